This is an optimization exercise on Yosys and OpenROAD, whose aim is a short achievable clock period and few clock cycles per item, not a production implementation. At most, simulation tests tie the RTL to the original design; equivalence was not proved. The runs stand in the order in which they began. Some may have run side by side, so a run need not build on the results above it, and the first need not be the original design. Some runs may be left out. An edit can pass the tests and still lose a function that they never use. For runs 4, 5 and 8, only the layout was checked, not whether the RTL still works. Power is estimated from default activity; no workload was simulated.

===== design/flow/config.mk =====
export PLATFORM = sky130hd
export DESIGN_NAME = ada_rx
export DESIGN_NICKNAME = ada_rx
export VERILOG_FILES = /design/flow/design.v
export SDC_FILE = /design/flow/constraint.sdc
export NUM_CORES = 4
export LEC_CHECK = 0
export CAP_MARGIN = 20
export CORE_MARGIN = 2
export CORE_UTILIZATION = 40
export SLEW_MARGIN = 20

===== design/flow/constraint.sdc =====
create_clock -name core_clock -period 11.0 [get_ports {clk}]
set_input_delay 2.2000 -clock core_clock [delete_from_list [all_inputs] [get_ports {clk}]]
set_output_delay 2.2000 -clock core_clock [all_outputs]
set_load 0.01 [all_outputs]

===== design/flow/design.v =====
module ada_rx (
    input  wire        clk,
    input  wire        rst,         
    input  wire        in_valid,
    input  wire [7:0]  in_data,
    output wire        in_ready,
    output wire        out_valid,
    input  wire        out_ready,
    output wire [1:0]  out_kind,    
    output wire [31:0] out_data,
    output wire        out_last
);
    localparam integer NAME_MAX   = 32;
    localparam integer LEN_CAP    = 50000;
    localparam integer PBUF_BYTES = 128;
    localparam [2:0] SEEK_MARKER  = 3'd0,
                     READ_NAME    = 3'd1,
                     READ_LENGTH  = 3'd2,
                     READ_PAYLOAD = 3'd3,
                     READ_CRC     = 3'd4;
    localparam [7:0] ERR_CRC           = 8'h01,
                     ERR_OVERSIZE      = 8'h02,
                     ERR_UNKNOWN_NAME  = 8'h03,
                     ERR_NAME_TOO_LONG = 8'h04,
                     ERR_RESYNC        = 8'h05,
                     ERR_MALFORMED     = 8'h06,
                     ERR_ALLOC         = 8'h07;
    localparam [1:0] KIND_ERR  = 2'd1,
                     KIND_HDR  = 2'd2,
                     KIND_WORD = 2'd3;
    function [31:0] crc_update(input [31:0] c_in, input [7:0] b);
        integer k;
        reg [31:0] c;
        begin
            c = c_in ^ {24'd0, b};
            for (k = 0; k < 8; k = k + 1)
                c = c[0] ? ((c >> 1) ^ 32'hEDB88320) : (c >> 1);
            crc_update = c;
        end
    endfunction
    reg [2:0]   phase;
    reg [7:0]   mhist [0:2];           
    reg [1:0]   mh_len;                
    reg [255:0] name_sh;               
    reg [5:0]   name_len;
    reg [3:0]   name_id;
    reg [31:0]  len_acc;
    reg [1:0]   len_cnt;
    reg [31:0]  plen;
    reg [31:0]  pay_cnt;
    reg [7:0]   pbuf [0:PBUF_BYTES-1];
    reg [31:0]  crc_run;
    reg [31:0]  crc_acc;
    reg [1:0]   crc_cnt;
    reg         o_busy;
    reg [1:0]   o_kind;
    reg [31:0]  o_data;
    reg         o_last;
    reg [5:0]   o_nwords;
    reg [5:0]   o_widx;
    assign in_ready  = !o_busy;
    assign out_valid = o_busy;
    assign out_kind  = o_kind;
    assign out_data  = o_data;
    assign out_last  = o_last;
    wire       take = in_valid && in_ready;
    wire [7:0] b    = in_data;
    wire marker_hit = (mh_len == 2'd3) &&
                      (mhist[0] == 8'h7E) && (mhist[1] == 8'h41) &&
                      (mhist[2] == 8'h44) && (b == 8'h41);
    reg       name_known;
    reg [3:0] name_match;
    always @* begin
        name_known = 1'b1;
        name_match = 4'd0;
        if      (name_len ==  8 && name_sh[ 63:0] == "SetColor")       name_match = 4'd0;
        else if (name_len ==  7 && name_sh[ 55:0] == "Breathe")        name_match = 4'd1;
        else if (name_len ==  8 && name_sh[ 63:0] == "Gradient")       name_match = 4'd2;
        else if (name_len == 14 && name_sh[111:0] == "MovingGradient") name_match = 4'd3;
        else if (name_len ==  9 && name_sh[ 71:0] == "CrossFade")      name_match = 4'd4;
        else if (name_len ==  7 && name_sh[ 55:0] == "Rainbow")        name_match = 4'd5;
        else if (name_len ==  4 && name_sh[ 31:0] == "Fire")           name_match = 4'd6;
        else if (name_len ==  7 && name_sh[ 55:0] == "Twinkle")        name_match = 4'd7;
        else if (name_len == 10 && name_sh[ 79:0] == "NeuralDrop")     name_match = 4'd8;
        else if (name_len ==  9 && name_sh[ 71:0] == "WaterDrop")      name_match = 4'd9;
        else if (name_len ==  9 && name_sh[ 71:0] == "StartRain")      name_match = 4'd10;
        else if (name_len ==  8 && name_sh[ 63:0] == "StopRain")       name_match = 4'd11;
        else if (name_len ==  6 && name_sh[ 47:0] == "Status")         name_match = 4'd12;
        else if (name_len == 13 && name_sh[103:0] == "EncodedBuffer")  name_match = 4'd13;
        else if (name_len == 10 && name_sh[ 79:0] == "FullBuffer")     name_match = 4'd14;
        else if (name_len ==  9 && name_sh[ 71:0] == "SpeedTest")      name_match = 4'd15;
        else                                                          name_known = 1'b0;
    end
    wire [31:0] len_full = {b, len_acc[23:0]};
    wire [31:0] w0   = {pbuf[3], pbuf[2], pbuf[1], pbuf[0]};
    wire [31:0] w1   = {pbuf[7], pbuf[6], pbuf[5], pbuf[4]};
    wire [63:0] prod = w0 * w1;                   
    reg malformed;
    always @* begin
        case (name_id)
            4'd0:  malformed = (plen <  8) || ((plen -  8) % 4 != 0);   
            4'd1:  malformed = (plen != 12);                           
            4'd2:  malformed = (plen < 12) || ((plen - 12) % 4 != 0);   
            4'd3:  malformed = (plen < 12) || ((plen - 12) % 4 != 0);   
            4'd4:  malformed = (plen <  4) || ((plen -  4) % 4 != 0);   
            4'd5:  malformed = (plen !=  8);                           
            4'd6:  malformed = (plen != 12);                           
            4'd7:  malformed = (plen != 16);                           
            4'd8:  malformed = (plen !=  4);                           
            4'd9:  malformed = (plen != 12);                           
            4'd10: malformed = (plen !=  8);                           
            4'd11: malformed = (plen !=  0);                           
            4'd12: malformed = (plen !=  0);                           
            4'd13: malformed = (plen < 12) || ((plen - 12) % 8 != 0);   
            4'd14: malformed = (plen < 12) ||                           
                               ({prod, 2'b00} != {34'd0, plen - 32'd12});
            default: malformed = (plen != 0);                         
        endcase
    end
    reg        ev;            
    reg [7:0]  ev_code;       
    always @* begin
        ev      = 1'b0;
        ev_code = 8'h00;
        if (marker_hit) begin
            if (phase != SEEK_MARKER) begin
                ev = 1'b1; ev_code = ERR_RESYNC;
            end
        end else begin
            case (phase)
                READ_NAME:
                    if (b == 8'h00) begin
                        if (!name_known) begin
                            ev = 1'b1; ev_code = ERR_UNKNOWN_NAME;
                        end
                    end else if (name_len == NAME_MAX) begin
                        ev = 1'b1; ev_code = ERR_NAME_TOO_LONG;
                    end
                READ_LENGTH:
                    if (len_cnt == 2'd3) begin
                        if (len_full > LEN_CAP) begin
                            ev = 1'b1; ev_code = ERR_OVERSIZE;
                        end else if (len_full > PBUF_BYTES) begin
                            ev = 1'b1; ev_code = ERR_ALLOC;
                        end
                    end
                READ_CRC:
                    if (crc_cnt == 2'd3) begin
                        ev = 1'b1;
                        if ({b, crc_acc[23:0]} != ~crc_run)
                            ev_code = ERR_CRC;
                        else if (malformed)
                            ev_code = ERR_MALFORMED;
                    end
                default: ;
            endcase
        end
    end
    always @(posedge clk) begin
        if (rst) begin
            phase    <= SEEK_MARKER;
            mh_len   <= 2'd0;
            name_len <= 6'd0;
            name_id  <= 4'd0;
            len_acc  <= 32'd0;
            len_cnt  <= 2'd0;
            plen     <= 32'd0;
            pay_cnt  <= 32'd0;
            crc_run  <= 32'hFFFFFFFF;
            crc_acc  <= 32'd0;
            crc_cnt  <= 2'd0;
            o_busy   <= 1'b0;
            o_kind   <= 2'd0;
            o_data   <= 32'd0;
            o_last   <= 1'b0;
            o_nwords <= 6'd0;
            o_widx   <= 6'd0;
        end else begin
            if (o_busy && out_ready) begin
                if (o_last) begin
                    o_busy <= 1'b0;
                end else begin
                    o_kind <= KIND_WORD;
                    o_data <= {pbuf[4*o_widx+3], pbuf[4*o_widx+2],
                               pbuf[4*o_widx+1], pbuf[4*o_widx]};
                    o_last <= (o_widx + 6'd1 == o_nwords);
                    o_widx <= o_widx + 6'd1;
                end
            end
            if (take) begin
                mhist[0] <= mhist[1];
                mhist[1] <= mhist[2];
                mhist[2] <= b;
                if (marker_hit)
                    mh_len <= 2'd0;
                else if (mh_len != 2'd3)
                    mh_len <= mh_len + 2'd1;
                if (ev) begin
                    o_busy   <= 1'b1;
                    o_widx   <= 6'd0;
                    o_nwords <= plen[7:2];
                    if (ev_code != 8'h00) begin
                        o_kind <= KIND_ERR;
                        o_data <= {24'd0, ev_code};
                        o_last <= 1'b1;
                    end else begin
                        o_kind <= KIND_HDR;
                        o_data <= {16'd0, 2'b00, plen[7:2], 4'd0, name_id};
                        o_last <= (plen == 32'd0);
                    end
                end
                if (marker_hit || ev) begin
                    name_len <= 6'd0;
                    len_acc  <= 32'd0;
                    len_cnt  <= 2'd0;
                    plen     <= 32'd0;
                    pay_cnt  <= 32'd0;
                    crc_run  <= 32'hFFFFFFFF;
                    crc_acc  <= 32'd0;
                    crc_cnt  <= 2'd0;
                    phase    <= marker_hit ? READ_NAME : SEEK_MARKER;
                end else begin
                    case (phase)
                        READ_NAME:
                            if (b == 8'h00) begin
                                name_id <= name_match;
                                len_acc <= 32'd0;
                                len_cnt <= 2'd0;
                                phase   <= READ_LENGTH;
                            end else begin
                                name_sh  <= {name_sh[247:0], b};
                                name_len <= name_len + 6'd1;
                            end
                        READ_LENGTH:
                            if (len_cnt != 2'd3) begin
                                len_acc <= len_acc | ({24'd0, b} << (8 * len_cnt));
                                len_cnt <= len_cnt + 2'd1;
                            end else begin
                                plen    <= len_full;
                                pay_cnt <= 32'd0;
                                crc_run <= 32'hFFFFFFFF;
                                crc_acc <= 32'd0;
                                crc_cnt <= 2'd0;
                                len_cnt <= 2'd0;
                                phase   <= (len_full == 32'd0) ? READ_CRC : READ_PAYLOAD;
                            end
                        READ_PAYLOAD: begin
                            pbuf[pay_cnt[6:0]] <= b;
                            crc_run <= crc_update(crc_run, b);
                            pay_cnt <= pay_cnt + 32'd1;
                            if (pay_cnt + 32'd1 == plen)
                                phase <= READ_CRC;
                        end
                        READ_CRC:
                            if (crc_cnt != 2'd3) begin
                                crc_acc <= crc_acc | ({24'd0, b} << (8 * crc_cnt));
                                crc_cnt <= crc_cnt + 2'd1;
                            end
                        default: ;
                    endcase
                end
            end
        end
    end
endmodule

===== design/flow/run.sh =====
#!/bin/bash
# synth_recipe.tcl (not shown) runs the flow's synth.tcl, then flattens the netlist and writes it again
# the make line also repeats each setting of config.mk as NAME=value (left out here)
make -C /OpenROAD-flow-scripts/flow DESIGN_CONFIG=/design/flow/config.mk WORK_HOME=/design/flow/orfs CLKGATE_MAP_FILE= SYNTH_SCRIPT=/design/flow/synth_recipe.tcl finish

==> flow_summary.ini, run 1 <==
[outcome]
status = complete, no violations

[worst_setup_path]
startpoint_type = register
crit_arrival_ns = 10.71
cp.required_ns = 11.63
path_max_fanout = 18
crit_type = register to register
cp-end-kind = register

[final_layout]
final-instance-count-excl-fill = 9793
mostFrequentLayoutCell = edfxtp_1
synthToLayoutAreaGrowth_pct = 9.47
ff_latch_area_sq_mm = 0.0391
final.fill_count = 20000
multi_input_area_sq_mm = 0.0456
finalNetCount = 8003
final_cell_mix = edfxtp_1 (1,160), fa_1 (896), nand2_1 (855)
drive_above_1_share_pct = 10.7
antenna_cells = 0

[synth]
syn_nets = 8066
yosysSeqAreaShare_pct = 44.3
syn_avg_cell_area_sq_um = 12.8
ys_warn_count = 2
synth-edff-count = 1160
synth_seq_cells = 1371
ys.flop_type = edfxtp_1
ys_types = 89
synthCells = 6881
syn_area_sq_mm = 0.0882
ys_async_sr_fraction_pct = 0

[floorplanning]
pin_count = 49
rows = 172
die-area_sq_mm = 0.224
die_h_microns = 474
coreArea_sq_mm = 0.220
die_w_microns = 474
start_util_pct = 40.2

[cts]
clk_path_buf_depth = 3
cts_max_level = 4
clk_latency_ns = 0.79
hold_buffers = 0
cts-root-buf = clkbuf_16
numCtsBuffers = 137
cts_setup_buffers = 0
clkSinkCount = 1371
cts_resized = 0
path_clk_slew_ns = 0.07
cts_tree = done

[placement]
numPortBuffers = 48
gp_congestion = 0.939
placed_cells = 9545
dpl.hpwl_mm = 174

[min_path]
holdCritPathClass = register to register

[sta]
hold_violations = 0
slew_violations = 0
fin_skew_ns = 0.0476
relSlewSlack_pct = 25.7
rsz0062_at_grt = no
max_freq_mhz = 99.3
fin_tns_setup_ns = 0
period_share_pct = 91.6
finalCriticalPeriod_ns = 10.07
tightest_slew_ns = 1.11
finalSetupViolCount = 0

[drt]
vias_per_cell = 5.61
final_antenna_net_count = 0
avgRoutedWirePerCell_microns = 24.4
vias = 54900
drt-initial-drc-count = 4976
drt-total-wl_mm = 239
drc = 0
drtPass1Iterations = 7

[flow_run]
drv_cap = 0

[global_route]
grt_max_degree = 140
antenna_found_initial = 9
grt_pass1_vias = 58000
grt_pass1_wl_mm = 366
grt_usage_pct = 21.6
grt_overflow = 0
through the flow:
stage          utilization [%]  hold WS, ns  setup slack, ns  cell area, sq um
5_1_grt                   44.0        0.456            0.553             96600
2_1_floorplan                -        0.417             2.95             88200
4_1_cts                   44.0        0.440             1.11             96500
3_5_place_dp              42.0        0.430             1.18             92100
6_report                  44.0        0.441            0.926             96600
3_3_place_gp              41.9        0.427            0.963             92000
registers in the layout, indices dropped and copies added (netlist names), 3 cells and up:
signal    flops
pbuf       1024
name_sh     112
crc_run      32
o_data       32
pay_cnt      32
plen         32
crc_acc      24
len_acc      24
mhist        24
name_len      6
o_nwords      6
o_widx        6
name_id       4
phase         3
cells in the mapped netlist (79+ instances only):
library cell	number	area, sq um
nand4_1	79	494
dfxtp_1	211	4220
edfxtp_1	1160	34800
inv_1	548	2060
mux4_2	320	7210
o21ai_0	114	571
clkbuf_1	368	1380
nor3_1	100	500
and2_1	387	2420
nand2_1	856	3210
xnor2_1	174	1520
fa_1	896	17900
xor2_1	90	788
a21oi_1	204	1020
nor2_1	409	1540
ha_1	277	3470
cells by family after synthesis:
group,synth area share (%)
AND/OR/NAND/NOR,12.2
flip-flops,44.3
adder cells (fa/ha/maj),24.3
buffers and inverters,4.10
AO/OA/AOI/OAI,3.82
multiplexers,8.71
XOR/XNOR,2.62
final timing paths:
check	start	end	slack, ns	cells after the start
setup / recovery	pbuf[1][1]	o_last	0.93	24
hold / removal	name_sh[93]	name_sh[101]	0.44	0
setup reg to reg	pbuf[1][1]	o_last	0.93	24
hold reg to reg	name_sh[93]	name_sh[101]	0.44	0
layer usage:
metal,track usage (%),routed length (microns),vias to the layer above
met4,6.48,6750,2
met3,2.80,13800,346
met1,29.5,101000,29100
met2,36.0,118000,1794
li1,-,-,23700
met5,0,10,-
cell type report:
class / instances / area share, %
clock inverters: 69 / 0.662
well taps: 2871 / 3.72
inverters: 548 / 2.13
repair buffers: 211 / 1.93
multi-input cells: 4549 / 47.2
clock buffers: 174 / 3.89
flip-flops and latches: 1371 / 40.5
critical path, cell delays in order, from the launching register on:
cell      delay, ns
edfxtp_1       1.07
buf_4          0.38
nand2_1        0.11
fa_1           0.57
fa_1           0.45
fa_1           0.57
fa_1           0.45
fa_1           0.56
fa_1           0.45
fa_1           0.51
fa_1           0.54
inv_1          0.06
ha_1           0.38
a21oi_1        0.24
o21ai_0        0.14
a21oi_1        0.29
nor2_1         0.10
a211oi_1       0.65
o21ai_1        0.32
or4_1          0.54
a31oi_1        0.17
nand4_1        0.17
o31ai_1        0.82
and2_1         0.26
a211oi_1       0.08
Testbench counts, summed over its fixed seeds: cycles 55,159, bytes 47,847.
Power of run 1 is not shown: the default activity estimate is doubtful for this run.
==> run 2, diff against run 1 <==
==> design/flow/design.v (replaced) <==
module ada_rx (
    input  wire        clk,
    input  wire        rst,         
    input  wire        in_valid,
    input  wire [7:0]  in_data,
    output wire        in_ready,
    output wire        out_valid,
    input  wire        out_ready,
    output wire [1:0]  out_kind,    
    output wire [31:0] out_data,
    output wire        out_last
);
    localparam [7:0] ERR_CRC           = 8'h01,
                     ERR_OVERSIZE      = 8'h02,
                     ERR_UNKNOWN_NAME  = 8'h03,
                     ERR_NAME_TOO_LONG = 8'h04,
                     ERR_RESYNC        = 8'h05,
                     ERR_MALFORMED     = 8'h06,
                     ERR_ALLOC         = 8'h07;
    localparam [1:0] KIND_ERR  = 2'd1,
                     KIND_HDR  = 2'd2,
                     KIND_WORD = 2'd3;
    function [31:0] crc_update(input [31:0] c_in, input [7:0] bb);
        integer k;
        reg [31:0] c;
        begin
            c = c_in ^ {24'd0, bb};
            for (k = 0; k < 8; k = k + 1)
                c = c[0] ? ((c >> 1) ^ 32'hEDB88320) : (c >> 1);
            crc_update = c;
        end
    endfunction
    reg        rst_q;
    reg        in_rdy;
    reg        v0;
    reg [7:0]  b0;
    reg [6:0]  rd;        
    reg [6:0]  wc;        
    reg [6:0]  wc_vis;    
    reg [6:0]  ws;        
    wire [6:0] used = ws - rd;
    wire       room = (used <= 7'd56);
    assign in_ready = in_rdy;
    always @(posedge clk) begin
        rst_q  <= rst;
        in_rdy <= !rst && room;
        v0     <= in_valid && in_rdy;
        b0     <= in_data;
    end
    reg         v1;
    reg [7:0]   b1;
    reg [127:0] ceq;       
    reg         is00;
    integer     ci;
    always @(posedge clk) begin
        v1   <= v0 && !rst_q;
        b1   <= b0;
        is00 <= (b0 == 8'h00);
        for (ci = 0; ci < 128; ci = ci + 1)
            ceq[ci] <= (b0 == ci);
    end
    reg [1:0]  ms;         
    reg        ph_seek, ph_name, ph_len, ph_pay, ph_crc;
    reg [13:0] npos;       
    reg [5:0]  nlen;       
    reg        nfull;      
    reg [15:0] m;          
    reg [15:0] e;          
    reg [3:0]  id;
    reg [1:0]  lcnt;
    reg [7:0]  l0;         
    reg        l0_gt50, l0_gt80;
    reg        l1_nz, l1_gtC3, l1_eqC3;
    reg        ov_pre, al_pre;
    reg        lay_s;      
    reg        is_fb;      
    reg [4:0]  fb_t;       
    reg [7:0]  rem;        
    reg        plast;      
    reg [1:0]  bidx;       
    reg [23:0] wacc;       
    reg [1:0]  widx;       
    reg [31:0] w0r, w1r;   
    reg [31:0] crc;
    reg        cok;        
    reg [1:0]  ccnt;
    reg        q_we;
    reg [5:0]  q_wa;
    reg [34:0] q_wd;
    reg        fz2, fh2, fz3, fh3, fbok;
    reg [7:0]  fpa;
    reg [6:0]  fpb;
    reg [9:0]  fprod;
    always @(posedge clk) begin
        fz2   <= (w0r == 32'd0) || (w1r == 32'd0);
        fh2   <= (w0r[31:5] == 27'd0) && (w1r[31:5] == 27'd0);
        fpa   <= w0r[4:0] * w1r[2:0];
        fpb   <= w0r[4:0] * w1r[4:3];
        fz3   <= fz2;
        fh3   <= fh2;
        fprod <= {2'b00, fpa} + {fpb, 3'b000};
        fbok  <= fz3 ? (fb_t == 5'd0) : (fh3 && fprod == {5'd0, fb_t});
    end
    wire [15:0] m_app, e_app;
    assign m_app[0] = m[0] & (
        (npos[0] & ceq[8'h53]) |
        (npos[1] & ceq[8'h65]) |
        (npos[2] & ceq[8'h74]) |
        (npos[3] & ceq[8'h43]) |
        (npos[4] & ceq[8'h6F]) |
        (npos[5] & ceq[8'h6C]) |
        (npos[6] & ceq[8'h6F]) |
        (npos[7] & ceq[8'h72]));
    assign e_app[0] = m[0] & npos[7] & ceq[8'h72];
    assign m_app[1] = m[1] & (
        (npos[0] & ceq[8'h42]) |
        (npos[1] & ceq[8'h72]) |
        (npos[2] & ceq[8'h65]) |
        (npos[3] & ceq[8'h61]) |
        (npos[4] & ceq[8'h74]) |
        (npos[5] & ceq[8'h68]) |
        (npos[6] & ceq[8'h65]));
    assign e_app[1] = m[1] & npos[6] & ceq[8'h65];
    assign m_app[2] = m[2] & (
        (npos[0] & ceq[8'h47]) |
        (npos[1] & ceq[8'h72]) |
        (npos[2] & ceq[8'h61]) |
        (npos[3] & ceq[8'h64]) |
        (npos[4] & ceq[8'h69]) |
        (npos[5] & ceq[8'h65]) |
        (npos[6] & ceq[8'h6E]) |
        (npos[7] & ceq[8'h74]));
    assign e_app[2] = m[2] & npos[7] & ceq[8'h74];
    assign m_app[3] = m[3] & (
        (npos[0] & ceq[8'h4D]) |
        (npos[1] & ceq[8'h6F]) |
        (npos[2] & ceq[8'h76]) |
        (npos[3] & ceq[8'h69]) |
        (npos[4] & ceq[8'h6E]) |
        (npos[5] & ceq[8'h67]) |
        (npos[6] & ceq[8'h47]) |
        (npos[7] & ceq[8'h72]) |
        (npos[8] & ceq[8'h61]) |
        (npos[9] & ceq[8'h64]) |
        (npos[10] & ceq[8'h69]) |
        (npos[11] & ceq[8'h65]) |
        (npos[12] & ceq[8'h6E]) |
        (npos[13] & ceq[8'h74]));
    assign e_app[3] = m[3] & npos[13] & ceq[8'h74];
    assign m_app[4] = m[4] & (
        (npos[0] & ceq[8'h43]) |
        (npos[1] & ceq[8'h72]) |
        (npos[2] & ceq[8'h6F]) |
        (npos[3] & ceq[8'h73]) |
        (npos[4] & ceq[8'h73]) |
        (npos[5] & ceq[8'h46]) |
        (npos[6] & ceq[8'h61]) |
        (npos[7] & ceq[8'h64]) |
        (npos[8] & ceq[8'h65]));
    assign e_app[4] = m[4] & npos[8] & ceq[8'h65];
    assign m_app[5] = m[5] & (
        (npos[0] & ceq[8'h52]) |
        (npos[1] & ceq[8'h61]) |
        (npos[2] & ceq[8'h69]) |
        (npos[3] & ceq[8'h6E]) |
        (npos[4] & ceq[8'h62]) |
        (npos[5] & ceq[8'h6F]) |
        (npos[6] & ceq[8'h77]));
    assign e_app[5] = m[5] & npos[6] & ceq[8'h77];
    assign m_app[6] = m[6] & (
        (npos[0] & ceq[8'h46]) |
        (npos[1] & ceq[8'h69]) |
        (npos[2] & ceq[8'h72]) |
        (npos[3] & ceq[8'h65]));
    assign e_app[6] = m[6] & npos[3] & ceq[8'h65];
    assign m_app[7] = m[7] & (
        (npos[0] & ceq[8'h54]) |
        (npos[1] & ceq[8'h77]) |
        (npos[2] & ceq[8'h69]) |
        (npos[3] & ceq[8'h6E]) |
        (npos[4] & ceq[8'h6B]) |
        (npos[5] & ceq[8'h6C]) |
        (npos[6] & ceq[8'h65]));
    assign e_app[7] = m[7] & npos[6] & ceq[8'h65];
    assign m_app[8] = m[8] & (
        (npos[0] & ceq[8'h4E]) |
        (npos[1] & ceq[8'h65]) |
        (npos[2] & ceq[8'h75]) |
        (npos[3] & ceq[8'h72]) |
        (npos[4] & ceq[8'h61]) |
        (npos[5] & ceq[8'h6C]) |
        (npos[6] & ceq[8'h44]) |
        (npos[7] & ceq[8'h72]) |
        (npos[8] & ceq[8'h6F]) |
        (npos[9] & ceq[8'h70]));
    assign e_app[8] = m[8] & npos[9] & ceq[8'h70];
    assign m_app[9] = m[9] & (
        (npos[0] & ceq[8'h57]) |
        (npos[1] & ceq[8'h61]) |
        (npos[2] & ceq[8'h74]) |
        (npos[3] & ceq[8'h65]) |
        (npos[4] & ceq[8'h72]) |
        (npos[5] & ceq[8'h44]) |
        (npos[6] & ceq[8'h72]) |
        (npos[7] & ceq[8'h6F]) |
        (npos[8] & ceq[8'h70]));
    assign e_app[9] = m[9] & npos[8] & ceq[8'h70];
    assign m_app[10] = m[10] & (
        (npos[0] & ceq[8'h53]) |
        (npos[1] & ceq[8'h74]) |
        (npos[2] & ceq[8'h61]) |
        (npos[3] & ceq[8'h72]) |
        (npos[4] & ceq[8'h74]) |
        (npos[5] & ceq[8'h52]) |
        (npos[6] & ceq[8'h61]) |
        (npos[7] & ceq[8'h69]) |
        (npos[8] & ceq[8'h6E]));
    assign e_app[10] = m[10] & npos[8] & ceq[8'h6E];
    assign m_app[11] = m[11] & (
        (npos[0] & ceq[8'h53]) |
        (npos[1] & ceq[8'h74]) |
        (npos[2] & ceq[8'h6F]) |
        (npos[3] & ceq[8'h70]) |
        (npos[4] & ceq[8'h52]) |
        (npos[5] & ceq[8'h61]) |
        (npos[6] & ceq[8'h69]) |
        (npos[7] & ceq[8'h6E]));
    assign e_app[11] = m[11] & npos[7] & ceq[8'h6E];
    assign m_app[12] = m[12] & (
        (npos[0] & ceq[8'h53]) |
        (npos[1] & ceq[8'h74]) |
        (npos[2] & ceq[8'h61]) |
        (npos[3] & ceq[8'h74]) |
        (npos[4] & ceq[8'h75]) |
        (npos[5] & ceq[8'h73]));
    assign e_app[12] = m[12] & npos[5] & ceq[8'h73];
    assign m_app[13] = m[13] & (
        (npos[0] & ceq[8'h45]) |
        (npos[1] & ceq[8'h6E]) |
        (npos[2] & ceq[8'h63]) |
        (npos[3] & ceq[8'h6F]) |
        (npos[4] & ceq[8'h64]) |
        (npos[5] & ceq[8'h65]) |
        (npos[6] & ceq[8'h64]) |
        (npos[7] & ceq[8'h42]) |
        (npos[8] & ceq[8'h75]) |
        (npos[9] & ceq[8'h66]) |
        (npos[10] & ceq[8'h66]) |
        (npos[11] & ceq[8'h65]) |
        (npos[12] & ceq[8'h72]));
    assign e_app[13] = m[13] & npos[12] & ceq[8'h72];
    assign m_app[14] = m[14] & (
        (npos[0] & ceq[8'h46]) |
        (npos[1] & ceq[8'h75]) |
        (npos[2] & ceq[8'h6C]) |
        (npos[3] & ceq[8'h6C]) |
        (npos[4] & ceq[8'h42]) |
        (npos[5] & ceq[8'h75]) |
        (npos[6] & ceq[8'h66]) |
        (npos[7] & ceq[8'h66]) |
        (npos[8] & ceq[8'h65]) |
        (npos[9] & ceq[8'h72]));
    assign e_app[14] = m[14] & npos[9] & ceq[8'h72];
    assign m_app[15] = m[15] & (
        (npos[0] & ceq[8'h53]) |
        (npos[1] & ceq[8'h70]) |
        (npos[2] & ceq[8'h65]) |
        (npos[3] & ceq[8'h65]) |
        (npos[4] & ceq[8'h64]) |
        (npos[5] & ceq[8'h54]) |
        (npos[6] & ceq[8'h65]) |
        (npos[7] & ceq[8'h73]) |
        (npos[8] & ceq[8'h74]));
    assign e_app[15] = m[15] & npos[8] & ceq[8'h74];
    wire       name_known = |e;
    wire [3:0] name_id = {|(e & 16'hFF00), |(e & 16'hF0F0),
                          |(e & 16'hCCCC), |(e & 16'hAAAA)};
    wire hit = (ms == 2'd3) && ceq[8'h41];
    wire b_nz     = !is00;
    wire oversize = b_nz || ov_pre;
    wire alloc    = b_nz || al_pre;
    wire crc_good = cok && (b1 == ~crc[7:0]);
    wire lay_ok   = is_fb ? fbok : lay_s;
    reg lay_s_n;
    always @* begin
        case (id)
            4'd0:  lay_s_n = (l0 >=  8) && (l0[1:0] == 2'd0);
            4'd1:  lay_s_n = (l0 == 12);
            4'd2:  lay_s_n = (l0 >= 12) && (l0[1:0] == 2'd0);
            4'd3:  lay_s_n = (l0 >= 12) && (l0[1:0] == 2'd0);
            4'd4:  lay_s_n = (l0 >=  4) && (l0[1:0] == 2'd0);
            4'd5:  lay_s_n = (l0 ==  8);
            4'd6:  lay_s_n = (l0 == 12);
            4'd7:  lay_s_n = (l0 == 16);
            4'd8:  lay_s_n = (l0 ==  4);
            4'd9:  lay_s_n = (l0 == 12);
            4'd10: lay_s_n = (l0 ==  8);
            4'd11: lay_s_n = (l0 ==  0);
            4'd12: lay_s_n = (l0 ==  0);
            4'd13: lay_s_n = (l0 >= 12) && (l0[2:0] == 3'd4);
            4'd14: lay_s_n = 1'b0;
            default: lay_s_n = (l0 == 0);
        endcase
    end
    wire       is_fb_n = (id == 4'd14) && (l0 >= 12) && (l0[1:0] == 2'd0);
    wire [7:0] l0_m12  = l0 - 8'd12;
    reg        ev_err;     
    reg        ev_hdr;     
    reg [2:0]  ev_code;
    always @* begin
        ev_err  = 1'b0;
        ev_hdr  = 1'b0;
        ev_code = 3'd0;
        if (hit) begin
            if (!ph_seek) begin
                ev_err = 1'b1; ev_code = ERR_RESYNC[2:0];
            end
        end else if (ph_name) begin
            if (is00) begin
                if (!name_known) begin
                    ev_err = 1'b1; ev_code = ERR_UNKNOWN_NAME[2:0];
                end
            end else if (nfull) begin
                ev_err = 1'b1; ev_code = ERR_NAME_TOO_LONG[2:0];
            end
        end else if (ph_len) begin
            if (lcnt == 2'd3) begin
                if (oversize) begin
                    ev_err = 1'b1; ev_code = ERR_OVERSIZE[2:0];
                end else if (alloc) begin
                    ev_err = 1'b1; ev_code = ERR_ALLOC[2:0];
                end
            end
        end else if (ph_crc) begin
            if (ccnt == 2'd3) begin
                if (!crc_good) begin
                    ev_err = 1'b1; ev_code = ERR_CRC[2:0];
                end else if (!lay_ok) begin
                    ev_err = 1'b1; ev_code = ERR_MALFORMED[2:0];
                end else
                    ev_hdr = 1'b1;
            end
        end
    end
    wire word_we = !hit && ph_pay && (bidx == 2'd3);
    always @(posedge clk) begin
        if (rst_q) begin
            ms      <= 2'd0;
            ph_seek <= 1'b1;
            ph_name <= 1'b0;
            ph_len  <= 1'b0;
            ph_pay  <= 1'b0;
            ph_crc  <= 1'b0;
            wc      <= 7'd0;
            ws      <= 7'd1;
            q_we    <= 1'b0;
        end else begin
            q_we <= 1'b0;
            if (v1) begin
                if (hit)                        ms <= 2'd0;
                else if (ceq[8'h7E])            ms <= 2'd1;
                else if (ms == 2'd1 && ceq[8'h41]) ms <= 2'd2;
                else if (ms == 2'd2 && ceq[8'h44]) ms <= 2'd3;
                else                            ms <= 2'd0;
                if (ev_err) begin
                    q_we <= 1'b1;
                    q_wa <= wc[5:0];
                    q_wd <= {KIND_ERR, 1'b1, 29'd0, ev_code};
                    wc   <= wc + 7'd1;
                    ws   <= wc + 7'd2;
                end else if (ev_hdr) begin
                    q_we <= 1'b1;
                    q_wa <= wc[5:0];
                    q_wd <= {KIND_HDR, (l0 == 8'd0), 18'd0, l0[7:2], 4'd0, id};
                    wc   <= ws;
                    ws   <= ws + 7'd1;
                end else if (word_we) begin
                    q_we <= 1'b1;
                    q_wa <= ws[5:0];
                    q_wd <= {KIND_WORD, plast, b1, wacc};
                    ws   <= ws + 7'd1;
                end
                if (hit) begin
                    ph_seek <= 1'b0; ph_name <= 1'b1; ph_len <= 1'b0;
                    ph_pay  <= 1'b0; ph_crc  <= 1'b0;
                    npos  <= 14'd1;
                    nlen  <= 6'd0;
                    nfull <= 1'b0;
                    m     <= 16'hFFFF;
                    e     <= 16'h0000;
                    lcnt  <= 2'd0;
                    crc   <= 32'hFFFFFFFF;
                end else if (ev_err || ev_hdr) begin
                    ph_seek <= 1'b1; ph_name <= 1'b0; ph_len <= 1'b0;
                    ph_pay  <= 1'b0; ph_crc  <= 1'b0;
                end else begin
                    if (ph_name) begin
                        if (is00) begin
                            id      <= name_id;
                            ph_name <= 1'b0;
                            ph_len  <= 1'b1;
                        end else begin
                            npos  <= {npos[12:0], 1'b0};
                            nlen  <= nlen + 6'd1;
                            nfull <= (nlen == 6'd31);
                            m     <= m_app;
                            e     <= e_app;
                        end
                    end
                    if (ph_len) begin
                        lcnt <= lcnt + 2'd1;
                        case (lcnt)
                            2'd0: begin
                                l0      <= b1;
                                l0_gt50 <= (b1 > 8'h50);
                                l0_gt80 <= (b1 > 8'h80);
                            end
                            2'd1: begin
                                l1_nz   <= b_nz;
                                l1_gtC3 <= (b1 > 8'hC3);
                                l1_eqC3 <= (b1 == 8'hC3);
                            end
                            2'd2: begin
                                ov_pre <= b_nz || l1_gtC3 || (l1_eqC3 && l0_gt50);
                                al_pre <= b_nz || l1_nz || l0_gt80;
                                lay_s  <= lay_s_n;
                                is_fb  <= is_fb_n;
                                fb_t   <= l0_m12[6:2];
                            end
                            default: begin
                                ph_len <= 1'b0;
                                if (l0 == 8'd0) ph_crc <= 1'b1;
                                else            ph_pay <= 1'b1;
                                rem   <= l0;
                                plast <= (l0 == 8'd1);
                                bidx  <= 2'd0;
                                widx  <= 2'd0;
                                cok   <= 1'b1;
                                ccnt  <= 2'd0;
                            end
                        endcase
                    end
                    if (ph_pay) begin
                        crc  <= crc_update(crc, b1);
                        rem  <= rem - 8'd1;
                        plast <= (rem == 8'd2);
                        bidx <= bidx + 2'd1;
                        wacc <= {b1, wacc[23:8]};
                        if (bidx == 2'd3) begin
                            if (widx == 2'd0) w0r <= {b1, wacc};
                            if (widx == 2'd1) w1r <= {b1, wacc};
                            if (widx != 2'd2) widx <= widx + 2'd1;
                        end
                        if (plast) begin
                            ph_pay <= 1'b0;
                            ph_crc <= 1'b1;
                        end
                    end
                    if (ph_crc) begin
                        cok  <= crc_good;
                        ccnt <= ccnt + 2'd1;
                        crc  <= {8'd0, crc[31:8]};
                    end
                end
            end
        end
    end
    reg [34:0] q [0:63];
    always @(posedge clk)
        if (q_we) q[q_wa] <= q_wd;
    reg        o_valid;
    reg [1:0]  o_kind;
    reg [31:0] o_data;
    reg        o_last;
    wire avail = (rd != wc_vis);
    wire ld    = !o_valid || out_ready;
    always @(posedge clk) begin
        if (rst_q) begin
            wc_vis  <= 7'd0;
            rd      <= 7'd0;
            o_valid <= 1'b0;
        end else begin
            wc_vis <= wc;
            if (ld) begin
                o_valid <= avail;
                if (avail) begin
                    {o_kind, o_last, o_data} <= q[rd[5:0]];
                    rd <= rd + 7'd1;
                end
            end
        end
    end
    assign out_valid = o_valid;
    assign out_kind  = o_kind;
    assign out_data  = o_data;
    assign out_last  = o_last;
endmodule
--- a/design/flow/config.mk
+++ b/design/flow/config.mk
@@ -5,6 +5,7 @@
 export SDC_FILE = /design/flow/constraint.sdc
 export NUM_CORES = 4
 export LEC_CHECK = 0
+export ABC_CLOCK_PERIOD_IN_PS = 3000
 export CAP_MARGIN = 20
 export CORE_MARGIN = 2
 export CORE_UTILIZATION = 40
==> run 2 against run 1 <==
Against the previous run: synthesized cell count is 30% lower; still clean; critical path depth fell by 13; via count is 6.7% lower.
==> flow_summary.ini, run 2 <==
[outcome]
status = complete, no violations

[sta]
hold_slack_ns = 0.330
slew_violations = 0
fin_tns_setup_ns = 0
fin_skew_ns = 0.0795
rsz0062_at_grt = no
max_freq_mhz = 218
finalSetupViolCount = 0
relSlewSlack_pct = 21.3
finalCriticalPeriod_ns = 4.58
hold_violations = 0
setup_ws_ns = 6.42
tightest_slew_ns = 1.18
period_share_pct = 41.6

[cts]
path_clk_slew_ns = 0.06
clk_path_buf_depth = 4
cts_tree = done
clk_latency_ns = 0.94
numCtsBuffers = 285
cts-root-buf = clkbuf_16
cts_setup_buffers = 0
clkSinkCount = 2655
hold_buffers = 0
cts_max_level = 5
cts_resized = 0

[power_and_ir_drop]
leakage_uw = 0.0357
vdd_ir_drop_max_uv = 168
p_per_area_mw_per_mm2 = 192

[placement]
numPortBuffers = 48
gp_congestion = 0.792
placed_cells = 8133
dpl.hpwl_mm = 139
place_ws_ns = 6.01

[global_route]
grt_pass1_vias = 50600
grt_pass1_wl_mm = 387
grt_overflow = 0
grt_usage_pct = 21.1
grt_max_degree = 140
antenna_found_initial = 3

[worst_setup_path]
startpoint = b1[5]
startpoint_type = register
critPathBufInv = 2
path_max_fanout = 23
path_cells = xnor2_1, inv_1, ha_1, nand4_1, or4_4, a21bo_2, a31o_1, nor2_1, o21ai_0, a21oi_4, buf_16
cp-end-kind = register
timing.rr.start = b1[5]
cp.required_ns = 11.56
critPathTopFamily = simple AND/OR/NAND/NOR gates
r2r_setup_slack_ns = 6.42
max_stage_delay_ns = 0.69
crit_slowest_cell = nor2_1
crit_type = register to register
crit_arrival_ns = 5.14

[drt]
drtPass1Iterations = 8
drt-total-wl_mm = 277
avgRoutedWirePerCell_microns = 32.1
drt-initial-drc-count = 7544
final_antenna_net_count = 0
vias = 51200
vias_per_cell = 5.95
drc = 0

[floorplanning]
start_util_pct = 40.3
coreArea_sq_mm = 0.254
pin_count = 49
die_h_microns = 510
rows = 185
die-area_sq_mm = 0.260
die_w_microns = 510

[synth]
synth_commonest_cells = edfxtp_1 (2,533), mux4_2 (697), nand2_1 (237)
syn_avg_cell_area_sq_um = 21.2
synth-edff-count = 2533
ys_async_sr_fraction_pct = 0
yosysSeqAreaShare_pct = 76.6
syn_nets = 4886
yosysMostFrequentCell = edfxtp_1
synthTopCellsByArea = edfxtp_1 (74%), mux4_2 (15%), dfxtp_1 (2.4%), nand2_1 (0.87%), xnor2_1 (0.71%)
syn_area_sq_mm = 0.102
ys_warn_count = 1
ys_types = 71
synth_seq_cells = 2655
ys.flop_type = edfxtp_1
synth_top_area_share_pct = 74.2
synth_top_area_cell = edfxtp_1
synthCells = 4825

[final_layout]
final-instance-count-excl-fill = 8611
synthToLayoutAreaGrowth_pct = 13.7
mostFrequentLayoutCell = edfxtp_1
drive_above_1_share_pct = 24.8
finalNetCount = 5116
multi_input_area_sq_mm = 0.0232
largest_register_ffs = 2240
final.fill_count = 21000
final_cell_mix = edfxtp_1 (2,533), mux4_2 (697), clkbuf_16 (293)
antenna_cells = 0
ff_latch_area_sq_mm = 0.0785

[min_path]
min_from = fz2
holdCritPathClass = register to register

[flow_run]
drv_cap = 0
## run 2: changes by cell type after synthesis, sizes merged, moves of 157 or more
cell,before,now
edfxtp,1160,2533
fa,896,6
nand2,856,237
inv,548,58
mux4,320,697
and2,388,41
nor2,409,163
ha,277,43
clkbuf,369,137
a21oi,204,47
## run 2: final timing paths
check,depth (start not counted),endpoint
worst max-delay path,11,crc[31]
worst min-delay path,0,fz3
worst max register to register,11,crc[31]
worst min register to register,0,fz3
## run 2: layout make-up
cell class,instances,area share (%)
sequential,2655,67.4
multi-input combinational,1862,20.0
clock buffer,355,6.50
clock inverter,122,0.885
tap,3366,3.62
timing repair buffer,190,1.41
inverter,61,0.209
## run 2: power by group
group | internal, uW | leakage [uW] | switching [uW]
sequential | 10900 | 0.0239 | 56.8
combinational | 1320 | 0.00762 | 974
clock | 5270 | 0.00421 | 3770
## run 2: through the flow
step | util (%) | total power [uW] | cell area (sq um)
2_1_floorplan | - | 13100 | 102000
3_3_place_gp | 42.4 | 13600 | 108000
3_5_place_dp | 42.4 | 13600 | 108000
4_1_cts | 45.8 | 22500 | 116000
5_1_grt | 45.8 | 23000 | 116000
6_report | 45.8 | 22300 | 116000
## run 2: logic make-up (layout without fill, tap and decap cells)
kind of cell	count (synthesis)	after routing	synth area share, %
DFF	2655	2655	76.6
and+or+nand+nor	732	732	3.47
muxes	705	705	15.4
buffers and inverters	308	728	1.21
AOI/OAI and AO/OA	267	267	1.73
xor gates and xnor gates	109	109	0.939
adders and majority gates	49	49	0.642
## run 2: worst reg2reg max path, delay by kind of cell (launching register included)
family / cells / cell delay [ns]
AOI/OAI and AO/OA: 4 / 1.36
xor gates and xnor gates: 1 / 0.35
adders and majority gates: 1 / 0.16
buffers and inverters: 2 / 0.36
DFF: 1 / 0.59
and+or+nand+nor: 3 / 1.40
## run 2: metal layers
metal  global-route usage [%]  wire length, microns
met2                     32.9                130000
met3                     3.29                 23700
met1                     30.9                116000
met5                        0                     0
met4                     6.05                  7800
Testbench counts for the RTL of run 2, summed over its fixed seeds: cycles 48,250, bytes 47,847.
==> run 3, diff against run 2 <==
==> design/flow/flow/run.sh (new file) <==
#!/bin/bash
set -euo pipefail
bash standard.sh SETUP_SLACK_MARGIN=7.8 finish > standard.log 2>&1
==> design/flow/standard.sh (new file) <==
#!/bin/bash
# synth_recipe.tcl (not shown) runs the flow's synth.tcl, then flattens the netlist and writes it again
# the make line also repeats each setting of config.mk as NAME=value (left out here)
make -C /OpenROAD-flow-scripts/flow DESIGN_CONFIG=/design/flow/config.mk WORK_HOME=/design/flow/orfs CLKGATE_MAP_FILE= SYNTH_SCRIPT=/design/flow/synth_recipe.tcl "${@:-finish}"
removed: design/flow/run.sh
==> run 3 against run 2 <==
Against the previous run: final area grew 2.5%; sequential cell count unchanged; sequential share of layout area decreased by 1.6 points; worst hold slack worse by 0.0024 ns; via count is 2.6% higher; combinational power is 17% higher; utilization grew 1.2 points; critical path depth is 10 lower; global-route usage is 0.82 points higher; cell count grew 2.2%; sequential power hardly changed; first-iteration DRC count up 2.8%.
==> flow_summary.ini, run 3 <==
[sta]
finalCriticalPeriod_ns = 3.83
max_freq_mhz = 261
fin_tns_setup_ns = 0
rsz0062_at_grt = yes
tightest_slew_ns = 1.08
relSlewSlack_pct = 28.1
finalSetupViolCount = 0
slew_violations = 0
hold_violations = 0
hold_slack_ns = 0.327
fin_skew_ns = 0.0938
period_share_pct = 34.8

[worst_setup_path]
r2r_setup_slack_ns = 7.58
path_cells = buf_2
timing.rr.start = crc[1]
path_max_fanout = 1
crit_slowest_cell = edfxtp_1
cp-end-kind = output pin
startpoint = o_data[8]
ff2ff_path_depth = 15
critPathBufInv = 1
startpoint_type = register
crit_arrival_ns = 1.63
crit_type = register to output pin
cp.required_ns = 8.80
r2r-end = nlen[5]
critPathTopFamily = flip-flops
max_stage_delay_ns = 0.50

[global_route]
grt_usage_pct = 21.9
antenna_found_initial = 7
grt_pass1_vias = 52000
grt_pass1_wl_mm = 401
grt_max_degree = 66
grt_overflow = 0

[outcome]
status = complete, no violations

[flow_run]
drv_cap = 0

[placement]
numPortBuffers = 48
placed_cells = 8132
dpl.hpwl_mm = 148
gp_congestion = 0.795

[synth]
ys_types = 71
synth_top_area_cell = edfxtp_1
syn_avg_cell_area_sq_um = 21.2
syn_nets = 4886
ys_async_sr_fraction_pct = 0
synthTopCellsByArea = edfxtp_1 (74%), mux4_2 (15%), dfxtp_1 (2.4%), nand2_1 (0.87%), xnor2_1 (0.71%)
synthCells = 4825
yosysMostFrequentCell = edfxtp_1
synth-edff-count = 2533
ys_warn_count = 1
ys.flop_type = edfxtp_1
synth_commonest_cells = edfxtp_1 (2,533), mux4_2 (697), nand2_1 (237)
synth_seq_cells = 2655
synth_top_area_share_pct = 74.2
yosysSeqAreaShare_pct = 76.6
syn_area_sq_mm = 0.102

[final_layout]
multi_input_area_sq_mm = 0.0237
ff_latch_area_sq_mm = 0.0785
mostFrequentLayoutCell = edfxtp_1
synthToLayoutAreaGrowth_pct = 16.5
final.fill_count = 20600
drive_above_1_share_pct = 29.1
final_cell_mix = edfxtp_1 (2,533), mux4_2 (697), clkbuf_16 (301)
finalNetCount = 5290
final-instance-count-excl-fill = 8800
largest_register_ffs = 2240

[power_and_ir_drop]
leakage_uw = 0.0372
finalPower_uw = 23000
internal_power_uw = 17900
power_switching_uw = 5020
power_frac_seq_pct = 47.9
switching_share_pct = 21.8
power_frac_clock_pct = 40.5
p_per_area_mw_per_mm2 = 192
vdd_ir_drop_max_uv = 142
p_comb_share_pct = 11.6

[floorplanning]
pin_count = 49
rows = 185
die_w_microns = 510
die-area_sq_mm = 0.260
coreArea_sq_mm = 0.254
start_util_pct = 40.3
die_h_microns = 510

[cts]
cts-root-buf = clkbuf_16
cts_tree = done
numCtsBuffers = 283
clk_latency_ns = 0.94
clkSinkCount = 2655
path_clk_slew_ns = 0.06
hold_buffers = 0
cts_max_level = 5
clk_path_buf_depth = 4

[drt]
avgRoutedWirePerCell_microns = 32.7
drt-total-wl_mm = 288
drtPass1Iterations = 9
vias = 52600
drt-initial-drc-count = 7752
vias_per_cell = 5.97
final_antenna_net_count = 0
drc = 0

[min_path]
holdCritPathClass = register to register
min_from = fpa[0]
min_to = fprod[0]
whs_path_depth = 0
## run 3: cell types whose count changed in the layout (fill, tap and decap cells not counted), sizes merged, moves of 2 or more
cell | previous run | this run
and2 | 41 | 44
and3 | 63 | 66
buf | 142 | 328
bufbuf | 0 | 5
bufinv | 18 | 24
clkbuf | 355 | 360
clkdlybuf4s50 | 48 | 10
clkinv | 101 | 99
clkinvlp | 4 | 15
diode | 0 | 6
## run 3: worst max-delay path by stage
| stage | to | slack (ns) | depth (start not counted) |
|---|---|---|---|
| finish | out_data[8] | 7.17 | 1 |
| global route | out_data[26] | 7.10 | 1 |
| CTS | out_data[26] | 7.07 | 1 |
| detailed placement | o_data[5] | 6.24 | 5 |
| global placement | o_data[17] | 6.26 | 5 |
| floorplan | e[0] | 7.30 | 12 |
## run 3: cells by family after synthesis
group	share of synthesized area, %
compound gates	1.73
xor+xnor	0.939
fa+ha+maj	0.642
buf+inv	1.21
flops	76.6
mux	15.4
simple gates	3.47
## run 3: through the flow
stage,setup slack (ns),area (sq um),util (%)
floorplan,7.30,103000,-
global placement,6.26,108000,42.4
detailed placement,6.24,108000,42.4
CTS,7.07,119000,46.7
global route,7.10,119000,46.9
finish,7.17,119000,46.9
## run 3: layer usage
layer | wire length (microns) | GRT usage (%) | up-vias
met5 | 60 | 0 | -
met4 | 7870 | 6.19 | 4
met3 | 26800 | 4.39 | 488
met2 | 137000 | 34.7 | 2767
met1 | 116000 | 31.0 | 28500
li1 | - | - | 20800
## run 3: what timing repair did
action	in CTS	in global routing
resized for setup	283	54
cloned	31	8
setup buffers	101	38
pin swaps	64	16
setup endpoints to repair	1368	392
## run 3: worst reg2reg max path: stages, from the launching register on
cell and delay [ns]:
edfxtp_1 0.45, xnor2_4 0.19, inv_2 0.06, ha_2 0.15
nand4_1 0.12, or4_4 0.60, a21bo_4 0.24, a31o_4 0.25
buf_12 0.13, buf_12 0.13, inv_16 0.06, nand3_4 0.07
a21oi_4 0.24, buf_6 0.13, buf_6 0.12, buf_16 0.13
## run 3: layout make-up
| type | instances | share of cell area [%] |
|---|---|---|
| antenna | 6 | 0.0126 |
| clock buffer | 354 | 6.39 |
| timing repair buffer | 350 | 3.16 |
| timing repair inverter | 8 | 0.0587 |
| sequential | 2655 | 65.8 |
| multi-input combinational | 1870 | 19.8 |
| clock inverter | 130 | 1.04 |
| tap | 3366 | 3.53 |
| inverter | 61 | 0.227 |
## run 3: power by group through the flow
stage          sequential [uW]  combinational (uW)  clock, uW
3_3_place_gp             11200                2310          0
3_5_place_dp             11200                2320          0
4_1_cts                  11000                2610       9420
5_1_grt                  11000                2830       9820
6_report                 11000                2670       9290
2_1_floorplan            11200                1910          0
==> run 4, diff against run 3 <==
--- a/design/flow/design.v
+++ b/design/flow/design.v
@@ -10,13 +10,13 @@
     output wire [31:0] out_data,
     output wire        out_last
 );
-    localparam [7:0] ERR_CRC           = 8'h01,
-                     ERR_OVERSIZE      = 8'h02,
-                     ERR_UNKNOWN_NAME  = 8'h03,
-                     ERR_NAME_TOO_LONG = 8'h04,
-                     ERR_RESYNC        = 8'h05,
-                     ERR_MALFORMED     = 8'h06,
-                     ERR_ALLOC         = 8'h07;
+    localparam [2:0] ERR_CRC           = 3'd1,
+                     ERR_OVERSIZE      = 3'd2,
+                     ERR_UNKNOWN_NAME  = 3'd3,
+                     ERR_NAME_TOO_LONG = 3'd4,
+                     ERR_RESYNC        = 3'd5,
+                     ERR_MALFORMED     = 3'd6,
+                     ERR_ALLOC         = 3'd7;
     localparam [1:0] KIND_ERR  = 2'd1,
                      KIND_HDR  = 2'd2,
                      KIND_WORD = 2'd3;
@@ -34,12 +34,16 @@
     reg        in_rdy;
     reg        v0;
     reg [7:0]  b0;
-    reg [6:0]  rd;        
-    reg [6:0]  wc;        
-    reg [6:0]  wc_vis;    
-    reg [6:0]  ws;        
-    wire [6:0] used = ws - rd;
-    wire       room = (used <= 7'd56);
+    reg [5:0]  rdw;       
+    reg [5:0]  wcw;       
+    reg [5:0]  ws;        
+    reg [4:0]  erd;       
+    reg [4:0]  ewr;       
+    reg [4:0]  ewr_vis;   
+    reg        ph_pay;
+    wire [5:0] w_used  = ws - rdw;
+    wire [4:0] e_used  = ewr - erd;
+    wire       room    = (!ph_pay || w_used != 6'd32) && (e_used <= 5'd14);
     assign in_ready = in_rdy;
     always @(posedge clk) begin
         rst_q  <= rst;
@@ -60,7 +64,7 @@
             ceq[ci] <= (b0 == ci);
     end
     reg [1:0]  ms;         
-    reg        ph_seek, ph_name, ph_len, ph_pay, ph_crc;
+    reg        ph_seek, ph_name, ph_len, ph_crc;
     reg [13:0] npos;       
     reg [5:0]  nlen;       
     reg        nfull;      
@@ -80,22 +84,37 @@
     reg [1:0]  bidx;       
     reg [23:0] wacc;       
     reg [1:0]  widx;       
-    reg [31:0] w0r, w1r;   
     reg [31:0] crc;
     reg        cok;        
     reg [1:0]  ccnt;
-    reg        q_we;
-    reg [5:0]  q_wa;
-    reg [34:0] q_wd;
+    reg        r_we;
+    reg [4:0]  r_wa;
+    reg [31:0] r_wd;
+    reg        r_w0, r_w1;    
+    reg        e_we;
+    reg [3:0]  e_wa;
+    reg [10:0] e_wd;
+    reg        w0z, w0h, w1z, w1h;
+    reg [4:0]  w0lo, w1lo;
     reg        fz2, fh2, fz3, fh3, fbok;
     reg [7:0]  fpa;
     reg [6:0]  fpb;
     reg [9:0]  fprod;
     always @(posedge clk) begin
-        fz2   <= (w0r == 32'd0) || (w1r == 32'd0);
-        fh2   <= (w0r[31:5] == 27'd0) && (w1r[31:5] == 27'd0);
-        fpa   <= w0r[4:0] * w1r[2:0];
-        fpb   <= w0r[4:0] * w1r[4:3];
+        if (r_w0) begin
+            w0z  <= (r_wd == 32'd0);
+            w0h  <= (r_wd[31:5] == 27'd0);
+            w0lo <= r_wd[4:0];
+        end
+        if (r_w1) begin
+            w1z  <= (r_wd == 32'd0);
+            w1h  <= (r_wd[31:5] == 27'd0);
+            w1lo <= r_wd[4:0];
+        end
+        fz2   <= w0z || w1z;
+        fh2   <= w0h && w1h;
+        fpa   <= w0lo * w1lo[2:0];
+        fpb   <= w0lo * w1lo[4:3];
         fz3   <= fz2;
         fh3   <= fh2;
         fprod <= {2'b00, fpa} + {fpb, 3'b000};
@@ -313,30 +332,30 @@
         ev_code = 3'd0;
         if (hit) begin
             if (!ph_seek) begin
-                ev_err = 1'b1; ev_code = ERR_RESYNC[2:0];
+                ev_err = 1'b1; ev_code = ERR_RESYNC;
             end
         end else if (ph_name) begin
             if (is00) begin
                 if (!name_known) begin
-                    ev_err = 1'b1; ev_code = ERR_UNKNOWN_NAME[2:0];
+                    ev_err = 1'b1; ev_code = ERR_UNKNOWN_NAME;
                 end
             end else if (nfull) begin
-                ev_err = 1'b1; ev_code = ERR_NAME_TOO_LONG[2:0];
+                ev_err = 1'b1; ev_code = ERR_NAME_TOO_LONG;
             end
         end else if (ph_len) begin
             if (lcnt == 2'd3) begin
                 if (oversize) begin
-                    ev_err = 1'b1; ev_code = ERR_OVERSIZE[2:0];
+                    ev_err = 1'b1; ev_code = ERR_OVERSIZE;
                 end else if (alloc) begin
-                    ev_err = 1'b1; ev_code = ERR_ALLOC[2:0];
+                    ev_err = 1'b1; ev_code = ERR_ALLOC;
                 end
             end
         end else if (ph_crc) begin
             if (ccnt == 2'd3) begin
                 if (!crc_good) begin
-                    ev_err = 1'b1; ev_code = ERR_CRC[2:0];
+                    ev_err = 1'b1; ev_code = ERR_CRC;
                 end else if (!lay_ok) begin
-                    ev_err = 1'b1; ev_code = ERR_MALFORMED[2:0];
+                    ev_err = 1'b1; ev_code = ERR_MALFORMED;
                 end else
                     ev_hdr = 1'b1;
             end
@@ -351,144 +370,183 @@
             ph_len  <= 1'b0;
             ph_pay  <= 1'b0;
             ph_crc  <= 1'b0;
-            wc      <= 7'd0;
-            ws      <= 7'd1;
-            q_we    <= 1'b0;
+            wcw     <= 6'd0;
+            ws      <= 6'd0;
+            ewr     <= 5'd0;
+            r_we    <= 1'b0;
+            r_w0    <= 1'b0;
+            r_w1    <= 1'b0;
+            e_we    <= 1'b0;
         end else begin
-            q_we <= 1'b0;
+            r_we <= 1'b0;
+            r_w0 <= 1'b0;
+            r_w1 <= 1'b0;
+            e_we <= 1'b0;
             if (v1) begin
-                if (hit)                        ms <= 2'd0;
-                else if (ceq[8'h7E])            ms <= 2'd1;
+                if (hit)                           ms <= 2'd0;
+                else if (ceq[8'h7E])               ms <= 2'd1;
                 else if (ms == 2'd1 && ceq[8'h41]) ms <= 2'd2;
                 else if (ms == 2'd2 && ceq[8'h44]) ms <= 2'd3;
-                else                            ms <= 2'd0;
-                if (ev_err) begin
-                    q_we <= 1'b1;
-                    q_wa <= wc[5:0];
-                    q_wd <= {KIND_ERR, 1'b1, 29'd0, ev_code};
-                    wc   <= wc + 7'd1;
-                    ws   <= wc + 7'd2;
-                end else if (ev_hdr) begin
-                    q_we <= 1'b1;
-                    q_wa <= wc[5:0];
-                    q_wd <= {KIND_HDR, (l0 == 8'd0), 18'd0, l0[7:2], 4'd0, id};
-                    wc   <= ws;
-                    ws   <= ws + 7'd1;
-                end else if (word_we) begin
-                    q_we <= 1'b1;
-                    q_wa <= ws[5:0];
-                    q_wd <= {KIND_WORD, plast, b1, wacc};
-                    ws   <= ws + 7'd1;
+                else                               ms <= 2'd0;
+                if (ev_err || ev_hdr) begin
+                    e_we <= 1'b1;
+                    e_wa <= ewr[3:0];
+                    e_wd <= ev_hdr ? {1'b1, id, l0[7:2]} : {1'b0, 1'b0, ev_code, 6'd0};
+                    ewr  <= ewr + 5'd1;
+                end
+                if (ev_err)
+                    ws <= wcw;
+                else if (ev_hdr)
+                    wcw <= ws;
+                else if (word_we) begin
+                    r_we <= 1'b1;
+                    r_wa <= ws[4:0];
+                    r_wd <= {b1, wacc};
+                    r_w0 <= (widx == 2'd0);
+                    r_w1 <= (widx == 2'd1);
+                    ws   <= ws + 6'd1;
                 end
                 if (hit) begin
                     ph_seek <= 1'b0; ph_name <= 1'b1; ph_len <= 1'b0;
                     ph_pay  <= 1'b0; ph_crc  <= 1'b0;
-                    npos  <= 14'd1;
-                    nlen  <= 6'd0;
-                    nfull <= 1'b0;
-                    m     <= 16'hFFFF;
-                    e     <= 16'h0000;
-                    lcnt  <= 2'd0;
-                    crc   <= 32'hFFFFFFFF;
                 end else if (ev_err || ev_hdr) begin
                     ph_seek <= 1'b1; ph_name <= 1'b0; ph_len <= 1'b0;
                     ph_pay  <= 1'b0; ph_crc  <= 1'b0;
                 end else begin
-                    if (ph_name) begin
-                        if (is00) begin
-                            id      <= name_id;
-                            ph_name <= 1'b0;
-                            ph_len  <= 1'b1;
-                        end else begin
-                            npos  <= {npos[12:0], 1'b0};
-                            nlen  <= nlen + 6'd1;
-                            nfull <= (nlen == 6'd31);
-                            m     <= m_app;
-                            e     <= e_app;
-                        end
-                    end
-                    if (ph_len) begin
-                        lcnt <= lcnt + 2'd1;
-                        case (lcnt)
-                            2'd0: begin
-                                l0      <= b1;
-                                l0_gt50 <= (b1 > 8'h50);
-                                l0_gt80 <= (b1 > 8'h80);
-                            end
-                            2'd1: begin
-                                l1_nz   <= b_nz;
-                                l1_gtC3 <= (b1 > 8'hC3);
-                                l1_eqC3 <= (b1 == 8'hC3);
-                            end
-                            2'd2: begin
-                                ov_pre <= b_nz || l1_gtC3 || (l1_eqC3 && l0_gt50);
-                                al_pre <= b_nz || l1_nz || l0_gt80;
-                                lay_s  <= lay_s_n;
-                                is_fb  <= is_fb_n;
-                                fb_t   <= l0_m12[6:2];
-                            end
-                            default: begin
-                                ph_len <= 1'b0;
-                                if (l0 == 8'd0) ph_crc <= 1'b1;
-                                else            ph_pay <= 1'b1;
-                                rem   <= l0;
-                                plast <= (l0 == 8'd1);
-                                bidx  <= 2'd0;
-                                widx  <= 2'd0;
-                                cok   <= 1'b1;
-                                ccnt  <= 2'd0;
-                            end
-                        endcase
+                    if (ph_name && is00) begin
+                        ph_name <= 1'b0;
+                        ph_len  <= 1'b1;
                     end
-                    if (ph_pay) begin
-                        crc  <= crc_update(crc, b1);
-                        rem  <= rem - 8'd1;
-                        plast <= (rem == 8'd2);
-                        bidx <= bidx + 2'd1;
-                        wacc <= {b1, wacc[23:8]};
-                        if (bidx == 2'd3) begin
-                            if (widx == 2'd0) w0r <= {b1, wacc};
-                            if (widx == 2'd1) w1r <= {b1, wacc};
-                            if (widx != 2'd2) widx <= widx + 2'd1;
-                        end
-                        if (plast) begin
-                            ph_pay <= 1'b0;
-                            ph_crc <= 1'b1;
-                        end
+                    if (ph_len && lcnt == 2'd3) begin
+                        ph_len <= 1'b0;
+                        if (l0 == 8'd0) ph_crc <= 1'b1;
+                        else            ph_pay <= 1'b1;
                     end
-                    if (ph_crc) begin
-                        cok  <= crc_good;
-                        ccnt <= ccnt + 2'd1;
-                        crc  <= {8'd0, crc[31:8]};
+                    if (ph_pay && plast) begin
+                        ph_pay <= 1'b0;
+                        ph_crc <= 1'b1;
                     end
                 end
             end
         end
     end
-    reg [34:0] q [0:63];
+    always @(posedge clk) begin
+        if (v1) begin
+            if (hit) begin
+                npos  <= 14'd1;
+                nlen  <= 6'd0;
+                nfull <= 1'b0;
+                m     <= 16'hFFFF;
+                e     <= 16'h0000;
+            end else if (ph_name && !is00) begin
+                npos  <= {npos[12:0], 1'b0};
+                nlen  <= nlen + 6'd1;
+                nfull <= (nlen == 6'd31);
+                m     <= m_app;
+                e     <= e_app;
+            end
+            if (ph_name && is00)
+                id <= name_id;
+            if (hit)
+                lcnt <= 2'd0;
+            else if (ph_len)
+                lcnt <= lcnt + 2'd1;
+            if (ph_len) begin
+                case (lcnt)
+                    2'd0: begin
+                        l0      <= b1;
+                        l0_gt50 <= (b1 > 8'h50);
+                        l0_gt80 <= (b1 > 8'h80);
+                    end
+                    2'd1: begin
+                        l1_nz   <= b_nz;
+                        l1_gtC3 <= (b1 > 8'hC3);
+                        l1_eqC3 <= (b1 == 8'hC3);
+                    end
+                    2'd2: begin
+                        ov_pre <= b_nz || l1_gtC3 || (l1_eqC3 && l0_gt50);
+                        al_pre <= b_nz || l1_nz || l0_gt80;
+                        lay_s  <= lay_s_n;
+                        is_fb  <= is_fb_n;
+                        fb_t   <= l0_m12[6:2];
+                    end
+                    default: begin
+                        rem   <= l0;
+                        plast <= (l0 == 8'd1);
+                        bidx  <= 2'd0;
+                        widx  <= 2'd0;
+                        cok   <= 1'b1;
+                        ccnt  <= 2'd0;
+                    end
+                endcase
+            end
+            if (ph_pay) begin
+                rem   <= rem - 8'd1;
+                plast <= (rem == 8'd2);
+                bidx  <= bidx + 2'd1;
+                wacc  <= {b1, wacc[23:8]};
+                if (bidx == 2'd3 && widx != 2'd2)
+                    widx <= widx + 2'd1;
+            end
+            if (ph_crc) begin
+                cok  <= crc_good;
+                ccnt <= ccnt + 2'd1;
+            end
+            if (hit)
+                crc <= 32'hFFFFFFFF;
+            else if (ph_pay)
+                crc <= crc_update(crc, b1);
+            else if (ph_crc)
+                crc <= {8'd0, crc[31:8]};
+        end
+    end
+    reg [31:0] ring [0:31];
+    always @(posedge clk)
+        if (r_we) ring[r_wa] <= r_wd;
+    reg [10:0] evq [0:15];
     always @(posedge clk)
-        if (q_we) q[q_wa] <= q_wd;
+        if (e_we) evq[e_wa] <= e_wd;
     reg        o_valid;
     reg [1:0]  o_kind;
     reg [31:0] o_data;
     reg        o_last;
-    wire avail = (rd != wc_vis);
-    wire ld    = !o_valid || out_ready;
+    reg [5:0]  wleft;      
+    wire        ld    = !o_valid || out_ready;
+    wire        e_av  = (erd != ewr_vis);
+    wire [10:0] ev_rd = evq[erd[3:0]];
+    wire        w_av   = (wleft != 6'd0);
+    wire        n_val  = w_av || e_av;
+    wire [1:0]  n_kind = w_av ? KIND_WORD : ev_rd[10] ? KIND_HDR : KIND_ERR;
+    wire        n_last = w_av ? (wleft == 6'd1) : ev_rd[10] ? (ev_rd[5:0] == 6'd0) : 1'b1;
+    wire [31:0] n_data = w_av      ? ring[rdw[4:0]] :
+                         ev_rd[10] ? {18'd0, ev_rd[5:0], 4'd0, ev_rd[9:6]} :
+                                     {29'd0, ev_rd[8:6]};
+    wire        hold  = !ld;
+    wire [35:0] o_cur = {o_valid, o_kind, o_last, o_data};
+    wire [35:0] o_new = {n_val, n_kind, n_last, n_data};
+    wire [35:0] o_nxt = (o_cur & {36{hold}}) | (o_new & {36{!hold}});
     always @(posedge clk) begin
         if (rst_q) begin
-            wc_vis  <= 7'd0;
-            rd      <= 7'd0;
+            ewr_vis <= 5'd0;
+            erd     <= 5'd0;
+            rdw     <= 6'd0;
+            wleft   <= 6'd0;
             o_valid <= 1'b0;
         end else begin
-            wc_vis <= wc;
+            ewr_vis <= ewr;
+            o_valid <= o_nxt[35];
             if (ld) begin
-                o_valid <= avail;
-                if (avail) begin
-                    {o_kind, o_last, o_data} <= q[rd[5:0]];
-                    rd <= rd + 7'd1;
+                if (w_av) begin
+                    rdw   <= rdw + 6'd1;
+                    wleft <= wleft - 6'd1;
+                end else if (e_av) begin
+                    erd   <= erd + 5'd1;
+                    if (ev_rd[10])
+                        wleft <= ev_rd[5:0];
                 end
             end
         end
+        {o_kind, o_last, o_data} <= o_nxt[34:0];
     end
     assign out_valid = o_valid;
     assign out_kind  = o_kind;
==> run 4 against run 3 <==
Against the previous run: synthesized cell count shrank 33%; still clean; via count shrank 41%; combinational power shrank 22%; fmax grew 3.8%; clock skew shrank 0.046 ns.
==> flow_summary.ini, run 4 <==
[final_layout]
final-instance-count-excl-fill = 5590
final.fill_count = 13100
mostFrequentLayoutCell = edfxtp_1
drive_above_1_share_pct = 24.2
largest_register_ffs = 1024
finalNetCount = 3472
synthToLayoutAreaGrowth_pct = 15.2
final_cell_mix = edfxtp_1 (1,454), mux4_2 (370), clkbuf_16 (172)
final_area_sq_mm = 0.0720

[floorplanning]
die-area_sq_mm = 0.159
coreArea_sq_mm = 0.156
rows = 145
die_w_microns = 399
die_h_microns = 399
pin_count = 49
start_util_pct = 40.1

[synth]
synth-simple-area-share_pct = 4.68
synthMuxAreaShare_pct = 14.3
synth_top_area_share_pct = 69.9
yosysMostFrequentCell = edfxtp_1
synth_top_area_cell = edfxtp_1
ys_types = 67
ys.flop_type = edfxtp_1
synth_seq_cells = 1599
ys_warn_count = 1
yosysSeqAreaShare_pct = 74.5
synthCells = 3226
synth_comb_area_leader = multiplexers
synthAdderAreaFrac_pct = 1.29
synthXorXnorAreaFrac_pct = 1.57
synth_commonest_cells = edfxtp_1 (1,454), mux4_2 (370), nor2_1 (170)
syn_avg_cell_area_sq_um = 19.4
ys_async_sr_fraction_pct = 0
syn_nets = 3298
synth-compound-area-share_pct = 2.44
syn_area_sq_mm = 0.0625
synth-edff-count = 1454
synthTopCellsByArea = edfxtp_1 (70%), mux4_2 (13%), dfxtp_1 (4.6%), ha_1 (1.1%), nor2_1 (1.0%)

[worst_setup_path]
startpoint_type = register
max_stage_delay_ns = 0.48
path_cells = buf_2
crit_slowest_cell = edfxtp_1
critPathTopFamily = flip-flops
crit_type = register to output pin
cp-end-kind = output pin
crit_arrival_ns = 1.49
path_max_fanout = 1
cp.required_ns = 8.80
critPathBufInv = 1

[sta]
hold_slack_ns = 0.325
hold_violations = 0
finalSetupViolCount = 0
rsz0062_at_grt = yes
fin_skew_ns = 0.0481
slew_violations = 0
max_freq_mhz = 271
fin_tns_setup_ns = 0
relSlewSlack_pct = 27.1
period_share_pct = 33.5
tightest_slew_ns = 1.09
finalCriticalPeriod_ns = 3.69

[cts]
clk_path_buf_depth = 3
hold_buffers = 0
clkSinkCount = 1599
numCtsBuffers = 164
path_clk_slew_ns = 0.06
cts-root-buf = clkbuf_16
cts_tree = done
clk_latency_ns = 0.83
cts_max_level = 4

[drt]
vias_per_cell = 5.54
vias = 31000
drt-initial-drc-count = 3076
final_antenna_net_count = 0
drt-total-wl_mm = 148
drtPass1Iterations = 6
avgRoutedWirePerCell_microns = 26.4
drc = 0

[flow_run]
drv_cap = 0

[placement]
placed_cells = 5260
numPortBuffers = 48
gp_congestion = 0.812
dpl_cell_area_sq_mm = 0.0659
dpl.hpwl_mm = 78.0

[power_and_ir_drop]
p_per_area_mw_per_mm2 = 201
leakage_uw = 0.0228
vdd_ir_drop_max_uv = 130

[global_route]
grt_max_degree = 74
grt_pass1_vias = 31200
grt_pass1_wl_mm = 214
antenna_found_initial = 0
grt_overflow = 0
grt_usage_pct = 18.6

[min_path]
holdCritPathClass = register to register

[outcome]
status = complete, no violations
[run 4: cell types whose count changed in the layout (fill, tap and decap cells not counted), moves of 27 or more]
cell	change
nand2_1	-112
mux2i_1	+48
edfxtp_1	-1079
buf_6	-27
nor2_1	+34
a31oi_1	-31
buf_4	-136
mux4_2	-327
nor2_4	-33
clkbuf_16	-129
[run 4: through the flow]
step | util, % | power, uW | worst slack (ns)
after floorplan | - | 8370 | 7.35
after global placement | 42.4 | 8990 | 6.73
after detailed placement | 42.4 | 9000 | 6.68
after CTS | 46.0 | 14600 | 7.24
after global routing | 46.2 | 15000 | 7.24
final | 46.2 | 14500 | 7.31
[run 4: area by class of cell]
| class | count | area [sq um] | area share, % |
|---|---|---|---|
| Clock inverter | 82 | 1010 | 1.40 |
| Timing Repair Buffer | 153 | 1510 | 2.10 |
| Antenna cell | 1 | 2.50 | 0.00348 |
| Clock buffer | 215 | 4490 | 6.24 |
| Multi-Input combinational cell | 1421 | 15600 | 21.6 |
| Sequential cell | 1599 | 46600 | 64.7 |
| Tap cell | 2058 | 2570 | 3.58 |
| Inverter | 61 | 233 | 0.323 |
[run 4: final timing paths]
check	start	endpoint	slack, ns	cells past startpoint
max	register	out_data[4]	7.31	1
min	fh2	fh3	0.32	0
max reg2reg	register	register	7.88	5
min reg2reg	fh2	fh3	0.32	0
[run 4: where the power goes]
part	total (uW)	switching (uW)	internal [uW]
registers	6780	117	6670
logic	2090	992	1100
clock network	5620	2360	3260
[run 4: per-layer routing]
metal | vias to the layer above | GRT usage, % | share of wire, %
met5 | - | 0 | 0
met4 | 0 | 5.66 | 2.5
met3 | 226 | 3.80 | 7.0
met2 | 1122 | 30.3 | 49
met1 | 16300 | 25.3 | 41
li1 | 13400 | - | -
[run 4: logic make-up after synthesis]
kind of cell,Yosys count
AOI/OAI and AO/OA,238
xor gates and xnor gates,110
adders and majority gates,60
buffers and inverters,206
DFF,1599
muxes,427
and+or+nand+nor,586
[run 4: repair_timing]
item                       CTS  global route
pin swaps                    3             6
resized for setup          189            23
gates cloned                 1             2
setup endpoints to repair  139           108
setup buffers                8             9
==> run 5, diff against run 4 <==
--- a/design/flow/config.mk
+++ b/design/flow/config.mk
@@ -8,5 +8,7 @@
 export ABC_CLOCK_PERIOD_IN_PS = 3000
 export CAP_MARGIN = 20
 export CORE_MARGIN = 2
-export CORE_UTILIZATION = 40
+export CORE_UTILIZATION = 55
+export CTS_CLUSTER_DIAMETER = 60
+export CTS_CLUSTER_SIZE = 28
 export SLEW_MARGIN = 20
==> run 5 against run 4 <==
Against the previous run: sequential share of layout area rose by 1.6 points; routed wire length fell by 0.25%; clock power shrank 14%; area after synthesis unchanged; critical path type unchanged; power down 5.2%; die area down 27%; highest routed layer unchanged; clock-buffer cell count fell by 93; worst setup slack better by 0.023 ns; first-iteration DRC count grew 8.9%; still clean; synthesized cell count unchanged; worst hold slack gained 0.011 ns; clock skew down 0.011 ns.
==> flow_summary.ini, run 5 <==
[floorplanning]
die_w_microns = 341
pin_count = 49
rows = 123
start_util_pct = 55.5
coreArea_sq_mm = 0.113
die_h_microns = 341
die-area_sq_mm = 0.116

[placement]
numPortBuffers = 48
gp_congestion = 0.832
dpl.hpwl_mm = 79.2

[worst_setup_path]
path_cells = buf_2
crit_arrival_ns = 1.47
cp.required_ns = 8.80
max_stage_delay_ns = 0.53
cp-end-kind = output pin
path_max_fanout = 1
critPathTopFamily = flip-flops
crit_type = register to output pin
startpoint_type = register
crit_slowest_cell = edfxtp_1
critPathBufInv = 1

[final_layout]
mostFrequentLayoutCell = edfxtp_1
synthToLayoutAreaGrowth_pct = 12.5
finalNetCount = 3435
largest_register_ffs = 1024
antenna_cells = 0
final_cell_mix = edfxtp_1 (1,454), mux4_2 (370), nor2_1 (129)
drive_above_1_share_pct = 24.6

[sta]
fin_tns_setup_ns = 0
hold_violations = 0
finalSetupViolCount = 0
tightest_slew_ns = 1.07
finalCriticalPeriod_ns = 3.67
fin_skew_ns = 0.0367
period_share_pct = 33.3
hold_slack_ns = 0.336
rsz0062_at_grt = yes
relSlewSlack_pct = 28.3
max_freq_mhz = 273
slew_violations = 0

[synth]
syn_avg_cell_area_sq_um = 19.4
synth_seq_cells = 1599
yosysSeqAreaShare_pct = 74.5
synthTopCellsByArea = edfxtp_1 (70%), mux4_2 (13%), dfxtp_1 (4.6%), ha_1 (1.1%), nor2_1 (1.0%)
synth_top_area_cell = edfxtp_1
synthAdderAreaFrac_pct = 1.29
ys.flop_type = edfxtp_1
synthXorXnorAreaFrac_pct = 1.57
synth-compound-area-share_pct = 2.44
synth-edff-count = 1454
syn_area_sq_mm = 0.0625
syn_nets = 3298
ys_warn_count = 1
synth_comb_area_leader = multiplexers
synth_top_area_share_pct = 69.9
ys_types = 67
synthMuxAreaShare_pct = 14.3
synthCells = 3226
synth_commonest_cells = edfxtp_1 (1,454), mux4_2 (370), nor2_1 (170)
yosysMostFrequentCell = edfxtp_1
synth-simple-area-share_pct = 4.68
ys_async_sr_fraction_pct = 0

[power_and_ir_drop]
vdd_ir_drop_max_uv = 160
internal_power_uw = 10200
power_frac_clock_pct = 35.2
leakage_uw = 0.0223
power_frac_seq_pct = 49.4
switching_share_pct = 25.9
power_switching_uw = 3560
p_per_area_mw_per_mm2 = 195
p_comb_share_pct = 15.4

[cts]
path_clk_slew_ns = 0.07
cts_max_level = 3
clkSinkCount = 1599
clk_path_buf_depth = 3
cts-root-buf = clkbuf_16
hold_buffers = 0
clk_latency_ns = 0.75
cts_tree = done
numCtsBuffers = 120

[drt]
drt-initial-drc-count = 3350
vias = 31200
final_antenna_net_count = 0
drt-total-wl_mm = 147
drtPass1Iterations = 7
vias_per_cell = 6.28
avgRoutedWirePerCell_microns = 29.7
drc = 0

[flow_run]
drv_cap = 0

[global_route]
grt_pass1_vias = 31700
grt_pass1_wl_mm = 215
grt_overflow = 0
grt_max_degree = 73
antenna_found_initial = 1
grt_usage_pct = 25.6

[outcome]
status = complete, no violations

[min_path]
holdCritPathClass = register to register
-- run 5: repair_timing --
item                       in CTS  in global routing
setup endpoints to repair     178                116
hold endpoints to repair        0                  0
setup buffers                  13                 13
gates cloned                    2                  1
gates resized for setup       177                 21
pin swaps                       6                  5
-- run 5: logic make-up (layout without fill, tap and decap cells) --
| group | after synthesis | after routing |
|---|---|---|
| fa+ha+maj | 60 | 60 |
| simple gates | 586 | 586 |
| buf+inv | 206 | 449 |
| mux | 427 | 427 |
| compound gates | 238 | 238 |
| flops | 1599 | 1599 |
| xor+xnor | 110 | 110 |
-- run 5: power by group through the flow --
stage	Sequential [uW]	Combinational [uW]	Clock (uW)
floorplan	6860	1520	0
global placement	6980	2040	0
CTS	6790	2140	4920
finish	6790	2120	4830
detailed placement	6970	2050	0
global route	6800	2270	5140
-- run 5: metrics by stage --
stage / instances / setup slack, ns / area (sq um) / util (%) / total power, uW
finish: 4969 / 7.33 / 70300 / 62.4 / 13700
global route: 4969 / 7.30 / 70300 / 62.4 / 14200
CTS: 4937 / 7.26 / 69800 / 62.0 / 13800
detailed placement: 4694 / 6.14 / 65200 / 57.9 / 9030
global placement: 4694 / 6.23 / 65200 / 57.9 / 9010
floorplan: 3226 / 7.35 / 62600 / - / 8370
-- run 5: metal layers --
metal  routed length [microns]  vias to the layer above  global-route usage (%)
met1                     62000                    16600                    36.9
met2                     72900                     1140                    42.3
li1                          -                    13300                       -
met5                         0                        -                       0
met4                      2920                        0                    6.22
met3                      9580                      208                    3.18
-- run 5: path summary, 6_finish.rpt --
| check | from | end | slack (ns) | depth (start not counted) |
|---|---|---|---|---|
| max | register | out_data[11] | 7.33 | 1 |
| min | fpa[2] | fprod[2] | 0.34 | 0 |
| max reg2reg | register | register | 7.81 | 5 |
| min reg2reg | fpa[2] | fprod[2] | 0.34 | 0 |
-- run 5: final cells by class --
type	count	area [sq um]
Inverter	61	233
Clock inverter	106	1410
Tap cell	1500	1880
Timing Repair Buffer	160	1520
Sequential cell	1599	46600
Clock buffer	122	3030
Fill cell	7835	42400
Multi-Input combinational cell	1421	15600
==> run 6, diff against run 5 <==
--- a/design/flow/design.v
+++ b/design/flow/design.v
@@ -506,12 +506,12 @@
     reg [10:0] evq [0:15];
     always @(posedge clk)
         if (e_we) evq[e_wa] <= e_wd;
-    reg        o_valid;
-    reg [1:0]  o_kind;
-    reg [31:0] o_data;
-    reg        o_last;
+    reg        p_valid, h_valid;
+    reg [1:0]  p_kind,  h_kind;
+    reg [31:0] p_data,  h_data;
+    reg        p_last,  h_last;
     reg [5:0]  wleft;      
-    wire        ld    = !o_valid || out_ready;
+    wire        ld    = !h_valid || out_ready;
     wire        e_av  = (erd != ewr_vis);
     wire [10:0] ev_rd = evq[erd[3:0]];
     wire        w_av   = (wleft != 6'd0);
@@ -521,20 +521,18 @@
     wire [31:0] n_data = w_av      ? ring[rdw[4:0]] :
                          ev_rd[10] ? {18'd0, ev_rd[5:0], 4'd0, ev_rd[9:6]} :
                                      {29'd0, ev_rd[8:6]};
-    wire        hold  = !ld;
-    wire [35:0] o_cur = {o_valid, o_kind, o_last, o_data};
-    wire [35:0] o_new = {n_val, n_kind, n_last, n_data};
-    wire [35:0] o_nxt = (o_cur & {36{hold}}) | (o_new & {36{!hold}});
     always @(posedge clk) begin
         if (rst_q) begin
             ewr_vis <= 5'd0;
             erd     <= 5'd0;
             rdw     <= 6'd0;
             wleft   <= 6'd0;
-            o_valid <= 1'b0;
+            p_valid <= 1'b0;
+            h_valid <= 1'b0;
         end else begin
             ewr_vis <= ewr;
-            o_valid <= o_nxt[35];
+            p_valid <= ld ? n_val : h_valid;
+            h_valid <= ld ? n_val : p_valid;
             if (ld) begin
                 if (w_av) begin
                     rdw   <= rdw + 6'd1;
@@ -546,10 +544,11 @@
                 end
             end
         end
-        {o_kind, o_last, o_data} <= o_nxt[34:0];
+        {p_kind, p_last, p_data} <= ld ? {n_kind, n_last, n_data} : {h_kind, h_last, h_data};
+        {h_kind, h_last, h_data} <= ld ? {n_kind, n_last, n_data} : {p_kind, p_last, p_data};
     end
-    assign out_valid = o_valid;
-    assign out_kind  = o_kind;
-    assign out_data  = o_data;
-    assign out_last  = o_last;
+    assign out_valid = p_valid;
+    assign out_kind  = p_kind;
+    assign out_data  = p_data;
+    assign out_last  = p_last;
 endmodule
--- a/design/flow/config.mk
+++ b/design/flow/config.mk
@@ -8,7 +8,7 @@
 export ABC_CLOCK_PERIOD_IN_PS = 3000
 export CAP_MARGIN = 20
 export CORE_MARGIN = 2
-export CORE_UTILIZATION = 55
+export CORE_UTILIZATION = 70
 export CTS_CLUSTER_DIAMETER = 60
 export CTS_CLUSTER_SIZE = 28
 export SLEW_MARGIN = 20
==> run 6 against run 5 <==
Against the previous run: still clean on timing, DRC and antenna; routed wire length rose by 3.5%; clock power fell by 15%; worst hold slack got worse by 0.0024 ns; synthesized cell count rose by 6.8%; via count rose by 8.0%; global-route usage rose by 7.7 points; clock-buffer cell count fell by 16; cell count fell by 3.1%; sequential cell count rose by 36; first-iteration DRC count rose by 52%; final area rose by 0.16%; highest routed layer is now met5.
==> flow_summary.ini, run 6 <==
[cts]
path_clk_slew_ns = 0.10
clk_latency_ns = 0.70
numCtsBuffers = 95
hold_buffers = 0
cts_tree = done
clk_path_buf_depth = 3
clkSinkCount = 1635
cts-root-buf = clkbuf_16
cts_max_level = 3

[final_layout]
final_cell_mix = edfxtp_1 (1,419), mux4_2 (346), nand2_1 (184)
largest_register_ffs = 1024
drive_above_1_share_pct = 22.5
antenna_cells = 0
synthToLayoutAreaGrowth_pct = 10.7
mostFrequentLayoutCell = edfxtp_1
finalNetCount = 3630
final_util_pct = 78.2

[power_and_ir_drop]
leakage_uw = 0.0230
p_per_area_mw_per_mm2 = 195
vdd_ir_drop_max_uv = 192

[worst_setup_path]
crit_type = register to output pin
path_max_fanout = 2
critPathTopFamily = flip-flops
startpoint = p_data[4]
critPathBufInv = 1
path_cells = buf_6
max_stage_delay_ns = 0.40
crit_arrival_ns = 1.23
crit_slowest_cell = dfxtp_4
cp-end-kind = output pin
cp.required_ns = 8.80
startpoint_type = register
r2r-end = p_data[13]
r2r_setup_slack_ns = 7.91
ff2ff_path_depth = 8

[floorplanning]
die_w_microns = 305
rows = 110
pin_count = 49
start_util_pct = 70.6
die-area_sq_mm = 0.0932
die_h_microns = 305
coreArea_sq_mm = 0.0900

[global_route]
grt_max_degree = 71
grt_pass1_wl_mm = 224
grt_pass1_vias = 33500
grt_overflow = 0
antenna_found_initial = 1
grt_usage_pct = 33.3

[synth]
ys_types = 73
yosysMostFrequentCell = edfxtp_1
synth_seq_cells = 1635
synth_comb_area_leader = multiplexers
synth_top_area_share_pct = 67.0
synth_commonest_cells = edfxtp_1 (1,419), mux4_2 (346), dfxtp_1 (216)
syn_avg_cell_area_sq_um = 18.5
synthTopCellsByArea = edfxtp_1 (67%), mux4_2 (12%), dfxtp_1 (6.8%), nand2_1 (1.1%), nor2_1 (1.1%)
syn_nets = 3515
synth-edff-count = 1419
synth-simple-area-share_pct = 5.41
yosysSeqAreaShare_pct = 73.8
syn_area_sq_mm = 0.0636
synthXorXnorAreaFrac_pct = 1.58
synthAdderAreaFrac_pct = 1.24
ys.flop_type = edfxtp_1
synthCells = 3444
ys_warn_count = 1
ys_async_sr_fraction_pct = 0
synthMuxAreaShare_pct = 12.9
synth_top_area_cell = edfxtp_1
synth-compound-area-share_pct = 3.66

[drt]
final_antenna_net_count = 0
drtPass1Iterations = 6
vias = 33700
avgRoutedWirePerCell_microns = 31.7
drt-initial-drc-count = 5097
drt-total-wl_mm = 153
drc = 0
vias_per_cell = 7.00

[sta]
finalSetupViolCount = 0
max_freq_mhz = 292
rsz0062_at_grt = yes
tightest_slew_ns = 1.12
fin_tns_setup_ns = 0
period_share_pct = 31.1
finalCriticalPeriod_ns = 3.43
relSlewSlack_pct = 25.3
slew_violations = 0
hold_violations = 0
fin_skew_ns = 0.0303

[outcome]
status = complete, no violations

[min_path]
whs_path_depth = 0
min_from = fpa[2]
holdCritPathClass = register to register
min_to = fprod[2]

[placement]
dpl.hpwl_mm = 81.2
gp_congestion = 0.865
numPortBuffers = 48

[flow_run]
drv_cap = 0
run 6: cell type report:
cell class                      instances  area (sq um)
Clock buffer                          106          2490
Clock inverter                         71          1020
Fill cell                            4712         19600
Inverter                               56           214
Multi-Input combinational cell       1597         16200
Sequential cell                      1635         47000
Tap cell                             1176          1470
Timing Repair Buffer                  174          1940
run 6: worst max path at each step:
| stage | to | slack (ns) | cells after the start |
|---|---|---|---|
| 4_1_cts | out_data[4] | 7.54 | 1 |
| 3_5_place_dp | rdw[5] | 5.87 | 9 |
| 6_report | out_data[4] | 7.57 | 1 |
| 5_1_grt | out_data[4] | 7.55 | 1 |
| 2_1_floorplan | rdw[5] | 7.76 | 6 |
| 3_3_place_gp | rdw[5] | 5.95 | 9 |
run 6: cells by family (layout without fill, tap and decap cells):
logic type | after synthesis | in the layout
mux | 387 | 387
fa+ha+maj | 59 | 59
buf+inv | 214 | 407
simple gates | 702 | 704
xor+xnor | 110 | 110
compound gates | 337 | 337
flops | 1635 | 1635
run 6: metal layers:
layer / track usage, % / vias up / part of all wire [%]
met3: 6.42 / 293 / 11
met5: 0 / - / 0.0092
li1: - / 14000 / -
met2: 53.3 / 2102 / 49
met4: 9.65 / 2 / 3.0
met1: 48.0 / 17400 / 37
run 6: stage by stage:
stage                     std cells  hold WS [ns]  setup WS (ns)  instance area (sq um)  power (uW)
after floorplan                3444         0.310           7.76                  63600        8750
after global placement         4583         0.314           5.95                  65800        9350
after detailed placement       4583         0.315           5.87                  65800        9420
after CTS                      4794         0.337           7.54                  70000       13700
after global routing           4815         0.339           7.55                  70400       14200
final                          4815         0.333           7.57                  70400       13800
run 6: where the power goes:
group	internal (uW)	switching, uW	total (uW)
sequential	6820	163	6980
combinational	1360	1290	2650
clock	1870	2250	4120
total	10000	3710	13800
run 6: what timing repair did:
item / in CTS / in global routing
resized for setup: 282 / 16
pin swaps: 1 / 2
gates cloned: 7 / 0
setup buffers: 27 / 7
setup endpoints to repair: 183 / 115
Testbench counts for the RTL of run 6, summed over its fixed seeds: cycles 48,250, bytes 47,847.
==> run 7, diff against run 6 <==
--- a/design/flow/config.mk
+++ b/design/flow/config.mk
@@ -8,7 +8,7 @@
 export ABC_CLOCK_PERIOD_IN_PS = 3000
 export CAP_MARGIN = 20
 export CORE_MARGIN = 2
-export CORE_UTILIZATION = 70
+export CORE_UTILIZATION = 55
 export CTS_CLUSTER_DIAMETER = 60
 export CTS_CLUSTER_SIZE = 28
 export SLEW_MARGIN = 20
==> run 7 against run 6 <==
Against the previous run: largest cell class unchanged; power up 4.9%; critical path type unchanged; via count down 1.6%; synthesized cell count unchanged; largest power group unchanged; still clean on timing, DRC and antenna.
==> flow_summary.ini, run 7 <==
[sta]
hold_violations = 0
rsz0062_at_grt = yes
finalSetupViolCount = 0
relSlewSlack_pct = 23.6
hold_slack_ns = 0.318
period_share_pct = 31.4
fin_skew_ns = 0.0313
slew_violations = 0
finalCriticalPeriod_ns = 3.45
tightest_slew_ns = 1.15
fin_tns_setup_ns = 0
max_freq_mhz = 290

[cts]
cts_max_level = 3
cts-root-buf = clkbuf_16
numCtsBuffers = 119
clkSinkCount = 1635
clk_path_buf_depth = 3
cts_tree = done
clk_latency_ns = 0.73
path_clk_slew_ns = 0.09

[drt]
drtPass1Iterations = 6
final_antenna_net_count = 0
vias = 33200
drt-initial-drc-count = 3779
vias_per_cell = 6.39
avgRoutedWirePerCell_microns = 30.6
drc = 0
drt-total-wl_mm = 159

[min_path]
whs_path_depth = 0
holdCritPathClass = register to register

[synth]
syn_avg_cell_area_sq_um = 18.5
ys_warn_count = 1
synth_top_area_cell = edfxtp_1
synth_seq_cells = 1635
synth-edff-count = 1419
synthTopCellsByArea = edfxtp_1 (67%), mux4_2 (12%), dfxtp_1 (6.8%), nand2_1 (1.1%), nor2_1 (1.1%)
synth_commonest_cells = edfxtp_1 (1,419), mux4_2 (346), dfxtp_1 (216)
synth_top_area_share_pct = 67.0
syn_nets = 3515
ys_types = 73
yosysSeqAreaShare_pct = 73.8
synthCells = 3444
syn_area_sq_mm = 0.0636
ys.flop_type = edfxtp_1
yosysMostFrequentCell = edfxtp_1
ys_async_sr_fraction_pct = 0

[worst_setup_path]
path_max_fanout = 2
crit_type = register to output pin
crit_slowest_cell = dfxtp_4
max_stage_delay_ns = 0.40
cp.required_ns = 8.80
critPathBufInv = 1
startpoint_type = register
cp_num_cells = 1
crit_arrival_ns = 1.25
path_cells = buf_6
cp-end-kind = output pin
critPathTopFamily = flip-flops
ff2ff_path_depth = 9

[global_route]
grt_pass1_vias = 33400
grt-busiest-layer = met2
grt_overflow = 0
grt_usage_pct = 27.2
grt_max_degree = 74
use_met2_pct = 43.5
use_met3_pct = 3.38
grt_pass1_wl_mm = 230
use_met1_pct = 40.3
antenna_found_initial = 1

[power_and_ir_drop]
leakage_uw = 0.0234
power_switching_uw = 3850
p_per_area_mw_per_mm2 = 202
power_frac_clock_pct = 33.1
internal_power_uw = 10600
switching_share_pct = 26.7
power_frac_seq_pct = 48.6
p_comb_share_pct = 18.3
vdd_ir_drop_max_uv = 176

[flow_run]
drv_cap = 0

[final_layout]
finalNetCount = 3644
synthToLayoutAreaGrowth_pct = 12.7
largest_register_ffs = 1024
antenna_cells = 0
mostFrequentLayoutCell = edfxtp_1
final.fill_count = 8020
drive_above_1_share_pct = 23.3
final_cell_mix = edfxtp_1 (1,419), mux4_2 (346), nand2_1 (183)

[floorplanning]
die-area_sq_mm = 0.118
pin_count = 49
die_w_microns = 344
rows = 124
coreArea_sq_mm = 0.115
start_util_pct = 55.5
die_h_microns = 344

[placement]
dpl.hpwl_mm = 84.6
gp_congestion = 0.831
numPortBuffers = 48

[outcome]
status = complete, no violations
## run 7: changes by cell type in the layout (fill, tap and decap cells not counted), moves of 8 or more
cell | previous run | this run
clkinv_2 | 2 | 10
buf_4 | 88 | 80
inv_6 | 4 | 22
dfxtp_2 | 33 | 22
clkbuf_16 | 97 | 128
dfxtp_4 | 18 | 29
## run 7: stage by stage
step / instances / total power, uW / cell area, sq um / util [%] / setup slack (ns)
finish: 5189 / 14400 / 71600 / 62.6 / 7.55
global route: 5189 / 14900 / 71600 / 62.6 / 7.52
floorplan: 3444 / 8750 / 63600 / - / 7.76
CTS: 5175 / 14500 / 71300 / 62.3 / 7.51
global placement: 4922 / 9440 / 66200 / 57.9 / 5.86
detailed placement: 4922 / 9480 / 66200 / 57.9 / 5.70
## run 7: what timing repair did
action                                  4_1_cts  5_1_grt
cloned                                        7        2
setup buffers                                21        1
hold buffers                                  0        0
endpoints found under the setup margin      205      116
gates resized for setup                     287       14
pin swaps                                     3        2
## run 7: cell families (layout without fill, tap and decap cells)
kind of cell | after synthesis | count (layout) | synth area share (%)
buf+inv | 214 | 446 | 1.35
fa+ha+maj | 59 | 59 | 1.24
flops | 1635 | 1635 | 73.8
simple gates | 702 | 703 | 5.41
compound gates | 337 | 337 | 3.66
mux | 387 | 387 | 12.9
xor+xnor | 110 | 110 | 1.58
## run 7: layout make-up
class / instances / area (sq um) / area share (%)
clock inverter: 92 / 1130 / 1.58
sequential: 1635 / 47100 / 65.7
timing repair buffer: 165 / 1930 / 2.69
clock buffer: 133 / 3210 / 4.48
inverter: 56 / 215 / 0.300
tap: 1512 / 1890 / 2.64
multi-input combinational: 1596 / 16200 / 22.6
## run 7: worst paths after layout
path	slack [ns]	from	end
worst max-delay path	7.55	p_data[21]	out_data[21]
worst min-delay path	0.32	fpa[0]	fprod[0]
worst max register to register	7.90	crc[3]	ws[5]
worst min register to register	0.32	fpa[0]	fprod[0]
## run 7: power by group through the flow
| stage | Combinational, uW | Sequential (uW) | Clock (uW) |
|---|---|---|---|
| final | 2640 | 7020 | 4780 |
| after global routing | 2810 | 7030 | 5080 |
| after CTS | 2640 | 7020 | 4850 |
| after detailed placement | 2320 | 7160 | 0 |
| after global placement | 2280 | 7160 | 0 |
| after floorplan | 1730 | 7020 | 0 |
## run 7: layer usage
layer	vias up	part of all wire, %
met4	0	2.2
li1	14000	-
met2	1356	48
met5	-	0
met3	239	7.3
met1	17500	42
==> run 8, diff against run 7 <==
--- a/design/flow/design.v
+++ b/design/flow/design.v
@@ -511,6 +511,14 @@
     reg [31:0] p_data,  h_data;
     reg        p_last,  h_last;
     reg [5:0]  wleft;      
+    reg [31:0] rsel;       
+    reg [31:0] ring_rd;
+    integer    ri;
+    always @* begin
+        ring_rd = 32'd0;
+        for (ri = 0; ri < 32; ri = ri + 1)
+            ring_rd = ring_rd | (ring[ri] & {32{rsel[ri]}});
+    end
     wire        ld    = !h_valid || out_ready;
     wire        e_av  = (erd != ewr_vis);
     wire [10:0] ev_rd = evq[erd[3:0]];
@@ -518,7 +526,7 @@
     wire        n_val  = w_av || e_av;
     wire [1:0]  n_kind = w_av ? KIND_WORD : ev_rd[10] ? KIND_HDR : KIND_ERR;
     wire        n_last = w_av ? (wleft == 6'd1) : ev_rd[10] ? (ev_rd[5:0] == 6'd0) : 1'b1;
-    wire [31:0] n_data = w_av      ? ring[rdw[4:0]] :
+    wire [31:0] n_data = w_av      ? ring_rd :
                          ev_rd[10] ? {18'd0, ev_rd[5:0], 4'd0, ev_rd[9:6]} :
                                      {29'd0, ev_rd[8:6]};
     always @(posedge clk) begin
@@ -526,6 +534,7 @@
             ewr_vis <= 5'd0;
             erd     <= 5'd0;
             rdw     <= 6'd0;
+            rsel    <= 32'd1;
             wleft   <= 6'd0;
             p_valid <= 1'b0;
             h_valid <= 1'b0;
@@ -536,6 +545,7 @@
             if (ld) begin
                 if (w_av) begin
                     rdw   <= rdw + 6'd1;
+                    rsel  <= {rsel[30:0], rsel[31]};
                     wleft <= wleft - 6'd1;
                 end else if (e_av) begin
                     erd   <= erd + 5'd1;
--- a/design/flow/config.mk
+++ b/design/flow/config.mk
@@ -8,7 +8,7 @@
 export ABC_CLOCK_PERIOD_IN_PS = 3000
 export CAP_MARGIN = 20
 export CORE_MARGIN = 2
-export CORE_UTILIZATION = 55
+export CORE_UTILIZATION = 70
 export CTS_CLUSTER_DIAMETER = 60
 export CTS_CLUSTER_SIZE = 28
 export SLEW_MARGIN = 20
==> run 8 against run 7 <==
Against the previous run: still clean on timing, DRC and antenna; sequential share of layout area up 3.2 points; synthesized cell count increased by 13%; via count up 15%; clock-buffer cell count is 24 lower; worst hold slack gained 0.010 ns; global-route usage up 12 points; non-clock buffer count up 19; cell count rose by 0.64%; critical endpoint is now out_data[28]; highest routed layer is now met5.
==> flow_summary.ini, run 8 <==
[worst_setup_path]
crit_arrival_ns = 1.20
crit_slowest_cell = dfxtp_2
cp-end-kind = output pin
ff2ff_path_depth = 3
path_cells = buf_6
max_stage_delay_ns = 0.37
timing.rr.start = r_wa[0]
crit_type = register to output pin
critPathBufInv = 1
path_max_fanout = 2
cp.required_ns = 8.80
r2r-end = ring[26][15]
startpoint_type = register
critPathTopFamily = flip-flops
r2r_setup_slack_ns = 7.82

[global_route]
antenna_found_initial = 6
grt_max_degree = 79
grt_pass1_wl_mm = 252
grt_pass1_vias = 36400
grt_overflow = 0
grt_usage_pct = 39.3

[synth]
synth_seq_cells = 1662
yosysSeqAreaShare_pct = 76.3
syn_avg_cell_area_sq_um = 16.0
ys_async_sr_fraction_pct = 0
ys_types = 81
yosysMostFrequentCell = edfxtp_1
synth_top_area_cell = edfxtp_1
synth-edff-count = 1419
synth_commonest_cells = edfxtp_1 (1,419), a22oi_1 (540), dfxtp_1 (243)
ys_warn_count = 1
syn_area_sq_mm = 0.0622
synth_top_area_share_pct = 68.5
ys.flop_type = edfxtp_1
synthCells = 3893
synthTopCellsByArea = edfxtp_1 (68%), dfxtp_1 (7.8%), a22oi_1 (6.5%), mux4_2 (1.7%), nand4_1 (1.5%)
syn_nets = 3965

[min_path]
holdCritPathClass = register to register
min_to = fprod[1]
min_from = fpa[1]
whs_path_depth = 0

[drt]
drt-total-wl_mm = 179
vias = 38300
vias_per_cell = 7.33
drc = 0
drt-initial-drc-count = 7045
drtPass1Iterations = 8
avgRoutedWirePerCell_microns = 34.2
final_antenna_net_count = 0

[sta]
fin_skew_ns = 0.0378
slew_violations = 0
hold_violations = 0
finalCriticalPeriod_ns = 3.40
max_freq_mhz = 294
fin_tns_setup_ns = 0
period_share_pct = 30.9
rsz0062_at_grt = yes
finalSetupViolCount = 0
relSlewSlack_pct = 10.7
tightest_slew_ns = 1.33

[final_layout]
final-instance-count-excl-fill = 5222
drive_above_1_share_pct = 14.3
finalNetCount = 4039
mostFrequentLayoutCell = edfxtp_1
final_cell_mix = edfxtp_1 (1,419), a22oi_1 (540), nand2_1 (227)
synthToLayoutAreaGrowth_pct = 10.9
largest_register_ffs = 1024

[flow_run]
drv_cap = 0

[cts]
cts-root-buf = clkbuf_16
clkSinkCount = 1662
clk_path_buf_depth = 3
hold_buffers = 0
cts_max_level = 3
clk_latency_ns = 0.74
cts_tree = done
numCtsBuffers = 102
path_clk_slew_ns = 0.10

[floorplanning]
die_w_microns = 302
die_h_microns = 302
start_util_pct = 70.5
pin_count = 49
coreArea_sq_mm = 0.0882
rows = 109
die-area_sq_mm = 0.0913

[power_and_ir_drop]
p_per_area_mw_per_mm2 = 185
leakage_uw = 0.0226
vdd_ir_drop_max_uv = 207

[placement]
numPortBuffers = 48
dpl.hpwl_mm = 96.6
gp_congestion = 0.861
placed_cells = 4998

[outcome]
status = complete, no violations
==> run 8: power by group <==
part / switching [uW] / internal (uW) / total (uW) / leakage [uW]
Sequential: 105 / 6900 / 7000 / 0.0148
Combinational: 804 / 559 / 1360 / 0.00592
Clock: 2420 / 1980 / 4400 / 0.00186
Total: 3330 / 9440 / 12800 / 0.0226
==> run 8: logic make-up (layout without fill, tap and decap cells) <==
kind of cell               count (synthesis)  after routing  synth area share, %
and+or+nand+nor                          867            869                 7.08
other                                      0              2                    0
muxes                                     70             70                 2.11
adders and majority gates                 60             60                 1.29
DFF                                     1662           1662                 76.3
AOI/OAI and AO/OA                        853            853                 9.79
xor gates and xnor gates                 109            109                 1.72
buffers and inverters                    272            432                 1.69
==> run 8: routing by layer <==
layer	GRT usage (%)	routed length, microns
met1	56.9	63100
met3	11.2	28100
met4	15.9	8300
met2	57.5	79000
met5	0	11
==> run 8: what timing repair did <==
item,CTS,global route
endpoints found under the setup margin,204,97
pin swaps,0,2
resized for setup,238,8
setup buffers,15,3
hold endpoints to repair,0,0
cloned,3,1
==> run 8: how the worst max path moves through the flow <==
stage               startpoint            to  slack [ns]  cells past startpoint
floorplan            out_ready    h_data[18]        7.80                      5
global placement     out_ready        rdw[5]        6.72                      7
detailed placement   out_ready        rdw[5]        6.71                      7
CTS                 p_data[28]  out_data[28]        7.56                      1
global route        p_data[28]  out_data[28]        7.55                      1
finish              p_data[28]  out_data[28]        7.60                      1
==> run 8: final cells by class <==
class | instances | area (sq um)
multi-input combinational | 1961 | 14200
sequential | 1662 | 47600
timing repair buffer | 184 | 1700
tap | 1165 | 1460
clock buffer | 109 | 2640
clock inverter | 83 | 1240
fill | 4814 | 19300
antenna | 2 | 5.00
inverter | 56 | 210
==> run 8: through the flow <==
step	utilization (%)	instance area, sq um	total power [uW]	hold WS [ns]	setup slack (ns)
6_report	78.2	69000	12800	0.328	7.60
5_1_grt	78.2	69000	13100	0.342	7.55
4_1_cts	77.9	68700	12700	0.328	7.56
3_5_place_dp	73.1	64500	8280	0.312	6.71
3_3_place_gp	73.1	64500	8230	0.311	6.72
2_1_floorplan	-	62200	7780	0.310	7.80
==> run 9, diff against run 8 <==
--- a/design/flow/design.v
+++ b/design/flow/design.v
@@ -47,7 +47,7 @@
     assign in_ready = in_rdy;
     always @(posedge clk) begin
         rst_q  <= rst;
-        in_rdy <= !rst && room;
+        in_rdy <= room;
         v0     <= in_valid && in_rdy;
         b0     <= in_data;
     end
--- a/design/flow/config.mk
+++ b/design/flow/config.mk
@@ -9,6 +9,7 @@
 export CAP_MARGIN = 20
 export CORE_MARGIN = 2
 export CORE_UTILIZATION = 70
+export CTS_BUF_LIST = sky130_fd_sc_hd__clkbuf_8 sky130_fd_sc_hd__clkbuf_16
 export CTS_CLUSTER_DIAMETER = 60
 export CTS_CLUSTER_SIZE = 28
 export SLEW_MARGIN = 20
==> run 9 against run 8 <==
Against the previous run: combinational power grew 3%; area after synthesis fell by 0.56%; critical path type unchanged; largest power group unchanged; still clean; sequential share of layout area increased by 0.32 points; worst setup slack lost 0.030 ns; sequential cell count unchanged; worst hold slack better by 0.0049 ns; final area down 0.42%; synthesized cell count fell by 1.6%.
==> flow_summary.ini, run 9 <==
[global_route]
grt_pass1_wl_mm = 248
antenna_found_initial = 3
grt_pass1_vias = 36400
grt_max_degree = 70
grt_overflow = 0
use_met1_pct = 52.0
grt_usage_pct = 38.8
grt-busiest-layer = met2
use_met3_pct = 8.93
use_met2_pct = 61.1

[synth]
ys_async_sr_fraction_pct = 0
synthCells = 3829
synth_seq_cells = 1662
ys.flop_type = edfxtp_1
synthTopCellsByArea = edfxtp_1 (69%), dfxtp_1 (7.9%), a22oi_1 (6.5%), mux4_2 (1.7%), nand4_1 (1.5%)
yosysSeqAreaShare_pct = 76.7
synth-edff-count = 1419
syn_nets = 3901
synth_commonest_cells = edfxtp_1 (1,419), a22oi_1 (538), dfxtp_1 (243)
synth_top_area_share_pct = 68.9
synth_top_area_cell = edfxtp_1
syn_area_sq_mm = 0.0619
yosysMostFrequentCell = edfxtp_1
syn_avg_cell_area_sq_um = 16.2
ys_warn_count = 1
ys_types = 81

[outcome]
status = complete, no violations

[final_layout]
drive_above_1_share_pct = 14.3
final_util_pct = 78.1
final_area_sq_mm = 0.0687
final.fill_count = 4804
largest_register_ffs = 1024
finalNetCount = 3978
mostFrequentLayoutCell = edfxtp_1
final_cell_mix = edfxtp_1 (1,419), a22oi_1 (538), nand2_1 (198)
multi_input_area_sq_mm = 0.0138
final-instance-count-excl-fill = 5164
synthToLayoutAreaGrowth_pct = 11.0
ff_latch_area_sq_mm = 0.0476

[placement]
gp_congestion = 0.869
dpl_cell_area_sq_mm = 0.0642
placed_cells = 4937
numPortBuffers = 48
dpl.hpwl_mm = 92.8

[sta]
period_share_pct = 31.2
slew_violations = 0
max_freq_mhz = 291
finalSetupViolCount = 0
rsz0062_at_grt = yes
hold_slack_ns = 0.333
hold_violations = 0
relSlewSlack_pct = 21.1
fin_tns_setup_ns = 0
tightest_slew_ns = 1.18
finalCriticalPeriod_ns = 3.43
fin_skew_ns = 0.0525

[cts]
clkSinkCount = 1662
cts-root-buf = clkbuf_16
hold_buffers = 0
clk_path_buf_depth = 3
cts_tree = done
path_clk_slew_ns = 0.09
numCtsBuffers = 103
cts_max_level = 3
clk_latency_ns = 0.75

[flow_run]
drv_cap = 0

[floorplanning]
die_w_microns = 301
coreArea_sq_mm = 0.0880
pin_count = 49
die-area_sq_mm = 0.0908
rows = 109
die_h_microns = 301
start_util_pct = 70.3

[drt]
drc = 0
avgRoutedWirePerCell_microns = 34.2
vias = 37700
drtPass1Iterations = 14
drt-total-wl_mm = 177
vias_per_cell = 7.31
drt-initial-drc-count = 6534
final_antenna_net_count = 0

[power_and_ir_drop]
p_per_area_mw_per_mm2 = 187
leakage_uw = 0.0222
vdd_ir_drop_max_uv = 170

[worst_setup_path]
path_cells = buf_6
max_stage_delay_ns = 0.39
cp.required_ns = 8.80
path_max_fanout = 2
r2r_setup_slack_ns = 7.93
cp-end-kind = output pin
critPathTopFamily = flip-flops
crit_arrival_ns = 1.23
startpoint_type = register
crit_slowest_cell = dfxtp_4
crit_type = register to output pin
critPathBufInv = 1

[min_path]
holdCritPathClass = register to register
-- run 9: cell count changes after synthesis, moves of 5 or more --
cell      before  now
nand3_1       54   48
or4_1         10    4
a21o_1        63   79
nor3_1        32   23
nor2_1       179  165
o21ai_0       65   53
xor2_1        35   43
o22a_1         6    1
o22ai_1        1   12
nand2_1      228  200
nand3b_1      11   17
-- run 9: what timing repair did --
action	in CTS	in global routing
endpoints found under the setup margin	166	127
gates cloned	1	3
pin swaps	0	3
setup buffers	9	8
resized for setup	248	13
-- run 9: final cells by class --
| cell class | instances | share of cell area [%] |
|---|---|---|
| antenna | 3 | 0.0109 |
| clock buffer | 109 | 3.95 |
| clock inverter | 86 | 1.73 |
| inverter | 59 | 0.322 |
| multi-input combinational | 1899 | 20.1 |
| sequential | 1662 | 69.3 |
| tap | 1165 | 2.12 |
| timing repair buffer | 181 | 2.53 |
-- run 9: path summary, 6_finish.rpt --
kind | start | endpoint | depth (start not counted)
worst max-delay path | p_data[28] | out_data[28] | 1
worst max register to register | r_wa[1] | ring[25][4] | 3
worst min-delay path | fh2 | fh3 | 0
worst min register to register | fh2 | fh3 | 0
-- run 9: routing by layer --
layer	routed length [microns]	vias to the layer above
li1	-	15300
met1	59800	18700
met3	24500	544
met2	83100	3157
met5	10	-
met4	9210	2
-- run 9: metrics by stage --
step                      total power [uW]  setup slack (ns)
after floorplan                       7790              7.69
after global placement                8220              6.55
after detailed placement              8280              6.44
after CTS                            12700              7.55
after global routing                 13200              7.55
final                                12900              7.57
-- run 9: where the power goes --
group          switching [uW]  internal, uW
registers                 122          6900
clock network            2370          2090
logic                     820           580
-- run 9: cell families after synthesis --
logic type | synth area share [%]
buf+inv | 1.67
xor+xnor | 1.66
mux | 2.07
fa+ha+maj | 1.30
compound gates | 9.88
flops | 76.7
simple gates | 6.69
Testbench counts for the RTL of run 9, summed over its fixed seeds: cycles 48,218, bytes 47,847.
==> run 10, diff against run 9 <==
--- a/design/flow/config.mk
+++ b/design/flow/config.mk
@@ -9,7 +9,6 @@
 export CAP_MARGIN = 20
 export CORE_MARGIN = 2
 export CORE_UTILIZATION = 70
-export CTS_BUF_LIST = sky130_fd_sc_hd__clkbuf_8 sky130_fd_sc_hd__clkbuf_16
 export CTS_CLUSTER_DIAMETER = 60
 export CTS_CLUSTER_SIZE = 28
 export SLEW_MARGIN = 20
==> run 10 against run 9 <==
Against the previous run: power barely moved; largest power group unchanged; first-iteration DRC count fell by 0.35%; worst setup slack worse by 0.0012 ns; clock power is essentially flat.
==> flow_summary.ini, run 10 <==
[worst_setup_path]
critPathBufInv = 1
path_cells = buf_6
timing.rr.start = r_wa[1]
crit_slowest_cell = dfxtp_4
r2r_setup_slack_ns = 7.94
startpoint_type = register
r2r-end = ring[25][0]
cp_num_cells = 1
critPathTopFamily = flip-flops
ff2ff_path_depth = 3
path_max_fanout = 2
crit_type = register to output pin
crit_arrival_ns = 1.23
cp-end-kind = output pin
max_stage_delay_ns = 0.38
cp.required_ns = 8.80

[placement]
place_ws_ns = 6.44
dpl.hpwl_mm = 92.8
placed_cells = 4937
numPortBuffers = 48
dpl_cell_area_sq_mm = 0.0642
gp_congestion = 0.869

[drt]
final_antenna_net_count = 0
drt-initial-drc-count = 6511
vias = 37700
avgRoutedWirePerCell_microns = 34.2
drt-total-wl_mm = 177
vias_per_cell = 7.29
drc = 0
drtPass1Iterations = 8

[cts]
numCtsBuffers = 103
path_clk_slew_ns = 0.09
clk_latency_ns = 0.75
cts_max_level = 3
cts_tree = done
cts-root-buf = clkbuf_16
clk_path_buf_depth = 3
clkSinkCount = 1662
hold_buffers = 0

[global_route]
grt_usage_pct = 38.8
grt_pass1_vias = 36400
grt_pass1_wl_mm = 248
grt_max_degree = 70
antenna_found_initial = 3
grt_overflow = 0

[synth]
yosysMostFrequentCell = edfxtp_1
synth_seq_cells = 1662
yosysSeqAreaShare_pct = 76.7
ys_async_sr_fraction_pct = 0
syn_avg_cell_area_sq_um = 16.2
syn_area_sq_mm = 0.0619
ys_types = 81
synthCells = 3829
synth-edff-count = 1419
syn_nets = 3901
ys.flop_type = edfxtp_1
synthTopCellsByArea = edfxtp_1 (69%), dfxtp_1 (7.9%), a22oi_1 (6.5%), mux4_2 (1.7%), nand4_1 (1.5%)
synth_top_area_share_pct = 68.9
ys_warn_count = 1
synth_commonest_cells = edfxtp_1 (1,419), a22oi_1 (538), dfxtp_1 (243)
synth_top_area_cell = edfxtp_1

[floorplanning]
die_h_microns = 301
coreArea_sq_mm = 0.0880
rows = 109
die-area_sq_mm = 0.0908
die_w_microns = 301
start_util_pct = 70.3
pin_count = 49

[flow_run]
drv_cap = 0

[final_layout]
synthToLayoutAreaGrowth_pct = 11.0
final_cell_mix = edfxtp_1 (1,419), a22oi_1 (538), nand2_1 (198)
mostFrequentLayoutCell = edfxtp_1
largest_register_ffs = 1024
final_area_sq_mm = 0.0687
finalNetCount = 3978
final.fill_count = 4804
final-instance-count-excl-fill = 5162
drive_above_1_share_pct = 14.3

[outcome]
status = complete, no violations

[sta]
finalSetupViolCount = 0
relSlewSlack_pct = 22.3
finalCriticalPeriod_ns = 3.43
setup_ws_ns = 7.57
fin_skew_ns = 0.0544
max_freq_mhz = 291
slew_violations = 0
rsz0062_at_grt = yes
tightest_slew_ns = 1.15
period_share_pct = 31.2
fin_tns_setup_ns = 0
hold_violations = 0

[min_path]
whs_path_depth = 0
holdCritPathClass = register to register
min_to = fh3
min_from = fh2

[power_and_ir_drop]
leakage_uw = 0.0222
p_per_area_mw_per_mm2 = 188
vdd_ir_drop_max_uv = 169
run 10: cell type report:
type                       count  area (sq um)  area share (%)
sequential                  1662         47600            69.3
multi-input combinational   1899         13800            20.1
clock buffer                 113          2730            3.98
timing repair buffer         181          1740            2.53
tap                         1165          1460            2.12
clock inverter                82          1170            1.71
inverter                      59           221           0.322
antenna                        1          2.50         0.00364
run 10: timing repair:
item                                    4_1_cts  5_1_grt
cloned                                        1        3
resized for setup                           248       13
endpoints found under the setup margin      166      127
setup buffers                                 9        8
hold endpoints to repair                      0        0
pin swaps                                     0        3
run 10: power breakdown:
part           total (uW)  internal (uW)  leakage (uW)  switching, uW
logic                1400            580       0.00579            819
registers            7020           6900        0.0146            122
clock network        4460           2090       0.00188           2370
total               12900           9570        0.0222           3310
run 10: metal layers:
layer | up-vias | global-route usage (%) | share of wire [%]
met4 | 2 | 18.2 | 5.3
met2 | 3163 | 61.1 | 47
li1 | 15300 | - | -
met5 | - | 0 | 0.0057
met1 | 18600 | 52.0 | 33
met3 | 563 | 8.93 | 14
run 10: worst max-delay path by stage:
stage                          start           end
after floorplan               crc[4]       r_wa[0]
after global placement     out_ready     p_data[3]
after detailed placement   out_ready     h_data[3]
after CTS                 p_data[28]  out_data[28]
after global routing      p_data[28]  out_data[28]
final                     p_data[28]  out_data[28]
run 10: cell families after synthesis:
| family | Yosys count | synth area share, % |
|---|---|---|
| AOI/OAI and AO/OA | 852 | 9.88 |
| buffers and inverters | 268 | 1.67 |
| xor gates and xnor gates | 112 | 1.66 |
| adders and majority gates | 60 | 1.30 |
| DFF | 1662 | 76.7 |
| and+or+nand+nor | 808 | 6.69 |
| muxes | 67 | 2.07 |
run 10: through the flow:
| step | power [uW] | hold slack (ns) | util, % |
|---|---|---|---|
| finish | 12900 | 0.333 | 78.1 |
| global route | 13200 | 0.336 | 78.1 |
| CTS | 12800 | 0.335 | 77.7 |
| detailed placement | 8280 | 0.317 | 72.9 |
| global placement | 8220 | 0.318 | 72.9 |
| floorplan | 7790 | 0.310 | - |
==> run 11, diff against run 10 <==
--- a/design/flow/config.mk
+++ b/design/flow/config.mk
@@ -8,7 +8,7 @@
 export ABC_CLOCK_PERIOD_IN_PS = 3000
 export CAP_MARGIN = 20
 export CORE_MARGIN = 2
-export CORE_UTILIZATION = 70
+export CORE_UTILIZATION = 85
 export CTS_CLUSTER_DIAMETER = 60
 export CTS_CLUSTER_SIZE = 28
 export SLEW_MARGIN = 20
==> run 11 against run 10 <==
Against the previous run: the flow now stops in global routing (5_1_grt); area after synthesis stayed put; synthesized cell count stayed put.
==> flow_summary.ini, run 11 <==
[floorplanning]
start_util_pct = 86.2
pin_count = 49
die_h_microns = 274
rows = 98
die_w_microns = 274

[synth]
synthTopCellsByArea = edfxtp_1 (69%), dfxtp_1 (7.9%), a22oi_1 (6.5%), mux4_2 (1.7%), nand4_1 (1.5%)
ys_warn_count = 1
syn_nets = 3901
ys.flop_type = edfxtp_1
synth_top_area_share_pct = 68.9
synth-edff-count = 1419
synth_seq_cells = 1662
yosysMostFrequentCell = edfxtp_1
yosysSeqAreaShare_pct = 76.7
ys_types = 81
syn_area_sq_mm = 0.0619
synth_commonest_cells = edfxtp_1 (1,419), a22oi_1 (538), dfxtp_1 (243)
ys_async_sr_fraction_pct = 0
synthCells = 3829
synth_top_area_cell = edfxtp_1
syn_avg_cell_area_sq_um = 16.2

[outcome]
stop_error = [ERROR GRT-0232] Routing congestion too high. Check the congestion heatmap in the GUI.
haltStage = global routing (5_1_grt)
status = stopped before the end

[placement]
numPortBuffers = 48
dpl_cell_area_sq_mm = 0.0638
gp_congestion = 0.897
dpl.hpwl_mm = 102

[cts]
numCtsBuffers = 78
cts_max_level = 3
hold_buffers = 0
clkSinkCount = 1662
cts-root-buf = clkbuf_16
clk_path_buf_depth = 3

[global_route]
grt_overflow = 25
grt_max_degree = 70
grt_usage_pct = 82.3

[sta]
worstEndpointGrtRepair = out_data[28]
worst-ep-kind = primary output
-- run 11: cell counts after synthesis --
No cell type changed its count.
-- run 11: what timing repair did --
item	CTS
setup buffers	10
cloned	2
endpoints found under the setup margin	212
pin swaps	0
resized for setup	254
-- run 11: per-layer routing --
| layer | GRT usage (%) | GRT overflow |
|---|---|---|
| met5 | 46.7 | 1 |
| met3 | 75.1 | 2 |
| met1 | 82.2 | 0 |
| met4 | 78.7 | 12 |
| met2 | 93.2 | 10 |
-- run 11: cells by family after synthesis --
family,after synthesis,share of synthesized area [%]
AO/OA/AOI/OAI,852,9.88
XOR/XNOR,112,1.66
adder cells (fa/ha/maj),60,1.30
buffers and inverters,268,1.67
flip-flops,1662,76.7
multiplexers,67,2.07
AND/OR/NAND/NOR,808,6.69
-- run 11: stage by stage --
stage	power (uW)	instances	setup WS (ns)	utilization, %
2_1_floorplan	7790	3829	7.69	-
3_3_place_gp	8190	4713	6.74	89.0
3_5_place_dp	8290	4714	6.63	89.0
4_1_cts	12000	4871	7.60	93.0
-- run 11: worst max path at each step --
stage | end | slack [ns]
floorplan | r_wa[0] | 7.69
global placement | rdw[5] | 6.74
detailed placement | h_data[8] | 6.63
CTS | out_data[26] | 7.60
-- run 11: power groups by stage --
stage	clock network (uW)	registers (uW)	logic, uW
CTS	3520	7050	1460
detailed placement	0	7150	1150
global placement	0	7130	1060
floorplan	0	7110	684
==> run 12, diff against run 11 <==
--- a/design/flow/design.v
+++ b/design/flow/design.v
@@ -541,7 +541,8 @@
         end else begin
             ewr_vis <= ewr;
             p_valid <= ld ? n_val : h_valid;
-            h_valid <= ld ? n_val : p_valid;
+            if (ld)
+                h_valid <= n_val;
             if (ld) begin
                 if (w_av) begin
                     rdw   <= rdw + 6'd1;
@@ -554,8 +555,9 @@
                 end
             end
         end
-        {p_kind, p_last, p_data} <= ld ? {n_kind, n_last, n_data} : {h_kind, h_last, h_data};
-        {h_kind, h_last, h_data} <= ld ? {n_kind, n_last, n_data} : {p_kind, p_last, p_data};
+        {p_kind, p_last, p_data} <= ld ? {n_kind, n_last, n_data} : ~{h_kind, h_last, h_data};
+        if (ld)
+            {h_kind, h_last, h_data} <= ~{n_kind, n_last, n_data};
     end
     assign out_valid = p_valid;
     assign out_kind  = p_kind;
--- a/design/flow/config.mk
+++ b/design/flow/config.mk
@@ -8,7 +8,7 @@
 export ABC_CLOCK_PERIOD_IN_PS = 3000
 export CAP_MARGIN = 20
 export CORE_MARGIN = 2
-export CORE_UTILIZATION = 85
+export CORE_UTILIZATION = 70
 export CTS_CLUSTER_DIAMETER = 60
 export CTS_CLUSTER_SIZE = 28
 export SLEW_MARGIN = 20
==> run 12 against run 11 <==
Against the previous run: now clean on timing, DRC and antenna; synthesized cell count shrank 0.37%; area after synthesis rose by 0.51%.
==> flow_summary.ini, run 12 <==
[outcome]
status = complete, no violations

[synth]
syn_nets = 3887
yosysMostFrequentCell = edfxtp_1
synthCells = 3815
synth_seq_cells = 1661
syn_area_sq_mm = 0.0622
syn_avg_cell_area_sq_um = 16.3
synth_comb_area_leader = compound AO/OA/AOI/OAI gates
synthXorXnorAreaFrac_pct = 1.65
ys_warn_count = 1
ys.flop_type = edfxtp_1
ys_types = 81
synth_top_area_share_pct = 70.2
synth-edff-count = 1454
ys_async_sr_fraction_pct = 0
synthTopCellsByArea = edfxtp_1 (70%), dfxtp_1 (6.7%), a22oi_1 (6.6%), nand4_1 (1.5%), nand2_1 (1.4%)
synth-simple-area-share_pct = 6.87
yosysSeqAreaShare_pct = 76.9
synthMuxAreaShare_pct = 2.55
synthAdderAreaFrac_pct = 1.29
synth_commonest_cells = edfxtp_1 (1,454), a22oi_1 (544), nand2_1 (236)
synth-compound-area-share_pct = 9.01
synth_top_area_cell = edfxtp_1

[sta]
period_share_pct = 30.7
hold_violations = 0
fin_tns_setup_ns = 0
finalCriticalPeriod_ns = 3.37
slew_violations = 0
setup_ws_ns = 7.63
relSlewSlack_pct = 20.0
rsz0062_at_grt = yes
max_freq_mhz = 296
finalSetupViolCount = 0
tightest_slew_ns = 1.20
fin_skew_ns = 0.0387

[worst_setup_path]
max_stage_delay_ns = 0.37
crit_slowest_cell = dfxtp_4
critPathBufInv = 1
crit_arrival_ns = 1.17
startpoint_type = register
cp.required_ns = 8.80
crit_type = register to output pin
critPathTopFamily = flip-flops
cp-end-kind = output pin
path_cells = buf_6
path_max_fanout = 2

[floorplanning]
start_util_pct = 70.5
pin_count = 49
coreArea_sq_mm = 0.0882
die_h_microns = 302
rows = 109
die_w_microns = 302
die-area_sq_mm = 0.0912

[placement]
numPortBuffers = 48
place_ws_ns = 6.25
dpl.hpwl_mm = 97.2
gp_congestion = 0.873

[power_and_ir_drop]
leakage_uw = 0.0221
p_per_area_mw_per_mm2 = 180
vdd_ir_drop_max_uv = 186

[min_path]
holdCritPathClass = register to register

[drt]
drt-total-wl_mm = 177
final_antenna_net_count = 0
vias = 37600
drtPass1Iterations = 8
vias_per_cell = 7.35
avgRoutedWirePerCell_microns = 34.6
drc = 0
drt-initial-drc-count = 6701

[cts]
clkSinkCount = 1661
clk_path_buf_depth = 3
cts-root-buf = clkbuf_16
path_clk_slew_ns = 0.10
hold_buffers = 0
clk_latency_ns = 0.72
cts_max_level = 3
numCtsBuffers = 95
cts_tree = done

[global_route]
grt_max_degree = 82
antenna_found_initial = 2
grt_usage_pct = 39.1
grt_overflow = 0
grt_pass1_vias = 36200
grt_pass1_wl_mm = 250

[final_layout]
ff_latch_area_sq_mm = 0.0479
final_cell_mix = edfxtp_1 (1,454), a22oi_1 (544), nand2_1 (234)
synthToLayoutAreaGrowth_pct = 10.1
largest_register_ffs = 1024
mostFrequentLayoutCell = edfxtp_1
drive_above_1_share_pct = 12.7
multi_input_area_sq_mm = 0.0137
final.fill_count = 4844
finalNetCount = 3943

[flow_run]
drv_cap = 0
[run 12: cell count changes after synthesis, moves of 13 or more]
cell / delta
nand3_1: +16
or4_1: +22
mux2i_1: +13
o21ai_0: +27
nand2_1: +36
edfxtp_1: +35
mux4_1: +20
nor4_1: -23
nor2_1: -14
mux4_2: -14
a21o_1: -64
dfxtp_1: -36
[run 12: routing by layer]
layer | track usage, % | part of all wire, %
met1 | 50.8 | 32
met2 | 62.7 | 48
met3 | 8.45 | 14
met4 | 21.1 | 6.2
met5 | 0 | 0.015
[run 12: cells by family after synthesis]
logic type                 Yosys count
AOI/OAI and AO/OA                  793
xor gates and xnor gates           112
adders and majority gates           60
buffers and inverters              270
DFF                               1661
muxes                               83
and+or+nand+nor                    836
[run 12: timing repair]
| item | CTS | global route |
|---|---|---|
| gates resized for setup | 212 | 23 |
| endpoints found under the hold margin | 0 | 0 |
| pin swaps | 0 | 3 |
| gates cloned | 4 | 0 |
| endpoints found under the setup margin | 240 | 102 |
| setup buffers | 0 | 6 |
[run 12: final timing paths]
check / startpoint / endpoint / slack [ns] / cells after the start
max: h_valid / out_valid / 7.63 / 1
min: fpa[0] / fprod[0] / 0.34 / 0
max reg2reg: r_wa[1] / ring[1][2] / 7.94 / 3
min reg2reg: fpa[0] / fprod[0] / 0.34 / 0
[run 12: area by class of cell]
class,count,area share [%]
clock inverter,74,1.55
antenna,1,0.00366
tap,1165,2.13
inverter,58,0.333
sequential,1661,69.9
clock buffer,105,3.56
timing repair buffer,171,2.41
multi-input combinational,1884,20.1
[run 12: through the flow]
stage / instance area [sq um] / utilization (%) / cells / hold slack (ns) / power (uW)
2_1_floorplan: 62300 / - / 3815 / 0.310 / 7740
3_3_place_gp: 64400 / 73.0 / 4914 / 0.315 / 8190
3_5_place_dp: 64400 / 73.0 / 4914 / 0.315 / 8230
4_1_cts: 68100 / 77.2 / 5097 / 0.338 / 12300
5_1_grt: 68500 / 77.6 / 5118 / 0.352 / 12600
6_report: 68500 / 77.6 / 5119 / 0.337 / 12300
[run 12: where the power goes]
group	internal (uW)	switching, uW
Clock	1840	2280
Combinational	423	738
Sequential	6940	106
Total	9210	3120
Testbench counts for the RTL of run 12, summed over its fixed seeds: cycles 48,218, bytes 47,847.

[afterwards: timing with drivers on the ports]
The results above use ideal ports. As a check the final layouts listed here were re-extracted and re-timed, cells and wires unchanged. Step 1, drivers: a clkbuf_16 drives clk and a buf_2 each remaining input, both assumed. Step 2, shift: input delay + t, output delay - t, t = (earliest + latest rising clock arrival at the registers) / 2. This alone moves slack from input paths to output paths. a / b / c = no drivers / after step 1 / after step 2; a / b = the first two.
run | shift t [ns] | setup WS [ns] | worst setup path at the end | clock arrival spread, ns
run 1 | 0.849 | 0.926 / 0.926 / 0.926 | register to register | 0.051 / 0.051
run 2 | 0.997 | 6.421 / 6.421 / 5.979 | input to register | 0.082 / 0.082
run 3 | 0.988 | 7.168 / 7.077 / 6.910 | input to register | 0.103 / 0.102
run 4 | 0.875 | 7.310 / 7.237 / 7.105 | input to register | 0.055 / 0.055
run 5 | 0.807 | 7.333 / 7.255 / 7.372 | input to register | 0.038 / 0.038
run 6 | 0.762 | 7.574 / 7.502 / 7.190 | input to register | 0.031 / 0.032
run 7 | 0.786 | 7.550 / 7.481 / 7.154 | input to register | 0.032 / 0.031
run 8 | 0.794 | 7.599 / 7.531 / 7.188 | input to register | 0.044 / 0.044
run 9 | 0.783 | 7.568 / 7.504 / 7.463 | input to register | 0.057 / 0.058
run 10 | 0.784 | 7.567 / 7.503 / 7.458 | input to register | 0.060 / 0.061
run 12 | 0.769 | 7.627 / 7.558 / 7.101 | input to register | 0.042 / 0.042
After both steps setup and hold are still met in every run listed. For run 12, which loses most, drivers alone change the setup slack by -0.069 ns; drivers and shift together by -0.526 ns.
